Context: an optimization exercise on an open-source flow, tuned for small area and a short achievable clock period. The choices shown serve that exercise and are no tape-out recipe. RTL that was checked went through simulation tests only; none was proved equivalent to the original. Runs are listed by start time; runs that overlapped did not see each other's results, and the first one shown may already differ from the original design. Some runs may be left out. An edit can pass the tests and still lose a function that they never use. No functional check of the RTL was part of run 2. No activity file was given, so power comes from the tool's default toggle rates.

`flow/run.sh`:
```
#!/bin/bash
# synth_recipe.tcl (not shown) runs the flow's synth.tcl, then flattens the netlist and writes it again
# the make line also repeats each setting of config.mk as NAME=value (left out here)
make -C /OpenROAD-flow-scripts/flow DESIGN_CONFIG=/design/flow/config.mk WORK_HOME=/design/flow/orfs CLKGATE_MAP_FILE= SYNTH_SCRIPT=/design/flow/synth_recipe.tcl finish
```
`flow/config.mk`:
```
export PLATFORM = sky130hd
export DESIGN_NAME = agon_timer
export DESIGN_NICKNAME = agon_timer
export VERILOG_FILES = /design/flow/design.v
export SDC_FILE = /design/flow/constraint.sdc
export NUM_CORES = 4
export LEC_CHECK = 0
export CAP_MARGIN = 20
export CORE_MARGIN = 2
export CORE_UTILIZATION = 40
export PLACE_DENSITY = 0.6
export SLEW_MARGIN = 20
```
`flow/constraint.sdc`:
```
create_clock -name core_clock -period 9.0 [get_ports {clk}]
set_input_delay 1.8000 -clock core_clock [delete_from_list [all_inputs] [get_ports {clk}]]
set_output_delay 1.8000 -clock core_clock [all_outputs]
set_load 0.01 [all_outputs]
```
`flow/design.v`:
```
module agon_timer #(
    parameter [31:0] REVISION     = 32'h00010801,
    parameter integer STATUS_DELAY = 2,
    parameter integer INTRPT_DELAY = 4
) (
    input  wire       clk,
    input  wire       rst,      
    input  wire       clk1,     
    input  wire       req,      
    input  wire       we,       
    input  wire [7:0] addr,
    input  wire [7:0] wdata,
    output reg  [7:0] rdata,    
    output reg  [2:0] irq       
);
    reg [31:0] cnt [0:2];
    reg [31:0] rld [0:2];
    reg [31:0] m0  [0:2];
    reg [31:0] m1  [0:2];
    reg [11:0] ctrl;
    reg [8:0]  status;
    reg [8:0]  mask;
    reg [8:0]  st_pipe [1:STATUS_DELAY];
    reg [2:0]  ir_pipe [1:INTRPT_DELAY];
    wire       wr     = req & we;
    wire       rd     = req & ~we;
    wire       in_win = (addr[7:6] == 2'b00);
    wire [1:0] sel_n  = addr[5:4];
    wire [1:0] sel_r  = addr[3:2];
    wire [1:0] lane   = addr[1:0];
    reg [31:0] rd_word;
    always @(*) begin
        rd_word = 32'h0;
        if (in_win) begin
            if (sel_n != 2'd3) begin
                case (sel_r)
                    2'd0: rd_word = cnt[sel_n];
                    2'd1: rd_word = rld[sel_n];
                    2'd2: rd_word = m0[sel_n];
                    default: rd_word = m1[sel_n];
                endcase
            end else begin
                case (sel_r)
                    2'd0: rd_word = {20'h0, ctrl};
                    2'd1: rd_word = {23'h0, status};
                    2'd2: rd_word = {23'h0, mask};
                    default: rd_word = REVISION;
                endcase
            end
        end
    end
    function [31:0] setbyte;
        input [31:0] v;
        input [1:0]  k;
        input [7:0]  b;
        begin
            setbyte = v;
            setbyte[8*k +: 8] = b;
        end
    endfunction
    reg [31:0] cnt_w [0:2];
    reg [31:0] rld_w [0:2];
    reg [31:0] m0_w  [0:2];
    reg [31:0] m1_w  [0:2];
    reg [11:0] ctrl_w;
    reg [8:0]  status_w;
    reg [8:0]  mask_w;
    reg        irq_recompute;
    integer n;
    always @(*) begin
        for (n = 0; n < 3; n = n + 1) begin
            cnt_w[n] = cnt[n];
            rld_w[n] = rld[n];
            m0_w[n]  = m0[n];
            m1_w[n]  = m1[n];
        end
        ctrl_w        = ctrl;
        status_w      = status;
        mask_w        = mask;
        irq_recompute = 1'b0;
        if (wr && in_win) begin
            if (sel_n != 2'd3) begin
                case (sel_r)
                    2'd0: cnt_w[sel_n] = setbyte(cnt[sel_n], lane, wdata);
                    2'd1: rld_w[sel_n] = setbyte(rld[sel_n], lane, wdata);
                    2'd2: m0_w[sel_n]  = setbyte(m0[sel_n], lane, wdata);
                    default: m1_w[sel_n] = setbyte(m1[sel_n], lane, wdata);
                endcase
            end else begin
                case (sel_r)
                    2'd0: ctrl_w = setbyte({20'h0, ctrl}, lane, wdata);
                    2'd1: begin
                        status_w = status & ~setbyte(32'h0, lane, wdata);
                        irq_recompute = 1'b1;
                    end
                    2'd2: begin
                        mask_w = setbyte({23'h0, mask}, lane, wdata);
                        irq_recompute = 1'b1;
                    end
                    default: ;
                endcase
            end
        end
    end
    wire [8:0] status_m = status_w | st_pipe[STATUS_DELAY];
    reg [2:0] irq_w;
    reg [2:0] irq_m;
    always @(*) begin
        for (n = 0; n < 3; n = n + 1) begin
            irq_w[n] = irq_recompute ? ((status_w[3*n +: 3] & ~mask_w[3*n +: 3]) != 3'b0) : irq[n];
            irq_m[n] = ir_pipe[INTRPT_DELAY][n] ? ((status_m[3*n +: 3] & ~mask_w[3*n +: 3]) != 3'b0) : irq_w[n];
        end
    end
    reg [31:0] nxt  [0:2];
    reg        step [0:2];
    reg [2:0]  ev   [0:2];
    reg        wrap;
    always @(*) begin
        for (n = 0; n < 3; n = n + 1) begin
            step[n] = ctrl_w[3*n] & (~ctrl_w[3*n+1] | clk1);
            if (ctrl_w[9+n]) begin
                wrap   = (cnt_w[n] == 32'hffffffff);
                nxt[n] = wrap ? rld_w[n] : cnt_w[n] + 32'd1;
            end else begin
                wrap   = (cnt_w[n] == 32'h00000000);
                nxt[n] = wrap ? rld_w[n] : cnt_w[n] - 32'd1;
            end
            ev[n][0] = step[n] & (nxt[n] == m0_w[n]);
            ev[n][1] = step[n] & (nxt[n] == m1_w[n]);
            ev[n][2] = step[n] & wrap & ctrl_w[3*n+2];
        end
    end
    wire [8:0] ev_all   = {ev[2], ev[1], ev[0]};
    wire [2:0] ev_lines = {|ev[2], |ev[1], |ev[0]};
    integer s;
    always @(posedge clk) begin
        if (rst) begin
            for (n = 0; n < 3; n = n + 1) begin
                cnt[n] <= 32'h0;
                rld[n] <= 32'h0;
                m0[n]  <= 32'h0;
                m1[n]  <= 32'h0;
            end
            ctrl   <= 12'h0;
            status <= 9'h0;
            mask   <= 9'h0;
            irq    <= 3'b0;
            for (s = 1; s <= STATUS_DELAY; s = s + 1)
                st_pipe[s] <= 9'h0;
            for (s = 1; s <= INTRPT_DELAY; s = s + 1)
                ir_pipe[s] <= 3'h0;
        end else begin
            if (rd)
                rdata <= rd_word[8*lane +: 8];
            for (n = 0; n < 3; n = n + 1) begin
                cnt[n] <= step[n] ? nxt[n] : cnt_w[n];
                rld[n] <= rld_w[n];
                m0[n]  <= m0_w[n];
                m1[n]  <= m1_w[n];
            end
            ctrl   <= ctrl_w;
            status <= status_m;
            mask   <= mask_w;
            irq    <= irq_m;
            st_pipe[1] <= ev_all;
            for (s = 2; s <= STATUS_DELAY; s = s + 1)
                st_pipe[s] <= st_pipe[s-1];
            ir_pipe[1] <= ev_lines;
            for (s = 2; s <= INTRPT_DELAY; s = s + 1)
                ir_pipe[s] <= ir_pipe[s-1];
        end
    end
endmodule
```
==> results.sh, run 1 <==
export IMPL_synth_edf_count=8
export IMPL_cts_buffers=53
export IMPL_pwr_share_seq_pct=37.0
export IMPL_layout_drive_gt1_share_pct=13.9
export IMPL_crit_path_start_kind="input pin"
export IMPL_place_area_sq_mm=0.0358
export IMPL_worst_slew_pin_slew_ns=1.26
export IMPL_power_density_mw_per_mm2=145
export IMPL_port_buffers=31
export IMPL_core_region_area_sq_mm=0.0817
export IMPL_cts_tree="done"
export IMPL_critical_path_class="input pin to flip-flop"
export IMPL_drt_iter0_drc=7388
export IMPL_drv_cap=0
export IMPL_hold_buffers=0
export IMPL_setup_tns_final_ns=0
export IMPL_grt_pass1_wl_mm=272
export IMPL_cts_sinks=455
export IMPL_fin_crit_sh_pct=95.2
export IMPL_setup_viol=0
export IMPL_power_internal_uw=3720
export IMPL_start_util_pct=40.2
export IMPL_hpwl_mm=158
export IMPL_swShare_pct=32.2
export IMPL_ys_flop_type="dfxtp_1"
export IMPL_clockBufferDepth=3
export IMPL_ios=32
export IMPL_vias=38720
export IMPL_gp_congestion=1.17
export IMPL_endpoint_kind="flip-flop"
export IMPL_p_sw_uw=1760
export IMPL_gr_total_overflow=0
export IMPL_dieHeight_um=291
export IMPL_core_rowCount=105
export IMPL_required_ns=9.58
export IMPL_fmax_mhz=117
export IMPL_cts_resized=0
export IMPL_clkSlewWorstSetupHoldPaths_ns=0.06
export IMPL_post_cts_buffers=0
export IMPL_final_max_slew_viol_count=0
export IMPL_final_instance_count_excl_fill=5517
export IMPL_r2r_slack_ns=2.93
export IMPL_outcome="timing/DRC/antenna clean"
export IMPL_fin_skew_ns=0.0327
export IMPL_postRouteAntennaNets=0
export IMPL_drt_first_pass_iters=10
export IMPL_grt_start_max_net_pins=95
export IMPL_power_frac_clock_pct=42.9
export IMPL_synth_async_reset_ratio_pct=0
export IMPL_yosysWarningCount=14
export IMPL_arrival_ns=9.15
export IMPL_hold_viol=0
export IMPL_peakVddDrop_mv=0.169
export IMPL_syn2layout_area_growth_pct=14.5
export IMPL_insertion_delay_ns=0.65
export IMPL_min_path_type="flip-flop to flip-flop"
export IMPL_viasPerCell=7.02
export IMPL_final_util_pct=46.1
export IMPL_post_place_cells=5418
export IMPL_ys_seq_area_share_pct=28.0
export IMPL_clockRootBuffer="clkbuf_16"
export IMPL_synth_cell_area_sq_mm=0.0329
export IMPL_grt_pass1_vias=33943
export IMPL_dieArea_sq_mm=0.0845
export IMPL_min_period_ns=8.57
export IMPL_synthDistinctLibCells=110
export IMPL_wl_mm=200
export IMPL_pre_cts_slack_ns=0.242
export IMPL_nets=4441
export IMPL_combPwrFrac_pct=20.1
export IMPL_critPathMaxFanout=49
export IMPL_post_synth_cell_area_avg_sq_um=7.62
export IMPL_final_area_sq_mm=0.0376
export IMPL_syn_inst=4315
export IMPL_htreeDepth=2
export IMPL_relSlewSlack_pct=13.8
export IMPL_rsz0062_at_grt="no"
export IMPL_grtUsageTotal_pct=45.2
export IMPL_syn_nets=4353
export IMPL_wl_per_cell_um=36.3
export IMPL_antenna_found_initial=10
export IMPL_dieWidth_um=291
export IMPL_leakage_uw=0.0152
export IMPL_ys_seq_elements=455
export IMPL_drcViolationCount=0
export IMPL_setup_ws_ns=0.432
==> power by group through the flow <==
stage	Combinational, uW	Sequential (uW)	Clock, uW
floorplan	574	2070	0
global placement	1040	2070	0
detailed placement	1030	2070	0
CTS	1040	2030	2350
global route	1110	2020	2420
finish	1100	2030	2350
==> flip-flops by register name (all words and copies together) (netlist names) <==
| register | flops |
|---|---|
| cnt | 96 |
| m0 | 96 |
| m1 | 96 |
| rld | 96 |
| st_pipe | 18 |
| ctrl | 12 |
| ir_pipe | 12 |
| mask | 9 |
| status | 9 |
| rdata | 8 |
| irq | 3 |
==> synthesized netlist by cell type, drive strengths merged, types with 36 or more instances <==
| cell type | number | share of area [%] |
|---|---|---|
| a211oi | 85 | 1.9 |
| a21oi | 416 | 6.3 |
| a22oi | 128 | 2.9 |
| a31o | 48 | 1.3 |
| a31oi | 77 | 1.5 |
| buf | 115 | 2.0 |
| clkbuf | 219 | 2.5 |
| dfxtp | 447 | 27 |
| inv | 36 | 0.41 |
| mux2 | 40 | 1.4 |
| mux2i | 281 | 8.6 |
| nand2 | 219 | 2.5 |
| nand3 | 147 | 2.3 |
| nand4 | 90 | 1.7 |
| nor2 | 720 | 8.3 |
| nor2b | 55 | 1.0 |
| nor3 | 109 | 1.7 |
| nor4 | 88 | 1.9 |
| o21ai | 191 | 2.9 |
| xnor2 | 146 | 3.9 |
| xor2 | 92 | 2.5 |
==> kinds of logic after synthesis <==
family / Yosys count / synth area share (%)
buffers and inverters: 371 / 4.91
flip-flops: 455 / 28.0
adder cells (fa/ha/maj): 17 / 0.647
AND/OR/NAND/NOR: 1601 / 23.3
XOR/XNOR: 238 / 6.34
multiplexers: 326 / 10.3
AO/OA/AOI/OAI: 1307 / 26.6
==> final timing paths <==
kind	startpoint	to	cells after the start
hold / removal	st_pipe[1][5]	st_pipe[2][5]	1
setup reg to reg	cnt[1][1]	ir_pipe[1][2]	21
hold reg to reg	st_pipe[1][5]	st_pipe[2][5]	1
setup / recovery	addr[4]	ir_pipe[1][2]	21
==> critical path, cell delays in order <==
cell	delay, ns
clkdlybuf4s50_1	0.58
inv_1	0.15
ha_4	0.35
buf_12	0.21
a21oi_1	0.81
a221oi_1	0.18
buf_4	0.22
o21ai_1	0.17
nand4_1	0.42
or4_1	0.75
buf_4	0.23
nor4_1	0.56
mux2i_1	0.28
o311ai_1	0.14
buf_4	0.23
xnor2_1	0.19
nor4_1	0.57
nand4_1	0.37
nor4_1	0.57
buf_4	0.21
a311o_1	0.10
==> cell usage in the layout (no fill, tap or decap), types with 30 or more instances in the layout <==
| master | count |
|---|---|
| xnor2_1 | 146 |
| a211oi_1 | 84 |
| o21ai_0 | 181 |
| and3_1 | 31 |
| nand2_1 | 218 |
| a31o_2 | 46 |
| mux2i_1 | 277 |
| o211ai_1 | 30 |
| nor2b_1 | 54 |
| buf_4 | 331 |
| nand3_1 | 137 |
| xor2_1 | 92 |
| nor3_1 | 105 |
| inv_1 | 35 |
| a31oi_1 | 74 |
| dfxtp_1 | 447 |
| nand4_1 | 89 |
| a21oi_1 | 416 |
| nor4_1 | 79 |
| mux2_2 | 40 |
| nor2_1 | 713 |
| a22oi_1 | 128 |
| clkbuf_16 | 53 |
==> area by class of cell <==
class	instances	area, sq um
clock inverters	25	340
multi-input cells	3489	22300
clock buffers	72	1490
repair buffers	367	2890
inverters	37	141
fillers	8366	44100
well taps	1070	1340
flip-flops and latches	455	9190
diodes	2	5.00
==> routing by layer <==
metal | vias up | track usage, % | wire length, um
met3 | 646 | 17.0 | 30900
met5 | - | 0 | 63
met1 | 18510 | 60.2 | 76900
met4 | 10 | 25.6 | 14700
met2 | 3331 | 62.0 | 77800
li1 | 16223 | - | -
==> metrics by stage <==
| step | hold WS [ns] | power, uW |
|---|---|---|
| final | 0.435 | 5480 |
| after global routing | 0.464 | 5550 |
| after CTS | 0.438 | 5410 |
| after detailed placement | 0.424 | 3100 |
| after global placement | 0.422 | 3110 |
| after floorplan | 0.414 | 2640 |
==> inputs of run 2 (changes only) <==
==> flow/design.v (replaced) <==
module agon_timer #(
    parameter [31:0] REVISION     = 32'h00010801,
    parameter integer STATUS_DELAY = 2,
    parameter integer INTRPT_DELAY = 4
) (
    input  wire       clk,
    input  wire       rst,      
    input  wire       clk1,     
    input  wire       req,      
    input  wire       we,       
    input  wire [7:0] addr,
    input  wire [7:0] wdata,
    output reg  [7:0] rdata,    
    output reg  [2:0] irq       
);
    reg [31:0] cnt [0:2];
    reg [31:0] rld [0:2];
    reg [31:0] m0  [0:2];
    reg [31:0] m1  [0:2];
    reg [11:0] ctrl;
    reg [8:0]  status;
    reg [8:0]  mask;
    reg [2:0]  stepd;    
    reg [2:0]  ovf1;     
    reg [8:0]  st2;      
    reg [2:0]  ir3;      
    reg [2:0]  ir4;      
    wire       wr     = req & we;
    wire       in_win = (addr[7:6] == 2'b00);
    wire [1:0] lane   = addr[1:0];
    wire [3:0] lane_dec = 4'b0001 << lane;
    wire [15:0] reg_dec = 16'h0001 << addr[5:2];
    wire        wr_win  = wr & in_win;
    reg [31:0] rd_word;
    always @(*) begin
        case (addr[5:2])
            4'd0:  rd_word = cnt[0];
            4'd1:  rd_word = rld[0];
            4'd2:  rd_word = m0[0];
            4'd3:  rd_word = m1[0];
            4'd4:  rd_word = cnt[1];
            4'd5:  rd_word = rld[1];
            4'd6:  rd_word = m0[1];
            4'd7:  rd_word = m1[1];
            4'd8:  rd_word = cnt[2];
            4'd9:  rd_word = rld[2];
            4'd10: rd_word = m0[2];
            4'd11: rd_word = m1[2];
            4'd12: rd_word = {20'h0, ctrl};
            4'd13: rd_word = {23'h0, status};
            4'd14: rd_word = {23'h0, mask};
            default: rd_word = REVISION;
        endcase
    end
    reg [7:0] rd_byte;
    always @(*) begin
        case (lane)
            2'd0: rd_byte = rd_word[7:0];
            2'd1: rd_byte = rd_word[15:8];
            2'd2: rd_byte = rd_word[23:16];
            default: rd_byte = rd_word[31:24];
        endcase
    end
    wire [15:0] wreg = reg_dec & {16{wr_win}};
    wire [3:0]  wc   [0:2];      
    wire [3:0]  wrl  [0:2];      
    wire [3:0]  wm0  [0:2];
    wire [3:0]  wm1  [0:2];
    genvar g;
    generate
        for (g = 0; g < 3; g = g + 1) begin : g_we
            assign wc[g]  = lane_dec & {4{wreg[4*g+0]}};
            assign wrl[g] = lane_dec & {4{wreg[4*g+1]}};
            assign wm0[g] = lane_dec & {4{wreg[4*g+2]}};
            assign wm1[g] = lane_dec & {4{wreg[4*g+3]}};
        end
    endgenerate
    wire wctl0 = wreg[12] & lane_dec[0];
    wire wctl1 = wreg[12] & lane_dec[1];
    wire wst0  = wreg[13] & lane_dec[0];
    wire wst1  = wreg[13] & lane_dec[1];
    wire wmk0  = wreg[14] & lane_dec[0];
    wire wmk1  = wreg[14] & lane_dec[1];
    wire [11:0] ctrl_w;
    assign ctrl_w[7:0]  = wctl0 ? wdata : ctrl[7:0];
    assign ctrl_w[11:8] = wctl1 ? wdata[3:0] : ctrl[11:8];
    wire [8:0] status_w;
    assign status_w[7:0] = status[7:0] & ~(wdata & {8{wst0}});
    assign status_w[8]   = status[8] & ~(wdata[0] & wst1);
    wire [8:0] mask_w;
    assign mask_w[7:0] = wmk0 ? wdata : mask[7:0];
    assign mask_w[8]   = wmk1 ? wdata[0] : mask[8];
    wire irq_recompute = wreg[13] | wreg[14];
    wire [8:0] st1;
    generate
        for (g = 0; g < 3; g = g + 1) begin : g_st1
            assign st1[3*g+0] = stepd[g] & (cnt[g] == m0[g]);
            assign st1[3*g+1] = stepd[g] & (cnt[g] == m1[g]);
            assign st1[3*g+2] = ovf1[g];
        end
    endgenerate
    wire [8:0] status_m = status_w | st2;
    reg [2:0] irq_m;
    integer n;
    always @(*) begin
        for (n = 0; n < 3; n = n + 1) begin
            if (ir4[n])
                irq_m[n] = |(status_m[3*n +: 3] & ~mask_w[3*n +: 3]);
            else if (irq_recompute)
                irq_m[n] = |(status_w[3*n +: 3] & ~mask_w[3*n +: 3]);
            else
                irq_m[n] = irq[n];
        end
    end
    wire [7:0] wd_p1 = wdata + 8'd1;
    wire [7:0] wd_m1 = wdata - 8'd1;
    wire       wd_1s = &wdata;
    wire       wd_0s = ~|wdata;
    wire [2:0] step;
    wire [2:0] ovf;
    wire [31:0] cnt_nx [0:2];
    generate
        for (g = 0; g < 3; g = g + 1) begin : g_tmr
            wire up   = ctrl_w[9+g];
            assign step[g] = ctrl_w[3*g] & (~ctrl_w[3*g+1] | clk1);
            wire [3:0] blk_1s, blk_0s;    
            wire [31:0] lm_u, lm_d;       
            genvar b, i;
            for (b = 0; b < 4; b = b + 1) begin : g_byte
                wire [7:0] c = cnt[g][8*b +: 8];
                assign blk_1s[b] = &c;
                assign blk_0s[b] = ~|c;
                assign lm_u[8*b] = 1'b1;
                assign lm_d[8*b] = 1'b1;
                for (i = 1; i < 8; i = i + 1) begin : g_bit
                    assign lm_u[8*b+i] = &c[i-1:0];
                    assign lm_d[8*b+i] = ~|c[i-1:0];
                end
            end
            wire [3:0] bw;
            for (b = 0; b < 4; b = b + 1) begin : g_bw
                assign bw[b] = wc[g][b] ? (up ? wd_1s : wd_0s)
                                        : (up ? blk_1s[b] : blk_0s[b]);
            end
            wire [3:0] cin = {&bw[2:0], &bw[1:0], bw[0], 1'b1};
            wire wrap = &bw;
            assign ovf[g] = step[g] & wrap & ctrl_w[3*g+2];
            wire [7:0] wd_pm = up ? wd_p1 : wd_m1;
            wire [31:0] lm = up ? lm_u : lm_d;
            for (b = 0; b < 4; b = b + 1) begin : g_nx
                wire [7:0] cw  = wc[g][b]  ? wdata : cnt[g][8*b +: 8];
                wire [7:0] rw  = wrl[g][b] ? wdata : rld[g][8*b +: 8];
                wire [7:0] inc = wc[g][b]  ? wd_pm : (cnt[g][8*b +: 8] ^ lm[8*b +: 8]);
                assign cnt_nx[g][8*b +: 8] = ~step[g] ? cw :
                                             wrap     ? rw :
                                             cin[b]   ? inc : cw;
            end
        end
    endgenerate
    wire [7:0] wd_r = wdata & {8{~rst}};
    integer k;
    always @(posedge clk) begin
        for (n = 0; n < 3; n = n + 1)
            for (k = 0; k < 4; k = k + 1) begin
                if (wrl[n][k] | rst) rld[n][8*k +: 8] <= wd_r;
                if (wm0[n][k] | rst) m0[n][8*k +: 8]  <= wd_r;
                if (wm1[n][k] | rst) m1[n][8*k +: 8]  <= wd_r;
            end
    end
    always @(posedge clk) begin
        rdata <= in_win ? rd_byte : 8'h00;
        if (rst) begin
            for (n = 0; n < 3; n = n + 1)
                cnt[n] <= 32'h0;
            ctrl   <= 12'h0;
            status <= 9'h0;
            mask   <= 9'h0;
            irq    <= 3'b0;
            stepd  <= 3'b0;
            ovf1   <= 3'b0;
            st2    <= 9'h0;
            ir3    <= 3'b0;
            ir4    <= 3'b0;
        end else begin
            for (n = 0; n < 3; n = n + 1)
                cnt[n] <= cnt_nx[n];
            ctrl   <= ctrl_w;
            status <= status_m;
            mask   <= mask_w;
            irq    <= irq_m;
            stepd  <= step;
            ovf1   <= ovf;
            st2    <= st1;
            ir3    <= {|st2[8:6], |st2[5:3], |st2[2:0]};
            ir4    <= ir3;
        end
    end
endmodule
--- a/flow/config.mk
+++ b/flow/config.mk
@@ -6,7 +6,9 @@
 export NUM_CORES = 4
 export LEC_CHECK = 0
+export ABC_CLOCK_PERIOD_IN_PS = 3000
 export CAP_MARGIN = 20
 export CORE_MARGIN = 2
 export CORE_UTILIZATION = 40
 export PLACE_DENSITY = 0.6
+export SETUP_SLACK_MARGIN = 5
 export SLEW_MARGIN = 20
==> run 2 against run 1 <==
  * Synthesized area down 18%
  * Sequential share of layout area rose by 11 points
  * Combinational power decreased by 45%
  * Sequential cell count shrank 9
  * Global-route usage decreased by 2.6 points
  * Register-to-register slack better by 2.4 ns
==> results.sh, run 2 <==
export IMPL_arrival_ns=4.63
export IMPL_syn2layout_area_growth_pct=24.1
export IMPL_nets=2999
export IMPL_layout_commonest_cell="nand2_1"
export IMPL_drv_cap=0
export IMPL_cts_buffers=54
export IMPL_cp_top_family="compound AO/OA/AOI/OAI gates"
export IMPL_synth_cell_area_sq_mm=0.0270
export IMPL_crit_chain="buf_4 -> buf_8 -> nor2b_4 -> a31oi_1 -> buf_4 -> nor2_1 -> o21ai_0 -> xnor2_2 -> mux2i_1 -> a41oi_2 -> o22ai_1"
export IMPL_synth_top_area_share_pct=32.0
export IMPL_syn_nets=2915
export IMPL_crit_path_start_kind="input pin"
export IMPL_setup_ws_ns=4.85
export IMPL_synth_most_common_cell="nand2_1"
export IMPL_post_synth_cell_area_avg_sq_um=9.33
export IMPL_r2r_cells=9
export IMPL_hp_start="ir3[0]"
export IMPL_critPathMaxStageDelay_ns=0.56
export IMPL_port_buffers=31
export IMPL_power_density_mw_per_mm2=162
export IMPL_wl_mm=154
export IMPL_leakage_uw=0.0120
export IMPL_reg2reg_to="cnt[0][12]"
export IMPL_clkSlewWorstSetupHoldPaths_ns=0.06
export IMPL_gp_congestion=1.08
export IMPL_outcome="timing/DRC/antenna clean"
export IMPL_crit_path_frequent_cell="buf_4"
export IMPL_top_layer="met5"
export IMPL_min_path_type="flip-flop to flip-flop"
export IMPL_setup_viol=0
export IMPL_synth_edf_count=288
export IMPL_rsz0062_at_grt="yes"
export IMPL_core_rowCount=95
export IMPL_core_region_area_sq_mm=0.0670
export IMPL_fin_skew_ns=0.0274
export IMPL_endpoint_kind="flip-flop"
export IMPL_synthDistinctLibCells=96
export IMPL_dieArea_sq_mm=0.0696
export IMPL_worst_slew_pin_slew_ns=1.37
export IMPL_critPathBufInv=3
export IMPL_hpwl_mm=104
export IMPL_drt_first_pass_iters=9
export IMPL_insertion_delay_ns=0.64
export IMPL_ios=32
export IMPL_clockRootBuffer="clkbuf_16"
export IMPL_ys_seq_area_share_pct=43.8
export IMPL_viasPerCell=7.14
export IMPL_vias=27843
export IMPL_met3WireLength_mm=22.7
export IMPL_wl_met2_mm=62.8
export IMPL_start_util_pct=40.3
export IMPL_cts_tree="done"
export IMPL_cts_sinks=446
export IMPL_dieHeight_um=264
export IMPL_r2r_slack_ns=5.33
export IMPL_critPathMaxFanout=14
export IMPL_drcViolationCount=0
export IMPL_ys_flop_type="edfxtp_1"
export IMPL_clockBufferDepth=3
export IMPL_synth_top_area_cell="edfxtp_1"
export IMPL_postRouteAntennaNets=0
export IMPL_synth_async_reset_ratio_pct=0
export IMPL_antenna_found_initial=6
export IMPL_min_period_ns=4.15
export IMPL_relSlewSlack_pct=8.17
export IMPL_synth_common_cells="nand2_1 (332), edfxtp_1 (288), xnor2_1 (236)"
export IMPL_yosysWarningCount=5
export IMPL_drt_iter0_drc=5243
export IMPL_hold_depth=1
export IMPL_grt_start_max_net_pins=41
export IMPL_layout_common_cells="nand2_1 (320), edfxtp_1 (288), xnor2_1 (223), buf_4 (204), nor2_1 (186)"
export IMPL_grt_pass1_wl_mm=208
export IMPL_hold_buffers=0
export IMPL_r2r_start="cnt[0][17]"
export IMPL_ys_seq_elements=446
export IMPL_hold_end="ir4[0]"
export IMPL_m1WireLength_mm=55.9
export IMPL_n_fill_cell=6132
export IMPL_fin_crit_sh_pct=46.1
export IMPL_required_ns=9.48
export IMPL_pre_cts_slack_ns=2.16
export IMPL_dieWidth_um=264
export IMPL_synthTopCellsByArea="edfxtp_1 (32%), dfxtp_1 (12%), xnor2_1 (7.7%)"
export IMPL_htreeDepth=2
export IMPL_fmax_mhz=241
export IMPL_layout_drive_gt1_share_pct=21.3
export IMPL_grtUsageTotal_pct=42.6
export IMPL_gr_total_overflow=0
export IMPL_crit_slowest_cell="xnor2_2"
export IMPL_hold_viol=0
export IMPL_grt_pass1_vias=25215
export IMPL_critical_path_class="input pin to flip-flop"
export IMPL_peakVddDrop_mv=0.166
export IMPL_setup_tns_final_ns=0
export IMPL_wl_per_cell_um=39.5
export IMPL_final_max_slew_viol_count=0
export IMPL_final_util_pct=49.9
export IMPL_syn_inst=2892
-- run 2: cell types whose count changed in the layout (fill, tap and decap cells not counted), sizes merged, moves of 53 or more --
cell    change
o21ai      -61
a31oi      -53
nor2      -504
nand2     +115
xnor2      +90
mux2i     -167
a21oi     -264
edfxtp    +280
dfxtp     -289
buf        -66
-- run 2: worst max path at each step --
stage          slack (ns)    endpoint  cells after the start     start
6_report             4.85  cnt[2][12]                     11   addr[0]
5_1_grt              4.91   cnt[1][6]                     15  wdata[2]
4_1_cts              5.00  cnt[0][10]                     13   addr[7]
3_5_place_dp         2.16  cnt[0][28]                     10   addr[5]
3_3_place_gp         2.32  cnt[0][29]                     10   addr[4]
2_1_floorplan        4.70  cnt[1][26]                     15  wdata[0]
-- run 2: logic make-up after synthesis --
group / Yosys count / share of synthesized area (%)
AOI/OAI and AO/OA: 747 / 19.8
adders and majority gates: 2 / 0.0927
DFF: 446 / 43.8
muxes: 133 / 5.02
xor gates and xnor gates: 294 / 9.54
buffers and inverters: 294 / 4.38
and+or+nand+nor: 976 / 17.4
-- run 2: through the flow --
step	area, sq um	total power (uW)	hold WS [ns]	std cells
after floorplan	27500	2660	0.414	2892
after global placement	28400	2960	0.418	3602
after detailed placement	28400	2960	0.429	3602
after CTS	32800	5360	0.441	3857
after global routing	33500	5500	0.455	3896
final	33500	5430	0.434	3901
-- run 2: layout make-up --
type / instances / area (sq um) / area share (%)
multi-input combinational: 2160 / 15700 / 46.8
sequential: 446 / 11800 / 35.3
timing repair buffer: 296 / 2870 / 8.58
clock buffer: 65 / 1490 / 4.44
tap: 873 / 1090 / 3.26
clock inverter: 37 / 407 / 1.21
inverter: 17 / 119 / 0.355
antenna: 6 / 15.0 / 0.0448
timing repair inverter: 1 / 8.76 / 0.0262
-- run 2: routing by layer --
metal / vias up / global-route usage, %
met5: - / 0
met4: 4 / 28.2
met3: 646 / 13.5
met2: 2500 / 61.2
met1: 13605 / 54.8
li1: 11088 / -
-- run 2: worst register-to-register path: cells and delay by family (launching register included) --
| kind | cells | cell delay, ns |
|---|---|---|
| AOI/OAI and AO/OA | 1 | 0.33 |
| buffers and inverters | 1 | 0.14 |
| DFF | 1 | 0.51 |
| muxes | 1 | 0.30 |
| and+or+nand+nor | 6 | 2.27 |
-- run 2: report_power, final --
part | switching (uW) | internal [uW] | leakage (uW)
registers | 145 | 2310 | 0.00405
clock network | 990 | 1390 | 0.000926
logic | 418 | 186 | 0.00698
total | 1550 | 3880 | 0.0120
-- run 2: timing repair --
item                                    4_1_cts  5_1_grt
pin swaps                                    58       42
setup buffers                               141       35
resized for setup                           241      107
gates cloned                                 12        3
endpoints found under the setup margin      358       98
==> inputs of run 3 (changes only) <==
--- a/flow/design.v
+++ b/flow/design.v
@@ -146,13 +146,22 @@
             wire wrap = &bw;
             assign ovf[g] = step[g] & wrap & ctrl_w[3*g+2];
-            wire [7:0] wd_pm = up ? wd_p1 : wd_m1;
-            wire [31:0] lm = up ? lm_u : lm_d;
+            wire s_wrap = step[g] & wrap;
             for (b = 0; b < 4; b = b + 1) begin : g_nx
-                wire [7:0] cw  = wc[g][b]  ? wdata : cnt[g][8*b +: 8];
-                wire [7:0] rw  = wrl[g][b] ? wdata : rld[g][8*b +: 8];
-                wire [7:0] inc = wc[g][b]  ? wd_pm : (cnt[g][8*b +: 8] ^ lm[8*b +: 8]);
-                assign cnt_nx[g][8*b +: 8] = ~step[g] ? cw :
-                                             wrap     ? rw :
-                                             cin[b]   ? inc : cw;
+                wire s_inc = step[g] & ~wrap & cin[b];
+                wire sel_r = ~rst & s_wrap & ~wrl[g][b];                    
+                wire sel_w = ~rst & ((s_wrap & wrl[g][b]) |
+                                     (~s_wrap & wc[g][b] & ~s_inc));        
+                wire sel_p = ~rst & ~s_wrap & wc[g][b] & s_inc & up;        
+                wire sel_m = ~rst & ~s_wrap & wc[g][b] & s_inc & ~up;       
+                wire sel_c = ~rst & ~s_wrap & ~wc[g][b];                    
+                wire inc_u = s_inc & up;
+                wire inc_d = s_inc & ~up;
+                wire [7:0] c   = cnt[g][8*b +: 8];
+                wire [7:0] tgl = ({8{inc_u}} & lm_u[8*b +: 8]) | ({8{inc_d}} & lm_d[8*b +: 8]);
+                assign cnt_nx[g][8*b +: 8] = ({8{sel_r}} & rld[g][8*b +: 8]) |
+                                             ({8{sel_w}} & wdata) |
+                                             ({8{sel_p}} & wd_p1) |
+                                             ({8{sel_m}} & wd_m1) |
+                                             ({8{sel_c}} & (c ^ tgl));
             end
         end
@@ -170,7 +179,7 @@
     always @(posedge clk) begin
         rdata <= in_win ? rd_byte : 8'h00;
+        for (n = 0; n < 3; n = n + 1)
+            cnt[n] <= cnt_nx[n];
         if (rst) begin
-            for (n = 0; n < 3; n = n + 1)
-                cnt[n] <= 32'h0;
             ctrl   <= 12'h0;
             status <= 9'h0;
@@ -183,6 +192,4 @@
             ir4    <= 3'b0;
         end else begin
-            for (n = 0; n < 3; n = n + 1)
-                cnt[n] <= cnt_nx[n];
             ctrl   <= ctrl_w;
             status <= status_m;
--- a/flow/config.mk
+++ b/flow/config.mk
@@ -6,9 +6,8 @@
 export NUM_CORES = 4
 export LEC_CHECK = 0
-export ABC_CLOCK_PERIOD_IN_PS = 3000
 export CAP_MARGIN = 20
 export CORE_MARGIN = 2
-export CORE_UTILIZATION = 40
-export PLACE_DENSITY = 0.6
+export CORE_UTILIZATION = 55
+export PLACE_DENSITY = 0.65
 export SETUP_SLACK_MARGIN = 5
 export SLEW_MARGIN = 20
==> run 3 against run 2 <==
  * Combinational power is 5.1% lower
  * Critical path depth shrank 1
  * Sequential cell count is the same
  * Synthesized area down 6.2%
==> results.sh, run 3 <==
export IMPL_outcome="timing/DRC/antenna clean"
export IMPL_antenna_found_initial=10
export IMPL_ys_seq_area_share_pct=46.7
export IMPL_synthDistinctLibCells=101
export IMPL_grtUsageTotal_pct=54.3
export IMPL_setup_viol=0
export IMPL_layout_common_cells="edfxtp_1 (288), nand2_1 (241), xnor2_1 (235), buf_4 (229), dfxtp_1 (158)"
export IMPL_wl_per_cell_um=39.2
export IMPL_syn2layout_area_growth_pct=29.1
export IMPL_fin_skew_ns=0.0338
export IMPL_n_fill_cell=3222
export IMPL_synth_async_reset_ratio_pct=0
export IMPL_cts_buffers=48
export IMPL_arrival_ns=4.85
export IMPL_setup_tns_final_ns=0
export IMPL_critical_path_class="input pin to flip-flop"
export IMPL_fin_crit_sh_pct=48.1
export IMPL_post_synth_cell_area_avg_sq_um=9.79
export IMPL_setup_ws_ns=4.67
export IMPL_relSlewSlack_pct=7.83
export IMPL_cts_tree="done"
export IMPL_synth_top_area_share_pct=34.2
export IMPL_synth_edf_count=288
export IMPL_yosysWarningCount=5
export IMPL_clkSlewWorstSetupHoldPaths_ns=0.06
export IMPL_drv_cap=0
export IMPL_hold_viol=0
export IMPL_grt_start_max_net_pins=49
export IMPL_drt_first_pass_iters=10
export IMPL_start_util_pct=55.8
export IMPL_final_area_sq_mm=0.0327
export IMPL_clockRootBuffer="clkbuf_16"
export IMPL_dieArea_sq_mm=0.0478
export IMPL_crit_path_start_kind="input pin"
export IMPL_hold_buffers=0
export IMPL_layout_commonest_cell="edfxtp_1"
export IMPL_grt_pass1_wl_mm=181
export IMPL_power_density_mw_per_mm2=158
export IMPL_postRouteAntennaNets=0
export IMPL_syn_inst=2585
export IMPL_layout_drive_gt1_share_pct=26.5
export IMPL_gr_total_overflow=0
export IMPL_core_region_area_sq_mm=0.0454
export IMPL_ys_seq_elements=446
export IMPL_ios=32
export IMPL_pre_cts_slack_ns=2.35
export IMPL_rsz0062_at_grt="yes"
export IMPL_hpwl_mm=85.6
export IMPL_syn_nets=2609
export IMPL_place_area_sq_mm=0.0264
export IMPL_drt_iter0_drc=5621
export IMPL_nets=2796
export IMPL_synth_most_common_cell="edfxtp_1"
export IMPL_leakage_uw=0.0111
export IMPL_drcViolationCount=0
export IMPL_viasPerCell=7.83
export IMPL_synthTopCellsByArea="edfxtp_1 (34%), dfxtp_1 (12%), xnor2_1 (8.4%)"
export IMPL_ys_flop_type="edfxtp_1"
export IMPL_endpoint_kind="flip-flop"
export IMPL_wl_mm=134
export IMPL_fmax_mhz=231
export IMPL_min_path_type="flip-flop to flip-flop"
export IMPL_min_period_ns=4.33
export IMPL_dieWidth_um=219
export IMPL_core_rowCount=78
export IMPL_dieHeight_um=219
export IMPL_synth_common_cells="edfxtp_1 (288), nand2_1 (255), xnor2_1 (242)"
export IMPL_critPathMaxFanout=10
export IMPL_clockBufferDepth=3
export IMPL_port_buffers=31
export IMPL_insertion_delay_ns=0.64
export IMPL_synth_top_area_cell="edfxtp_1"
export IMPL_gp_congestion=1.09
export IMPL_cts_sinks=446
export IMPL_worst_slew_pin_slew_ns=1.37
export IMPL_grt_pass1_vias=23799
export IMPL_final_max_slew_viol_count=0
export IMPL_peakVddDrop_mv=0.178
export IMPL_synth_cell_area_sq_mm=0.0253
export IMPL_htreeDepth=2
export IMPL_required_ns=9.52
export IMPL_vias=26789
==> run 3: cell types whose count changed in the layout (fill, tap and decap cells not counted), moves of 22 or more <==
cell	previous run	this run
a21oi_1	136	63
buf_4	204	229
mux2i_1	105	17
nand2_1	320	241
nor2_1	186	148
o211ai_1	16	38
o21ai_0	119	48
o21ai_1	8	32
==> run 3: report_power, final <==
part	internal, uW	total (uW)	switching (uW)
registers	2310	2430	125
clock network	1250	2170	926
logic	170	573	402
total	3720	5180	1450
==> run 3: kinds of logic (layout without fill, tap and decap cells) <==
group                    count (synthesis)  in the layout  synth area share, %
AND/OR/NAND/NOR                        895            898                 17.8
buffers and inverters                  251            470                 3.93
other                                    0              9                    0
XOR/XNOR                               308            308                 10.7
multiplexers                            42             42                 1.72
flip-flops                             446            446                 46.7
adder cells (fa/ha/maj)                  3              3                0.148
AO/OA/AOI/OAI                          640            644                 19.1
==> run 3: path summary, 6_finish.rpt <==
check	slack (ns)	cells after the start	to	startpoint
worst max-delay path	4.67	10	cnt[0][26]	addr[7]
worst min-delay path	0.44	1	st2[8]	ovf1[2]
worst max register to register	5.42	9	cnt[1][12]	cnt[1][3]
worst min register to register	0.44	1	st2[8]	ovf1[2]
==> run 3: critical path, stage by stage <==
cell       delay (ns)
buf_8            0.13
nand4bb_4        0.23
buf_12           0.18
o31a_1           0.38
nor2_4           0.16
buf_4            0.24
mux2i_1          0.12
xnor2_1          0.97
o32ai_2          0.28
a221o_1          0.33
==> run 3: what timing repair did <==
item	in CTS	in global routing
resized for setup	304	212
gates cloned	12	10
setup buffers	141	110
pin swaps	78	125
setup endpoints to repair	276	107
==> run 3: layer usage <==
metal	up-vias	GRT usage, %	part of all wire, %
li1	10234	-	-
met5	-	2.81	0.14
met2	2971	75.5	39
met3	908	27.2	18
met1	12666	65.0	32
met4	10	37.6	10
==> run 3: final cells by class <==
class	instances	area [sq um]	share of cell area, %
flip-flops and latches	446	11800	36.1
diodes	9	22.5	0.0689
inverters	24	93.8	0.287
repair buffers	357	3730	11.4
clock buffers	57	1310	4.00
multi-input cells	1895	14600	44.6
clock inverters	32	393	1.20
well taps	600	751	2.30
==> run 3: stage by stage <==
step / total power [uW] / instances / hold slack, ns / util [%]
finish: 5180 / 3420 / 0.440 / 72.0
global route: 5210 / 3411 / 0.462 / 72.0
CTS: 5040 / 3290 / 0.439 / 67.2
detailed placement: 2880 / 3048 / 0.424 / 58.1
global placement: 2880 / 3048 / 0.417 / 58.1
floorplan: 2620 / 2585 / 0.414 / -
==> inputs of run 4 (changes only) <==
==> flow/flow/run.sh (new file) <==
#!/bin/bash
export SETUP_SLACK_MARGIN=5.6
bash standard.sh > standard.log 2>&1
==> flow/standard.sh (new file) <==
#!/bin/bash
# synth_recipe.tcl (not shown) runs the flow's synth.tcl, then flattens the netlist and writes it again
# the make line also repeats each setting of config.mk as NAME=value (left out here)
make -C /OpenROAD-flow-scripts/flow DESIGN_CONFIG=/design/flow/config.mk WORK_HOME=/design/flow/orfs CLKGATE_MAP_FILE= SYNTH_SCRIPT=/design/flow/synth_recipe.tcl "${@:-finish}"
--- a/flow/config.mk
+++ b/flow/config.mk
@@ -10,4 +10,3 @@
 export CORE_UTILIZATION = 55
 export PLACE_DENSITY = 0.65
-export SETUP_SLACK_MARGIN = 5
 export SLEW_MARGIN = 20
removed: flow/run.sh
==> run 4 against run 3 <==
  * Critical endpoint is now cnt[2][14]
  * Largest cell class unchanged
  * Clock skew decreased by 0.0059 ns
  * Final area increased by 6.2%
  * Synthesized area unchanged
==> results.sh, run 4 <==
export IMPL_dieWidth_um=219
export IMPL_setup_tns_final_ns=0
export IMPL_worst_slew_pin_slew_ns=1.09
export IMPL_r2r_slack_ns=5.35
export IMPL_ys_flop_type="edfxtp_1"
export IMPL_power_frac_clock_pct=40.7
export IMPL_grt_pass1_wl_mm=183
export IMPL_final_max_slew_viol_count=0
export IMPL_outcome="timing/DRC/antenna clean"
export IMPL_setup_viol=0
export IMPL_synthDistinctLibCells=101
export IMPL_p_sw_uw=1460
export IMPL_port_buffers=31
export IMPL_seq_area_sq_mm=0.0118
export IMPL_antenna_found_initial=11
export IMPL_leakage_uw=0.0119
export IMPL_clockRootBuffer="clkbuf_16"
export IMPL_gp_congestion=1.14
export IMPL_core_region_area_sq_mm=0.0454
export IMPL_place_area_sq_mm=0.0266
export IMPL_cts_buffers=49
export IMPL_peakVddDrop_mv=0.254
export IMPL_hold_viol=0
export IMPL_dieArea_sq_mm=0.0478
export IMPL_yosysWarningCount=5
export IMPL_syn_nets=2609
export IMPL_synth_most_common_cell="edfxtp_1"
export IMPL_multi_input_area_sq_mm=0.0156
export IMPL_power_density_mw_per_mm2=150
export IMPL_dieHeight_um=219
export IMPL_synthTopCellsByArea="edfxtp_1 (34%), dfxtp_1 (12%), xnor2_1 (8.4%)"
export IMPL_n_fill_cell=2864
export IMPL_critical_path_class="input pin to flip-flop"
export IMPL_crit_chain="buf_4 -> and4bb_4 -> buf_6 -> buf_12 -> buf_16 -> buf_4 -> and3_1 -> a311o_2 -> o211ai_4 -> or2_4 -> nor2_4 -> a222oi_1 -> o21ai_1"
export IMPL_vias=27432
export IMPL_crit_path_frequent_cell="buf_4"
export IMPL_min_path_type="flip-flop to flip-flop"
export IMPL_critPathBufInv=5
export IMPL_synth_top_area_cell="edfxtp_1"
export IMPL_required_ns=9.48
export IMPL_synth_async_reset_ratio_pct=0
export IMPL_synth_common_cells="edfxtp_1 (288), nand2_1 (255), xnor2_1 (242)"
export IMPL_fmax_mhz=238
export IMPL_gr_total_overflow=0
export IMPL_drcViolationCount=0
export IMPL_fin_crit_sh_pct=46.7
export IMPL_hpwl_mm=86.2
export IMPL_post_synth_cell_area_avg_sq_um=9.79
export IMPL_wl_mm=138
export IMPL_power_internal_uw=3730
export IMPL_crit_path_start_kind="input pin"
export IMPL_synth_top_area_share_pct=34.2
export IMPL_insertion_delay_ns=0.62
export IMPL_synth_edf_count=288
export IMPL_grtUsageTotal_pct=54.9
export IMPL_layout_commonest_cell="edfxtp_1"
export IMPL_final_util_pct=76.5
export IMPL_critPathMaxStageDelay_ns=0.50
export IMPL_relSlewSlack_pct=26.5
export IMPL_arrival_ns=4.68
export IMPL_clockBufferDepth=3
export IMPL_syn_inst=2585
export IMPL_cts_sinks=446
export IMPL_layout_drive_gt1_share_pct=32.8
export IMPL_nets=2886
export IMPL_drt_first_pass_iters=11
export IMPL_ys_seq_area_share_pct=46.7
export IMPL_postRouteAntennaNets=0
export IMPL_syn2layout_area_growth_pct=37.2
export IMPL_min_period_ns=4.21
export IMPL_layout_common_cells="edfxtp_1 (288), buf_4 (251), xnor2_1 (235), nand2_1 (217), dfxtp_1 (158)"
export IMPL_cp_top_family="compound AO/OA/AOI/OAI gates"
export IMPL_synth_cell_area_sq_mm=0.0253
export IMPL_rsz0062_at_grt="yes"
export IMPL_swShare_pct=28.2
export IMPL_hold_buffers=0
export IMPL_critPathMaxFanout=8
export IMPL_drv_cap=0
export IMPL_htreeDepth=2
export IMPL_core_rowCount=78
export IMPL_clkSlewWorstSetupHoldPaths_ns=0.07
export IMPL_ys_seq_elements=446
export IMPL_crit_slowest_cell="a222oi_1"
export IMPL_ios=32
export IMPL_pwr_share_seq_pct=47.1
export IMPL_grt_pass1_vias=24338
export IMPL_fin_skew_ns=0.0278
export IMPL_endpoint_kind="flip-flop"
export IMPL_wl_per_cell_um=39.4
export IMPL_final_area_sq_mm=0.0347
export IMPL_combPwrFrac_pct=12.2
export IMPL_viasPerCell=7.81
export IMPL_grt_start_max_net_pins=54
export IMPL_start_util_pct=55.8
export IMPL_cts_tree="done"
export IMPL_drt_iter0_drc=6210
==> run 4: power by group through the flow <==
stage	sequential [uW]	clock [uW]	combinational (uW)
2_1_floorplan	2400	0	236
3_3_place_gp	2460	0	427
4_1_cts	2420	2080	521
3_5_place_dp	2470	0	428
5_1_grt	2440	2170	619
6_report	2440	2120	634
==> run 4: cell families (layout without fill, tap and decap cells) <==
| family | after synthesis | in the layout | share of synthesized area [%] |
|---|---|---|---|
| compound gates | 640 | 641 | 19.1 |
| xor+xnor | 308 | 308 | 10.7 |
| fa+ha+maj | 3 | 3 | 0.148 |
| buf+inv | 251 | 562 | 3.93 |
| flops | 446 | 446 | 46.7 |
| mux | 42 | 42 | 1.72 |
| other cells | 0 | 9 | 0 |
| simple gates | 895 | 901 | 17.8 |
==> run 4: final cells by class <==
cell class | instances | area share, %
Antenna cell | 9 | 0.0649
Inverter | 24 | 0.270
Tap cell | 600 | 2.16
Timing Repair Buffer | 446 | 13.9
Multi-Input combinational cell | 1895 | 44.8
Sequential cell | 446 | 34.0
Clock buffer | 69 | 3.99
Clock inverter | 23 | 0.724
==> run 4: through the flow <==
stage	power (uW)	instances	setup WS, ns	hold slack (ns)
after global routing	5230	3505	4.77	0.453
final	5190	3512	4.79	0.437
after CTS	5030	3389	4.95	0.431
after detailed placement	2890	3046	2.07	0.424
after floorplan	2630	2585	4.60	0.413
after global placement	2890	3046	2.12	0.418
==> run 4: final timing paths <==
path	startpoint	endpoint	depth (start not counted)
worst min register to register	ovf1[0]	st2[2]	1
worst min-delay path	ovf1[0]	st2[2]	1
worst max-delay path	we	cnt[2][14]	13
worst max register to register	cnt[1][2]	cnt[1][9]	12
==> run 4: metal layers <==
layer	wire length (um)	part of all wire, %	track usage [%]
met1	43700	32	64.6
met2	53600	39	76.6
met3	25600	18	27.3
met4	15400	11	40.3
met5	187	0.14	2.71
==> run 4: repair_timing <==
action	in CTS	in global routing
gates cloned	14	7
setup endpoints to repair	597	294
hold endpoints to repair	0	0
resized for setup	533	219
pin swaps	167	169
setup buffers	237	106
==> inputs of run 5 (changes only) <==
==> flow/design.v (replaced) <==
module agon_timer #(
    parameter [31:0] REVISION     = 32'h00010801,
    parameter integer STATUS_DELAY = 2,
    parameter integer INTRPT_DELAY = 4
) (
    input  wire       clk,
    input  wire       rst,      
    input  wire       clk1,     
    input  wire       req,      
    input  wire       we,       
    input  wire [7:0] addr,
    input  wire [7:0] wdata,
    output reg  [7:0] rdata,    
    output reg  [2:0] irq       
);
    reg [31:0] cw_q [0:2];    
    reg [31:0] rld [0:2];
    reg [31:0] m0  [0:2];
    reg [31:0] m1  [0:2];
    reg [11:0] ctrl;
    reg [8:0]  status;
    reg [8:0]  mask;
    reg        rst_q;
    reg        clk1_q;
    reg [8:0]  st2;      
    reg [2:0]  ir3;      
    reg [2:0]  ir4;      
    wire [31:0] cnt [0:2];    
    wire [2:0]  step1;        
    wire [2:0]  ovf1;         
    genvar g, b, k;
    generate
        for (g = 0; g < 3; g = g + 1) begin : g_cnt
            wire up = ctrl[9+g];
            assign step1[g] = ctrl[3*g] & (~ctrl[3*g+1] | clk1_q);
            wire [31:0] cw = cw_q[g];
            wire [31:0] x = cw ^ {32{~up}};
            wire [31:0] lm;
            wire [3:0]  bf;
            for (b = 0; b < 4; b = b + 1) begin : g_lm
                assign lm[8*b] = 1'b1;
                for (k = 1; k < 8; k = k + 1) begin : g_bit
                    assign lm[8*b+k] = &x[8*b +: k];
                end
                assign bf[b] = &x[8*b +: 8];
            end
            wire [3:0] cin = {&bf[2:0], &bf[1:0], bf[0], 1'b1};
            wire wrap = &bf;
            wire [31:0] tg = lm & {{8{cin[3]}}, {8{cin[2]}}, {8{cin[1]}}, {8{cin[0]}}};
            assign ovf1[g] = step1[g] & wrap & ctrl[3*g+2];
            assign cnt[g] = rst_q    ? 32'h0 :
                            ~step1[g] ? cw :
                            wrap     ? rld[g] :
                                       cw ^ tg;
        end
    endgenerate
    wire [8:0] st1;
    generate
        for (g = 0; g < 3; g = g + 1) begin : g_st1
            assign st1[3*g+0] = step1[g] & (cnt[g] == m0[g]);
            assign st1[3*g+1] = step1[g] & (cnt[g] == m1[g]);
            assign st1[3*g+2] = ovf1[g];
        end
    endgenerate
    wire       wr_win   = req & we & (addr[7:6] == 2'b00);
    wire [1:0] lane     = addr[1:0];
    wire [3:0] lane_dec = 4'b0001 << lane;
    wire [15:0] wreg    = (16'h0001 << addr[5:2]) & {16{wr_win}};
    reg [31:0] rd_word;
    always @(*) begin
        case (addr[5:2])
            4'd0:  rd_word = cnt[0];
            4'd1:  rd_word = rld[0];
            4'd2:  rd_word = m0[0];
            4'd3:  rd_word = m1[0];
            4'd4:  rd_word = cnt[1];
            4'd5:  rd_word = rld[1];
            4'd6:  rd_word = m0[1];
            4'd7:  rd_word = m1[1];
            4'd8:  rd_word = cnt[2];
            4'd9:  rd_word = rld[2];
            4'd10: rd_word = m0[2];
            4'd11: rd_word = m1[2];
            4'd12: rd_word = {20'h0, ctrl};
            4'd13: rd_word = {23'h0, status};
            4'd14: rd_word = {23'h0, mask};
            default: rd_word = REVISION;
        endcase
    end
    reg [7:0] rd_byte;
    always @(*) begin
        case (lane)
            2'd0: rd_byte = rd_word[7:0];
            2'd1: rd_byte = rd_word[15:8];
            2'd2: rd_byte = rd_word[23:16];
            default: rd_byte = rd_word[31:24];
        endcase
    end
    wire wctl0 = wreg[12] & lane_dec[0];
    wire wctl1 = wreg[12] & lane_dec[1];
    wire wst0  = wreg[13] & lane_dec[0];
    wire wst1  = wreg[13] & lane_dec[1];
    wire wmk0  = wreg[14] & lane_dec[0];
    wire wmk1  = wreg[14] & lane_dec[1];
    wire [11:0] ctrl_w;
    assign ctrl_w[7:0]  = wctl0 ? wdata : ctrl[7:0];
    assign ctrl_w[11:8] = wctl1 ? wdata[3:0] : ctrl[11:8];
    wire [8:0] status_w;
    assign status_w[7:0] = status[7:0] & ~(wdata & {8{wst0}});
    assign status_w[8]   = status[8] & ~(wdata[0] & wst1);
    wire [8:0] mask_w;
    assign mask_w[7:0] = wmk0 ? wdata : mask[7:0];
    assign mask_w[8]   = wmk1 ? wdata[0] : mask[8];
    wire irq_recompute = wreg[13] | wreg[14];
    wire [8:0] status_m = status_w | st2;
    reg [2:0] irq_m;
    integer n, j;
    always @(*) begin
        for (n = 0; n < 3; n = n + 1) begin
            if (ir4[n])
                irq_m[n] = |(status_m[3*n +: 3] & ~mask_w[3*n +: 3]);
            else if (irq_recompute)
                irq_m[n] = |(status_w[3*n +: 3] & ~mask_w[3*n +: 3]);
            else
                irq_m[n] = irq[n];
        end
    end
    wire [7:0] wd_r = wdata & {8{~rst}};
    always @(posedge clk) begin
        for (n = 0; n < 3; n = n + 1)
            for (j = 0; j < 4; j = j + 1) begin
                if ((wreg[4*n+1] & lane_dec[j]) | rst) rld[n][8*j +: 8] <= wd_r;
                if ((wreg[4*n+2] & lane_dec[j]) | rst) m0[n][8*j +: 8]  <= wd_r;
                if ((wreg[4*n+3] & lane_dec[j]) | rst) m1[n][8*j +: 8]  <= wd_r;
            end
    end
    always @(posedge clk) begin
        rdata   <= (addr[7:6] == 2'b00) ? rd_byte : 8'h00;
        for (n = 0; n < 3; n = n + 1)
            for (j = 0; j < 4; j = j + 1)
                cw_q[n][8*j +: 8] <= (wreg[4*n] & lane_dec[j]) ? wdata : cnt[n][8*j +: 8];
        rst_q   <= rst;
        clk1_q  <= clk1;
        if (rst) begin
            ctrl   <= 12'h0;
            status <= 9'h0;
            mask   <= 9'h0;
            irq    <= 3'b0;
            st2    <= 9'h0;
            ir3    <= 3'b0;
            ir4    <= 3'b0;
        end else begin
            ctrl   <= ctrl_w;
            status <= status_m;
            mask   <= mask_w;
            irq    <= irq_m;
            st2    <= st1;
            ir3    <= {|st2[8:6], |st2[5:3], |st2[2:0]};
            ir4    <= ir3;
        end
    end
endmodule
==> flow/flow/run.sh (replaced) <==
#!/bin/bash
# The standard layout (standard.sh), with one change to synthesis: the
# technology mapping runs flow/abc.script (a plain delay-targeted ABC map)
# instead of ORFS's ABC script. The synthesis script is synth_recipe.tcl with
# an override of the abc command inserted after its first line; everything
# else (synth -nofsm -noshare, flip-flop mapping, flattening, renaming) is
# unchanged, so the registers are the standard synthesis's.
set -euo pipefail
here=$(pwd)
{ head -n 1 synth_recipe.tcl; cat flow/abc_override.tcl; tail -n +2 synth_recipe.tcl; } > my_synth.tcl
export MY_ABC_SCRIPT=$here/flow/abc.script
bash standard.sh SYNTH_SCRIPT=$here/my_synth.tcl finish > standard.log 2>&1
==> flow/flow/abc.script (new file) <==
strash
dch
map -D 2000
==> flow/flow/abc_override.tcl (new file) <==
# Map with the ABC script in MY_ABC_SCRIPT instead of ORFS's: the same
# mapping call, only the script file differs. Flip-flops are mapped before
# this step (dfflibmap), so they are the standard synthesis's.
proc abc {args} {
  set i [lsearch -exact $args -script]
  if { $i >= 0 } {
    set args [lreplace $args [expr {$i + 1}] [expr {$i + 1}] $::env(MY_ABC_SCRIPT)]
  }
  yosys abc {*}$args
}
--- a/flow/config.mk
+++ b/flow/config.mk
@@ -9,4 +9,7 @@
 export CORE_MARGIN = 2
 export CORE_UTILIZATION = 55
+export CTS_CLUSTER_DIAMETER = 80
+export CTS_CLUSTER_SIZE = 20
 export PLACE_DENSITY = 0.65
+export SETUP_SLACK_MARGIN = 5
 export SLEW_MARGIN = 20
==> run 5 against run 4 <==
  * Final cell count decreased by 3.2%
  * Worst hold slack lost 0.037 ns
  * Maximum frequency is 2.3% higher
  * Critical path type is now flip-flop to flip-flop
==> results.sh, run 5 <==
export IMPL_fmax_mhz=243
export IMPL_core_rowCount=74
export IMPL_layout_commonest_cell="nand2_1"
export IMPL_setup_tns_final_ns=0
export IMPL_grt_start_max_net_pins=50
export IMPL_layout_drive_gt1_share_pct=15.7
export IMPL_gr_total_overflow=0
export IMPL_syn_nets=2619
export IMPL_pre_cts_slack_ns=3.20
export IMPL_min_path_type="flip-flop to flip-flop"
export IMPL_synth_top_area_share_pct=37.6
export IMPL_required_ns=9.49
export IMPL_post_synth_cell_area_avg_sq_um=8.85
export IMPL_hpwl_mm=77.6
export IMPL_p_total_uw=4410
export IMPL_dieWidth_um=208
export IMPL_synthTopCellsByArea="edfxtp_1 (38%), dfxtp_1 (13%), nand2_1 (7.2%)"
export IMPL_outcome="timing/DRC/antenna clean"
export IMPL_synth_common_cells="nand2_1 (444), nor2_1 (328), edfxtp_1 (288)"
export IMPL_grt_pass1_wl_mm=155
export IMPL_ys_seq_elements=442
export IMPL_antenna_found_initial=7
export IMPL_grtUsageTotal_pct=50.0
export IMPL_start_util_pct=56.1
export IMPL_layout_common_cells="nand2_1 (427), edfxtp_1 (288), nor2_1 (273), o21ai_0 (253), clkinv_1 (200)"
export IMPL_gp_congestion=1.09
export IMPL_peakVddDrop_mv=0.167
export IMPL_crit_path_start_kind="flip-flop"
export IMPL_hold_viol=0
export IMPL_fin_skew_ns=0.0222
export IMPL_cts_buffers=30
export IMPL_endpoint_kind="flip-flop"
export IMPL_relSlewSlack_pct=36.1
export IMPL_synth_edf_count=288
export IMPL_clockBufferDepth=3
export IMPL_worst_slew_pin_slew_ns=0.954
export IMPL_syn_inst=2598
export IMPL_ys_seq_area_share_pct=51.0
export IMPL_nets=2863
export IMPL_min_period_ns=4.11
export IMPL_cts_sinks=442
export IMPL_grt_pass1_vias=21475
export IMPL_synthMuxAreaShare_pct=0.0435
export IMPL_drv_cap=0
export IMPL_insertion_delay_ns=0.64
export IMPL_synth_cell_area_sq_mm=0.0230
export IMPL_synth_comb_area_leader="compound AO/OA/AOI/OAI gates"
export IMPL_synth_top_area_cell="edfxtp_1"
export IMPL_final_max_slew_viol_count=0
export IMPL_drt_iter0_drc=4878
export IMPL_setup_ws_ns=4.89
export IMPL_vias=24268
export IMPL_syn2layout_area_growth_pct=20.2
export IMPL_clkSlewWorstSetupHoldPaths_ns=0.09
export IMPL_critPathMaxFanout=15
export IMPL_synthSimpleGateAreaFrac_pct=16.8
export IMPL_yosysWarningCount=5
export IMPL_power_density_mw_per_mm2=159
export IMPL_postRouteAntennaNets=0
export IMPL_drcViolationCount=0
export IMPL_arrival_ns=4.60
export IMPL_core_region_area_sq_mm=0.0410
export IMPL_critical_path_class="flip-flop to flip-flop"
export IMPL_synth_compound_area_share_pct=22.2
export IMPL_dieHeight_um=208
export IMPL_port_buffers=31
export IMPL_viasPerCell=7.14
export IMPL_dieArea_sq_mm=0.0435
export IMPL_synth_most_common_cell="nand2_1"
export IMPL_synth_async_reset_ratio_pct=0
export IMPL_ios=32
export IMPL_htreeDepth=1
export IMPL_cts_tree="done"
export IMPL_ys_flop_type="edfxtp_1"
export IMPL_fin_crit_sh_pct=45.7
export IMPL_wl_mm=114
export IMPL_synthXorXnorAreaFrac_pct=6.36
export IMPL_synthDistinctLibCells=44
export IMPL_clockRootBuffer="clkbuf_16"
export IMPL_leakage_uw=0.00987
export IMPL_rsz0062_at_grt="yes"
export IMPL_setup_viol=0
export IMPL_drt_first_pass_iters=14
export IMPL_wl_per_cell_um=33.4
export IMPL_synth_fa_ha_area_share_pct=0
==> run 5: cell types whose count changed in the layout (fill, tap and decap cells not counted), sizes merged, moves of 139 or more <==
cell | previous run | this run
buf | 421 | 177
clkinv | 16 | 218
nand2 | 257 | 444
nor2 | 190 | 329
o21ai | 93 | 286
xnor2 | 242 | 60
==> run 5: stage by stage <==
step           hold WS (ns)  cell area [sq um]  std cells  utilization, %
3_5_place_dp          0.389              24600       3231            60.1
6_report              0.399              27600       3401            67.4
3_3_place_gp          0.387              24600       3231            60.0
4_1_cts               0.402              26600       3339            64.9
2_1_floorplan         0.383              23100       2598               -
5_1_grt               0.411              27600       3399            67.4
==> run 5: final timing paths <==
path,startpoint,slack (ns),to,cells after the start
worst min-delay path,ir3[2],0.40,ir4[2],2
worst max register to register,ctrl[11],4.89,st2[6],17
worst max-delay path,ctrl[11],4.89,st2[6],17
worst min register to register,ir3[2],0.40,ir4[2],2
==> run 5: cells by family (layout without fill, tap and decap cells) <==
family | Yosys count | after routing
and+or+nand+nor | 940 | 941
muxes | 1 | 1
buffers and inverters | 223 | 490
other | 0 | 3
AOI/OAI and AO/OA | 825 | 825
xor gates and xnor gates | 167 | 167
DFF | 442 | 442
==> run 5: report_power, final <==
part	internal [uW]	leakage (uW)	switching, uW
clock	678	0.000476	783
combinational	160	0.00537	365
sequential	2280	0.00402	137
==> run 5: per-layer routing <==
metal	share of wire (%)	wire length [um]	up-vias	GRT usage, %
met5	0.11	127	-	0
met2	41	46600	2327	73.9
met4	9.5	10800	16	32.3
met1	33	37600	11257	62.8
li1	-	-	9984	-
met3	16	18400	684	16.6
==> run 5: final cells by class <==
type,count,area (sq um)
diodes,3,7.51
clock buffers,42,848
clock inverters,14,125
fillers,3230,13400
inverters,223,941
multi-input cells,1934,11400
flip-flops and latches,442,11700
well taps,532,666
repair buffers,211,1960
==> run 5: worst max-delay path: stages (launching register included) <==
cell      delay [ns]
dfxtp_4         0.43
buf_8           0.19
nor2_1          0.11
o21ai_1         0.12
or3_4           0.39
nor4_4          0.18
nand2_1         0.13
nor2_4          0.19
buf_12          0.18
a21oi_1         0.07
o21ai_0         0.10
o211ai_1        0.31
buf_4           0.26
nand2_1         0.06
nand4_1         0.25
nor3_2          0.27
nand4_1         0.18
nor4_4          0.49
==> run 5: what timing repair did <==
action / in CTS / in global routing
cloned: 2 / 2
setup endpoints to repair: 414 / 144
setup buffers: 50 / 57
gates resized for setup: 161 / 125
pin swaps: 17 / 35
hold buffers: 0 / 0
==> inputs of run 6 (changes only) <==
==> flow/flow/run.sh (replaced) <==
#!/bin/bash
# The standard layout (standard.sh), with two changes:
#  - synthesis: the technology mapping runs flow/abc.script (a plain
#    delay-targeted ABC map) instead of ORFS's ABC script. The synthesis
#    script is synth_recipe.tcl with an override of the abc command inserted
#    after its first line; everything else (synth -nofsm -noshare, flip-flop
#    mapping, flattening, renaming) is unchanged, so the registers are the
#    standard synthesis's.
#  - port buffers: every input and output port still gets its own buffer,
#    but a buf_4 instead of the delay cell the resizer picks by default.
set -euo pipefail
here=$(pwd)
{ head -n 1 synth_recipe.tcl; cat flow/abc_override.tcl; tail -n +2 synth_recipe.tcl; } > my_synth.tcl
export MY_ABC_SCRIPT=$here/flow/abc.script
bash standard.sh SYNTH_SCRIPT=$here/my_synth.tcl \
  "BUFFER_PORTS_ARGS=-buffer_cell sky130_fd_sc_hd__buf_4" finish > standard.log 2>&1
==> run 6 against run 5 <==
  * Still clean on timing, DRC and antenna
  * Via count fell by 2.5%
  * Worst setup slack worse by 0.14 ns
  * Die area did not move
  * Clock power up 3%
  * Sequential share of layout area up 1.7 points
  * Synthesized area did not move
  * Critical path type is now input pin to flip-flop
  * Largest cell class unchanged
==> results.sh, run 6 <==
export IMPL_outcome="timing/DRC/antenna clean"
export IMPL_hpwl_mm=77.6
export IMPL_setup_tns_final_ns=0
export IMPL_synth_edf_count=288
export IMPL_synth_most_common_cell="nand2_1"
export IMPL_setup_ws_ns=4.75
export IMPL_rsz0062_at_grt="yes"
export IMPL_start_util_pct=56.1
export IMPL_drt_iter0_drc=4301
export IMPL_core_region_area_sq_mm=0.0410
export IMPL_grt_pass1_vias=21693
export IMPL_leakage_uw=0.00946
export IMPL_r2r_slack_ns=4.98
export IMPL_n_fill_cell=3387
export IMPL_worst_slew_pin_slew_ns=1.15
export IMPL_synth_top_area_share_pct=37.6
export IMPL_layout_drive_gt1_share_pct=12.7
export IMPL_synth_cell_area_sq_mm=0.0230
export IMPL_htreeDepth=1
export IMPL_insertion_delay_ns=0.65
export IMPL_yosysWarningCount=5
export IMPL_gr_total_overflow=0
export IMPL_peakVddDrop_mv=0.150
export IMPL_arrival_ns=4.82
export IMPL_critPathBufInv=4
export IMPL_final_max_slew_viol_count=0
export IMPL_grt_pass1_wl_mm=154
export IMPL_synthDistinctLibCells=44
export IMPL_synthTopCellsByArea="edfxtp_1 (38%), dfxtp_1 (13%), nand2_1 (7.2%)"
export IMPL_min_path_type="flip-flop to flip-flop"
export IMPL_nets=2806
export IMPL_critical_path_class="input pin to flip-flop"
export IMPL_drv_cap=0
export IMPL_clockBufferDepth=3
export IMPL_layout_common_cells="nand2_1 (428), nor2_1 (296), edfxtp_1 (288), o21ai_0 (261), clkinv_1 (206)"
export IMPL_wl_mm=111
export IMPL_required_ns=9.57
export IMPL_port_buffers=31
export IMPL_layout_commonest_cell="nand2_1"
export IMPL_antenna_found_initial=8
export IMPL_hold_viol=0
export IMPL_min_period_ns=4.25
export IMPL_critPathMaxFanout=15
export IMPL_power_density_mw_per_mm2=166
export IMPL_gp_congestion=1.14
export IMPL_core_rowCount=74
export IMPL_fmax_mhz=235
export IMPL_dieWidth_um=208
export IMPL_ys_seq_elements=442
export IMPL_pre_cts_slack_ns=3.74
export IMPL_synth_common_cells="nand2_1 (444), nor2_1 (328), edfxtp_1 (288)"
export IMPL_cts_tree="done"
export IMPL_wl_per_cell_um=33.0
export IMPL_cts_sinks=442
export IMPL_synth_top_area_cell="edfxtp_1"
export IMPL_hold_ws_ns=0.405
export IMPL_syn2layout_area_growth_pct=15.7
export IMPL_vias=23652
export IMPL_drcViolationCount=0
export IMPL_ys_flop_type="edfxtp_1"
export IMPL_drt_first_pass_iters=8
export IMPL_grt_start_max_net_pins=61
export IMPL_fin_crit_sh_pct=47.2
export IMPL_dieArea_sq_mm=0.0435
export IMPL_critPathMaxStageDelay_ns=1.08
export IMPL_endpoint_kind="flip-flop"
export IMPL_syn_inst=2598
export IMPL_cts_buffers=30
export IMPL_crit_path_start_kind="input pin"
export IMPL_cp_top_family="simple AND/OR/NAND/NOR gates"
export IMPL_relSlewSlack_pct=22.5
export IMPL_crit_chain="buf_4 -> clkinv_1 -> nor2_1 -> buf_4 -> clkinv_1 -> nor3_2 -> o21ai_0 -> a21oi_1"
export IMPL_post_synth_cell_area_avg_sq_um=8.85
export IMPL_synth_async_reset_ratio_pct=0
export IMPL_ys_seq_area_share_pct=51.0
export IMPL_viasPerCell=7.06
export IMPL_ios=32
export IMPL_grtUsageTotal_pct=49.4
export IMPL_fin_skew_ns=0.0415
export IMPL_postRouteAntennaNets=0
export IMPL_clkSlewWorstSetupHoldPaths_ns=0.09
export IMPL_clockRootBuffer="clkbuf_16"
export IMPL_syn_nets=2619
export IMPL_crit_slowest_cell="nor3_2"
export IMPL_setup_viol=0
export IMPL_dieHeight_um=208
[run 6: cell counts after synthesis]
No cell type changed its count.
[run 6: layout make-up]
| cell class | instances | area (sq um) | area share (%) |
|---|---|---|---|
| clock inverters | 15 | 193 | 0.724 |
| clock buffers | 41 | 812 | 3.05 |
| diodes | 10 | 25.0 | 0.0941 |
| repair buffers | 155 | 1310 | 4.94 |
| well taps | 532 | 666 | 2.50 |
| inverters | 223 | 880 | 3.31 |
| flip-flops and latches | 442 | 11700 | 44.1 |
| multi-input cells | 1933 | 11000 | 41.2 |
[run 6: logic make-up after synthesis]
family	Yosys count	share of synthesized area, %
flip-flops	442	51.0
buffers and inverters	223	3.64
XOR/XNOR	167	6.36
AND/OR/NAND/NOR	940	16.8
AO/OA/AOI/OAI	825	22.2
multiplexers	1	0.0435
[run 6: worst paths after layout]
| kind | from | endpoint | cells after the start |
|---|---|---|---|
| worst min register to register | ir3[2] | ir4[2] | 2 |
| worst max-delay path | addr[0] | ctrl[11] | 8 |
| worst max register to register | ctrl[10] | rdata[5] | 19 |
| worst min-delay path | ir3[2] | ir4[2] | 2 |
[run 6: report_power, final]
part,switching [uW],total (uW),internal [uW]
Sequential,136,2420,2280
Clock,799,1510,712
Combinational,347,482,135
[run 6: stage by stage]
stage | total power [uW] | instance area [sq um] | instances | utilization, %
final | 4410 | 26600 | 3351 | 64.9
after global routing | 4470 | 26600 | 3341 | 64.8
after CTS | 4320 | 25900 | 3300 | 63.2
after detailed placement | 2870 | 24500 | 3224 | 59.8
after global placement | 2860 | 24500 | 3223 | 59.7
after floorplan | 2600 | 23100 | 2598 | -
[run 6: layer usage]
layer	share of wire (%)	up-vias	GRT usage, %
li1	-	9857	-
met5	0.012	-	0.667
met1	34	11042	62.9
met3	16	607	16.9
met2	41	2144	69.8
met4	9.7	2	36.4
[run 6: repair_timing]
item / in CTS / in global routing
resized for setup: 65 / 80
pin swaps: 4 / 17
endpoints found under the hold margin: 0 / 0
hold buffers: 0 / 0
endpoints found under the setup margin: 116 / 141
setup buffers: 20 / 38
cloned: 0 / 3
[run 6: tightest hold or removal path, cell delays in order (launching register included)]
cell	delay [ns]
dfxtp_1	0.31
clkinv_1	0.03
nor2_1	0.03
==> inputs of run 7 (changes only) <==
--- a/flow/design.v
+++ b/flow/design.v
@@ -21,5 +21,4 @@
     reg [8:0]  status;
     reg [8:0]  mask;
-    reg        rst_q;
     reg        clk1_q;
     reg [8:0]  st2;      
@@ -45,12 +44,9 @@
                 assign bf[b] = &x[8*b +: 8];
             end
-            wire [3:0] cin = {&bf[2:0], &bf[1:0], bf[0], 1'b1};
+            wire [3:0] cin = {&bf[2:0], &bf[1:0], bf[0], 1'b1} & {4{step1[g]}};
             wire wrap = &bf;
             wire [31:0] tg = lm & {{8{cin[3]}}, {8{cin[2]}}, {8{cin[1]}}, {8{cin[0]}}};
             assign ovf1[g] = step1[g] & wrap & ctrl[3*g+2];
-            assign cnt[g] = rst_q    ? 32'h0 :
-                            ~step1[g] ? cw :
-                            wrap     ? rld[g] :
-                                       cw ^ tg;
+            assign cnt[g] = (step1[g] & wrap) ? rld[g] : cw ^ tg;
         end
     endgenerate
@@ -63,8 +59,12 @@
         end
     endgenerate
-    wire       wr_win   = req & we & (addr[7:6] == 2'b00);
-    wire [1:0] lane     = addr[1:0];
-    wire [3:0] lane_dec = 4'b0001 << lane;
-    wire [15:0] wreg    = (16'h0001 << addr[5:2]) & {16{wr_win}};
+    wire [1:0]  lane = addr[1:0];
+    wire [3:0]  lane_dec;
+    wire [15:0] wreg;        
+    wire [63:0] wbyte;       
+    agon_timer_dec u_dec (
+        .req(req), .we(we), .addr(addr),
+        .lane_dec(lane_dec), .wreg(wreg), .wbyte(wbyte)
+    );
     reg [31:0] rd_word;
     always @(*) begin
@@ -97,10 +97,10 @@
         endcase
     end
-    wire wctl0 = wreg[12] & lane_dec[0];
-    wire wctl1 = wreg[12] & lane_dec[1];
-    wire wst0  = wreg[13] & lane_dec[0];
-    wire wst1  = wreg[13] & lane_dec[1];
-    wire wmk0  = wreg[14] & lane_dec[0];
-    wire wmk1  = wreg[14] & lane_dec[1];
+    wire wctl0 = wbyte[48];
+    wire wctl1 = wbyte[49];
+    wire wst0  = wbyte[52];
+    wire wst1  = wbyte[53];
+    wire wmk0  = wbyte[56];
+    wire wmk1  = wbyte[57];
     wire [11:0] ctrl_w;
     assign ctrl_w[7:0]  = wctl0 ? wdata : ctrl[7:0];
@@ -130,7 +130,7 @@
         for (n = 0; n < 3; n = n + 1)
             for (j = 0; j < 4; j = j + 1) begin
-                if ((wreg[4*n+1] & lane_dec[j]) | rst) rld[n][8*j +: 8] <= wd_r;
-                if ((wreg[4*n+2] & lane_dec[j]) | rst) m0[n][8*j +: 8]  <= wd_r;
-                if ((wreg[4*n+3] & lane_dec[j]) | rst) m1[n][8*j +: 8]  <= wd_r;
+                if (wbyte[16*n+4+j] | rst) rld[n][8*j +: 8] <= wd_r;
+                if (wbyte[16*n+8+j] | rst) m0[n][8*j +: 8]  <= wd_r;
+                if (wbyte[16*n+12+j] | rst) m1[n][8*j +: 8]  <= wd_r;
             end
     end
@@ -139,6 +139,5 @@
         for (n = 0; n < 3; n = n + 1)
             for (j = 0; j < 4; j = j + 1)
-                cw_q[n][8*j +: 8] <= (wreg[4*n] & lane_dec[j]) ? wdata : cnt[n][8*j +: 8];
-        rst_q   <= rst;
+                cw_q[n][8*j +: 8] <= (wbyte[16*n+j] | rst) ? wd_r : cnt[n][8*j +: 8];
         clk1_q  <= clk1;
         if (rst) begin
@@ -161,2 +160,26 @@
     end
 endmodule
+module agon_timer_dec (
+    input  wire        req,
+    input  wire        we,
+    input  wire [7:0]  addr,
+    output wire [3:0]  lane_dec,
+    output wire [15:0] wreg,
+    output wire [63:0] wbyte
+);
+    wire       wr_win = req & we & (addr[7:6] == 2'b00);
+    wire [3:0] hi = 4'b0001 << addr[5:4];
+    wire [3:0] md = 4'b0001 << addr[3:2];
+    assign lane_dec = 4'b0001 << addr[1:0];
+    genvar i, j, k;
+    generate
+        for (i = 0; i < 4; i = i + 1) begin : g_i
+            for (j = 0; j < 4; j = j + 1) begin : g_j
+                assign wreg[4*i+j] = wr_win & hi[i] & md[j];
+                for (k = 0; k < 4; k = k + 1) begin : g_k
+                    assign wbyte[16*i+4*j+k] = wr_win & hi[i] & md[j] & lane_dec[k];
+                end
+            end
+        end
+    endgenerate
+endmodule
--- a/flow/config.mk
+++ b/flow/config.mk
@@ -14,2 +14,4 @@
 export SETUP_SLACK_MARGIN = 5
 export SLEW_MARGIN = 20
+export SYNTH_HIERARCHICAL = 1
+export SYNTH_MINIMUM_KEEP_SIZE = 0
==> run 7 against run 6 <==
  * Largest cell class unchanged
  * Largest power group unchanged
  * Synthesized area fell by 2.3%
  * Synthesized cell count down 3.1%
  * Die area shrank 2.2%
  * Critical endpoint is now rdata[0]
  * Final cell count is 2.7% lower
  * Clock-buffer cell count increased by 1
==> results.sh, run 7 <==
export IMPL_outcome="timing/DRC/antenna clean"
export IMPL_grt_pass1_wl_mm=141
export IMPL_hp_start="ir3[2]"
export IMPL_core_rowCount=74
export IMPL_p_total_uw=4220
export IMPL_endpoint_kind="flip-flop"
export IMPL_drt_iter0_drc=4017
export IMPL_cts_sinks=441
export IMPL_gr_total_overflow=0
export IMPL_reg2reg_to="st2[0]"
export IMPL_min_path_type="flip-flop to flip-flop"
export IMPL_syn_inst=2517
export IMPL_rsz0062_at_grt="yes"
export IMPL_nets=2719
export IMPL_worst_slew_pin_slew_ns=1.13
export IMPL_htreeDepth=1
export IMPL_power_internal_uw=3050
export IMPL_yosysWarningCount=11
export IMPL_postRouteAntennaNets=0
export IMPL_syn2layout_area_growth_pct=17.3
export IMPL_ios=32
export IMPL_cts_tree="done"
export IMPL_pwr_share_seq_pct=57.0
export IMPL_fin_skew_ns=0.0271
export IMPL_synth_cell_area_sq_mm=0.0225
export IMPL_start_util_pct=55.4
export IMPL_power_frac_clock_pct=34.1
export IMPL_hold_end="ir4[2]"
export IMPL_r2r_cells=20
export IMPL_leakage_uw=0.00935
export IMPL_hold_viol=0
export IMPL_final_instance_count_excl_fill=3262
export IMPL_required_ns=9.51
export IMPL_r2r_slack_ns=4.88
export IMPL_clockRootBuffer="clkbuf_16"
export IMPL_combPwrFrac_pct=8.9
export IMPL_clkSlewWorstSetupHoldPaths_ns=0.09
export IMPL_min_period_ns=4.13
export IMPL_dieHeight_um=206
export IMPL_layout_commonest_cell="nand2_1"
export IMPL_drcViolationCount=0
export IMPL_setup_tns_final_ns=0
export IMPL_clockBufferDepth=3
export IMPL_final_util_pct=65.0
export IMPL_insertion_delay_ns=0.63
export IMPL_hold_buffers=0
export IMPL_post_place_cells=3132
export IMPL_hold_ws_ns=0.393
export IMPL_hold_depth=2
export IMPL_drt_first_pass_iters=6
export IMPL_wl_mm=103
export IMPL_arrival_ns=4.64
export IMPL_peakVddDrop_mv=0.161
export IMPL_grtUsageTotal_pct=46.8
export IMPL_fmax_mhz=242
export IMPL_vias=22271
export IMPL_dieArea_sq_mm=0.0425
export IMPL_drv_cap=0
export IMPL_swShare_pct=27.7
export IMPL_viasPerCell=6.83
export IMPL_critical_path_class="input pin to flip-flop"
export IMPL_post_synth_cell_area_avg_sq_um=8.93
export IMPL_layout_drive_gt1_share_pct=16.3
export IMPL_wl_per_cell_um=31.5
export IMPL_p_sw_uw=1170
export IMPL_seq_area_sq_mm=0.0117
export IMPL_grt_start_max_net_pins=58
export IMPL_cts_buffers=29
export IMPL_relSlewSlack_pct=24.0
export IMPL_critPathMaxFanout=27
export IMPL_syn_nets=2538
export IMPL_fin_crit_sh_pct=45.9
export IMPL_final_max_slew_viol_count=0
export IMPL_r2r_start="ctrl[9]"
export IMPL_core_region_area_sq_mm=0.0406
export IMPL_dieWidth_um=206
export IMPL_layout_common_cells="nand2_1 (418), nor2_1 (294), edfxtp_1 (288), clkinv_1 (267), o21ai_0 (218)"
export IMPL_setup_viol=0
export IMPL_hpwl_mm=72.3
export IMPL_multi_input_area_sq_mm=0.0106
export IMPL_antenna_found_initial=8
export IMPL_gp_congestion=1.07
export IMPL_crit_path_start_kind="input pin"
export IMPL_n_fill_cell=3323
export IMPL_port_buffers=31
export IMPL_grt_pass1_vias=19843
export IMPL_power_density_mw_per_mm2=160
[run 7: worst max-delay path: stages]
cell and delay (ns):
buf_4 0.14, clkinv_1 0.06, nor2_1 0.09, clkinv_1 0.20, nor2_2 0.11, buf_4 0.28
a22oi_2 0.41, o211ai_1 0.22, a2111oi_0 0.64, o2111ai_1 0.29, a22oi_1 0.26, a31oi_1 0.11
[run 7: layout make-up]
type / count / share of cell area (%)
well taps: 532 / 2.53
multi-input cells: 1789 / 40.2
inverters: 289 / 4.33
repair buffers: 148 / 4.78
clock buffers: 42 / 3.10
clock inverters: 12 / 0.475
diodes: 9 / 0.0855
flip-flops and latches: 441 / 44.5
[run 7: routing by layer]
metal	wire [um]	track usage, %	up-vias
met1	37400	63.6	10525
li1	-	-	9282
met2	42600	68.1	1977
met3	15000	13.0	483
met5	30	0	-
met4	7740	24.8	4
[run 7: stage by stage]
step / worst slack, ns / area (sq um)
floorplan: 4.65 / 22500
finish: 4.87 / 26400
global placement: 3.18 / 23900
detailed placement: 2.91 / 23900
global route: 4.77 / 26300
CTS: 4.93 / 25300
[run 7: how the worst max path moves through the flow]
stage,from,cells past startpoint,end,slack [ns]
CTS,ctrl[9],14,rdata[5],4.93
detailed placement,ctrl[10],17,rdata[5],2.91
global placement,ctrl[10],17,rdata[1],3.18
global route,ctrl[9],19,st2[0],4.77
finish,addr[2],12,rdata[0],4.87
floorplan,ctrl[9],14,rdata[5],4.65
[run 7: repair_timing]
action | in CTS | in global routing
cloned | 1 | 6
pin swaps | 4 | 28
gates resized for setup | 123 | 146
setup endpoints to repair | 80 | 19
setup buffers | 12 | 48
[run 7: power by group through the flow]
stage               Sequential, uW  Combinational (uW)  Clock [uW]
finish                        2410                 377        1440
global route                  2410                 386        1490
CTS                           2390                 346        1420
detailed placement            2430                 338           0
global placement              2430                 336           0
floorplan                     2370                 181           0
==> inputs of run 8 (changes only) <==
==> flow/flow/run.sh (replaced) <==
#!/bin/bash
set -euo pipefail
here=$(pwd)
{ head -n 1 synth_recipe.tcl; cat flow/abc_override.tcl; tail -n +2 synth_recipe.tcl; } > my_synth.tcl
export MY_ABC_SCRIPT=$here/flow/abc.script
bash standard.sh SYNTH_SCRIPT=$here/my_synth.tcl \
  "BUFFER_PORTS_ARGS=-buffer_cell sky130_fd_sc_hd__buf_4" SETUP_SLACK_MARGIN=5.2 finish > standard.log 2>&1
--- a/flow/config.mk
+++ b/flow/config.mk
@@ -8,8 +8,8 @@
 export CAP_MARGIN = 20
 export CORE_MARGIN = 2
-export CORE_UTILIZATION = 55
+export CORE_UTILIZATION = 62
 export CTS_CLUSTER_DIAMETER = 80
 export CTS_CLUSTER_SIZE = 20
-export PLACE_DENSITY = 0.65
+export PLACE_DENSITY = 0.72
 export SETUP_SLACK_MARGIN = 5
 export SLEW_MARGIN = 20
==> run 8 against run 7 <==
  * Combinational power rose by 5.3%
  * Critical endpoint is now st2[1]
  * Highest routed layer unchanged
  * Die area decreased by 11%
  * Critical path type is now flip-flop to flip-flop
  * Clock skew grew 0.0023 ns
==> results.sh, run 8 <==
export IMPL_cts_buffers=27
export IMPL_drcViolationCount=0
export IMPL_min_period_ns=4.07
export IMPL_gr_usage_met1_pct=66.4
export IMPL_postRouteAntennaNets=0
export IMPL_relSlewSlack_pct=25.7
export IMPL_r2r_cells=16
export IMPL_yosysWarningCount=11
export IMPL_busiest_layer="met2"
export IMPL_place_area_sq_mm=0.0238
export IMPL_drt_first_pass_iters=11
export IMPL_insertion_delay_ns=0.61
export IMPL_worst_slew_pin_slew_ns=1.11
export IMPL_r2r_start="ctrl[9]"
export IMPL_rsz0062_at_grt="yes"
export IMPL_hold_depth=2
export IMPL_n_fill_cell=2400
export IMPL_outcome="timing/DRC/antenna clean"
export IMPL_wl_per_cell_um=32.2
export IMPL_core_region_area_sq_mm=0.0357
export IMPL_power_density_mw_per_mm2=156
export IMPL_endpoint_kind="flip-flop"
export IMPL_use_met3_pct=18.6
export IMPL_arrival_ns=4.59
export IMPL_final_area_sq_mm=0.0264
export IMPL_r2r_slack_ns=4.93
export IMPL_layout_drive_gt1_share_pct=17.9
export IMPL_drt_iter0_drc=4251
export IMPL_layout_common_cells="nand2_1 (416), edfxtp_1 (288), nor2_1 (285), clkinv_1 (255), o21ai_0 (214)"
export IMPL_hold_ws_ns=0.415
export IMPL_dieHeight_um=194
export IMPL_critical_path_class="flip-flop to flip-flop"
export IMPL_cts_tree="done"
export IMPL_critPathMaxFanout=14
export IMPL_viasPerCell=7.27
export IMPL_wl_mm=103
export IMPL_clkSlewWorstSetupHoldPaths_ns=0.08
export IMPL_hold_end="ir4[0]"
export IMPL_drv_cap=0
export IMPL_clockRootBuffer="clkbuf_16"
export IMPL_synth_cell_area_sq_mm=0.0225
export IMPL_cts_sinks=441
export IMPL_core_rowCount=69
export IMPL_reg2reg_to="st2[1]"
export IMPL_fin_skew_ns=0.0294
export IMPL_port_buffers=31
export IMPL_ios=32
export IMPL_nets=2714
export IMPL_grt_pass1_wl_mm=140
export IMPL_crit_path_start_kind="flip-flop"
export IMPL_final_max_slew_viol_count=0
export IMPL_grt_pass1_vias=20593
export IMPL_setup_tns_final_ns=0
export IMPL_dieWidth_um=194
export IMPL_clockBufferDepth=3
export IMPL_syn2layout_area_growth_pct=17.3
export IMPL_p_total_uw=4120
export IMPL_hold_buffers=0
export IMPL_antenna_found_initial=7
export IMPL_start_util_pct=63.0
export IMPL_grtUsageTotal_pct=51.3
export IMPL_grt_start_max_net_pins=57
export IMPL_peakVddDrop_mv=0.174
export IMPL_hpwl_mm=70.0
export IMPL_required_ns=9.52
export IMPL_syn_inst=2517
export IMPL_post_synth_cell_area_avg_sq_um=8.93
export IMPL_hold_viol=0
export IMPL_syn_nets=2538
export IMPL_setup_viol=0
export IMPL_layout_commonest_cell="nand2_1"
export IMPL_vias=23105
export IMPL_htreeDepth=1
export IMPL_dieArea_sq_mm=0.0378
export IMPL_fin_crit_sh_pct=45.3
export IMPL_gr_total_overflow=0
export IMPL_leakage_uw=0.00935
export IMPL_hp_start="ir3[0]"
export IMPL_fmax_mhz=245
export IMPL_min_path_type="flip-flop to flip-flop"
export IMPL_gp_congestion=1.10
export IMPL_use_met2_pct=74.0
run 8: changes by cell type in the layout (fill, tap and decap cells not counted), sizes merged:
cell and delta:
diode -5, clkinv -2, nand2 +1, clkbuf -1, buf -5
run 8: timing repair:
| action | 4_1_cts | 5_1_grt |
|---|---|---|
| gates resized for setup | 179 | 150 |
| setup buffers | 24 | 33 |
| pin swaps | 11 | 37 |
| endpoints found under the setup margin | 72 | 65 |
| cloned | 4 | 5 |
run 8: routing by layer:
layer | up-vias | share of wire [%]
met3 | 736 | 18
met5 | - | 0.053
met2 | 2537 | 40
met4 | 8 | 9.5
met1 | 10569 | 33
li1 | 9255 | -
run 8: power by group:
group          internal [uW]  switching, uW  total, uW
Sequential              2280            124       2400
Combinational            108            289        397
Clock                    588            728       1320
run 8: worst max-delay path by stage:
stage / startpoint / slack (ns) / endpoint
after floorplan: ctrl[9] / 4.65 / rdata[5]
after global placement: ctrl[10] / 3.16 / rdata[5]
after detailed placement: ctrl[10] / 3.49 / rdata[5]
after CTS: addr[2] / 5.20 / rdata[6]
after global routing: ctrl[9] / 4.81 / rdata[2]
final: ctrl[9] / 4.93 / st2[1]
run 8: critical path, stage by stage, from the launching register on:
cell       delay (ns)
dfxtp_4          0.40
buf_4            0.19
o21ai_1          0.18
o21ai_1          0.18
nor3_2           0.37
nand3_2          0.15
nor3_4           0.28
nand4_1          0.32
buf_4            0.27
buf_6            0.18
o21ai_4          0.24
inv_2            0.09
nand2_1          0.07
nand4_1          0.23
a2111oi_4        0.32
nand4_1          0.23
nor2_4           0.26
run 8: final cells by class:
type	instances	area (sq um)	share of cell area, %
Antenna cell	4	10.0	0.0380
Clock buffer	42	753	2.86
Clock inverter	8	57.6	0.218
Inverter	289	1180	4.47
Multi-Input combinational cell	1790	10800	41.0
Sequential cell	441	11700	44.5
Tap cell	461	577	2.19
Timing Repair Buffer	142	1240	4.72
Timing Repair inverter	2	17.5	0.0664
run 8: stage by stage:
step                      utilization, %  worst slack (ns)  instances
after detailed placement            66.7              3.49       3058
after global placement              66.7              3.16       3058
after global routing                73.9              4.81       3175
after floorplan                        -              4.65       2517
final                               74.0              4.93       3179
after CTS                           71.3              5.20       3136

[separate check: timing with driven ports]
The flow's constraints put no driver on any port. The routed layouts listed below were extracted and timed again, unchanged, in two steps. Step 1, drivers: a clkbuf_16 drives clk and a buf_2 each remaining input, both assumed. Step 2 moves the port delays by t, midway between the first and last clock arrival at a register: inputs arrive t later, outputs are due t later. That takes back most of the time a late clock gives input paths. a / b / c = ideal / step 1 / step 2; a / b = the first two.
| run | shift t [ns] | setup slack, ns | worst hold slack (ns) | worst register clock-pin slew, ns |
|---|---|---|---|---|
| run 1 | 0.701 | 0.432 / 0.466 / -0.235 | 0.435 / 0.435 / 0.435 | 0.07 / 0.07 |
| run 2 | 0.695 | 4.849 / 4.866 / 4.172 | 0.434 / 0.434 / 0.434 | 0.07 / 0.07 |
| run 3 | 0.685 | 4.669 / 4.693 / 4.008 | 0.440 / 0.440 / 0.440 | 0.07 / 0.07 |
| run 4 | 0.671 | 4.794 / 4.697 / 4.027 | 0.437 / 0.437 / 0.437 | 0.07 / 0.07 |
| run 5 | 0.681 | 4.891 / 4.891 / 4.257 | 0.399 / 0.399 / 0.399 | 0.09 / 0.09 |
| run 6 | 0.687 | 4.748 / 4.779 / 4.092 | 0.405 / 0.405 / 0.405 | 0.09 / 0.09 |
| run 7 | 0.680 | 4.873 / 4.875 / 4.233 | 0.393 / 0.393 / 0.393 | 0.09 / 0.09 |
| run 8 | 0.659 | 4.926 / 4.926 / 4.384 | 0.415 / 0.415 / 0.415 | 0.09 / 0.09 |
With both steps, setup timing fails in run 1, where it was met with ideal ports. For run 4, which loses most, drivers alone change the setup slack by -0.097 ns; drivers and shift together by -0.767 ns.
